Source: an optimization exercise on an open RTL-to-GDS flow (aim: small area, a short achievable clock period and few clock cycles per item). Production flows keep margins and buffers that such runs may drop.
At most, simulation tests tie the RTL to the original design; equivalence was not proved.
Runs are listed by start time; runs that overlapped did not see each other's results, and the first one shown may already differ from the original design.
The series may have gaps, and a smaller design here may also do less where the tests do not look.
No functional check of the RTL was part of runs 6 and 7.
Power is estimated from default activity; no workload was simulated.

[flow/config.mk]
export PLATFORM = sky130hd
export DESIGN_NAME = npu
export DESIGN_NICKNAME = npu
export VERILOG_FILES = /design/flow/design.v
export SDC_FILE = /design/flow/constraint.sdc
export NUM_CORES = 4
export LEC_CHECK = 0
export CAP_MARGIN = 20
export CORE_MARGIN = 2
export CORE_UTILIZATION = 40
export SLEW_MARGIN = 20
[flow/constraint.sdc]
create_clock -name core_clock -period 6.0 [get_ports {clk}]
set_input_delay 1.2000 -clock core_clock [delete_from_list [all_inputs] [get_ports {clk}]]
set_output_delay 1.2000 -clock core_clock [all_outputs]
set_load 0.01 [all_outputs]
[flow/design.v]
module npu (
    input  wire        clk,
    input  wire        rst,
    input  wire        req_valid,
    output wire        req_ready,
    input  wire [7:0]  req_op,
    input  wire [63:0] req_idx,
    input  wire [63:0] req_src,
    output wire        rsp_valid,
    input  wire        rsp_ready,
    output wire [63:0] rsp_dst,
    output wire        rsp_err
);
    reg        valid;
    reg [63:0] dst_r;
    reg        err_r;
    wire load = !valid || rsp_ready;
    assign req_ready = !rst && load;
    assign rsp_valid = !rst && valid;
    wire        err = |req_op[7:1];
    wire [63:0] perm;
    npu_simd u_perm (.src(req_src), .idx(req_idx), .dst(perm));
    always @(posedge clk) begin
        if (rst)
            valid <= 1'b0;
        else if (load)
            valid <= req_valid;
        if (load) begin
            dst_r <= err ? 64'd0 : perm;
            err_r <= err;
        end
    end
    assign rsp_dst = dst_r;
    assign rsp_err = err_r;
endmodule
module npu_simd (
    input  wire [63:0] src,
    input  wire [63:0] idx,
    output reg  [63:0] dst
);
    integer i;
    always @(*) begin
        for (i = 0; i < 16; i = i + 1)
            dst[4*i +: 4] = src[4*idx[4*i +: 4] +: 4];
    end
endmodule
[flow/run.sh]
#!/bin/bash
# synth_recipe.tcl (not shown) runs the flow's synth.tcl, then flattens the netlist and writes it again
# the make line also repeats each setting of config.mk as NAME=value (left out here)
make -C /OpenROAD-flow-scripts/flow DESIGN_CONFIG=/design/flow/config.mk WORK_HOME=/design/flow/orfs CLKGATE_MAP_FILE= SYNTH_SCRIPT=/design/flow/synth_recipe.tcl finish
==> reports/results.ini, run 1 <==
[status]
status=no timing/DRC/antenna violations

[floorplan]
coreArea_um2=25300
dieHeight_um=165
fp.dieW_um=165
io_pins=207
row_count=58
die_area_um2=27300
initial_core_util_pct=41.0

[critical_path]
slowest_delay_ns=0.49
required_ns=4.80
crit_path_cell_trace=clkdlybuf4s50_1 -> nor2b_1 -> nor2_1 -> clkdlybuf4s50_1
cp_top_family=buffers and inverters
worst-path-max-fanout=3
start_kind=input pin
cp_common_cell=clkdlybuf4s50_1
cp.arrival_ns=2.40
crit_type=in2out
slowest_stage=clkdlybuf4s50_1
end_kind=output pin
cp_num_buf_inv=2

[finish]
fillers=2161
layout-area-overhead-vs-synth_pct=20.6
final_layout_size_suffix_gt1_share_pct=41.6
design_area_um2=12500
multi_input_area_um2=7800
seq_area_um2=1970
finalNetCount=942
fin_cells=1137

[timing]
setup_viol=0
hold_slack_ns=0.644
period_minus_slack_ns=3.60
tightest_slew_ns=1.06
skew_ns=0.0139
slew_headroom_pct=29.2
fmax_mhz=278
finalHoldViolCount=0
slew_violations=0
finalCritPeriodShare_pct=60.0
rsz0062_at_grt=false
fin_tns_setup_ns=0

[placed_design]
routabilityCongestion=0.900
dp_cells=1121
hpwl_um=25900
io_buffers=205
place_area_um2=12300

[clocking]
cts_root_buf=clkbuf_16
ctsResizeCount=0
clk_pin_slew_ns=0.06
cts_buffer_depth=2
cts_max_level=3
tritoncts=done
clock_latency_ns=0.35
cts.sinks=66
cts_hold_buf=0
post_cts_buffers=0
numCtsBuffers=9

[yosys]
synth_cell_types=19
synth.yosys.warnings=2
syn_area_um2=10400
syn-num-nets=858
syn_area_per_cell_um2=14.5
synth_seq_cells=66
ys_seq_area_share_pct=19.0
syn_inst=718

[route]
detail_route.first_pass.iterations=5
vias=8550
drt_iter0_markers=1038
wl_per_cell_um=33.9
routed_wl_um=38500
routed_via_density=7.52
drc=0
ant_nets=0

[hold_path]
hold_path_class=reg2reg

[power]
total_leakage_power_nw=4.10
p_per_area_nw_per_um2=148
peakVddDrop_v=0.0000916

[global_routing]
antenna_found_initial=2
grt_pass1_wl_um=56100
grt_pass1_vias=8695
track_usage_pct=28.6
grt_start_max_net_pins=66
gr-total-overflow=0

[flow_run]
max-cap-violations=0

sequential cells by signal (all words and copies together) (netlist names):
| signal | count |
|---|---|
| valid | 1 |
| err_r | 1 |
| dst_r | 64 |
per-layer routing:
metal	vias up	track usage, %	wire length, um
met4	2	11.7	1210
met1	4421	38.1	13900
li1	3295	-	-
met5	-	0	13
met3	102	6.22	4640
met2	730	45.8	18800
worst paths after layout:
path                       from                endpoint  slack (ns)  cells after the start
max reg2reg  valid$_SDFFE_PP0P_  dst_r[8]$_SDFFCE_PP0P_        4.40                      3
max                   rsp_ready               req_ready        2.40                      4
min          valid$_SDFFE_PP0P_      valid$_SDFFE_PP0P_        0.64                      3
min reg2reg  valid$_SDFFE_PP0P_      valid$_SDFFE_PP0P_        0.64                      3
where the power goes:
part / switching [mW] / leakage (nW) / internal (mW)
Sequential: 0.00571 / 0.758 / 0.525
Combinational: 0.372 / 3.23 / 0.459
Clock: 0.213 / 0.120 / 0.274
Total: 0.591 / 4.10 / 1.26
cell type report:
cell class | count | area share [%]
inverter | 2 | 0.0599
clock buffer | 11 | 1.86
multi-input combinational | 514 | 62.3
clock inverter | 4 | 0.160
tap | 330 | 3.30
antenna | 1 | 0.0200
timing repair buffer | 209 | 16.6
sequential | 66 | 15.7
kinds of logic (layout without fill, tap and decap cells):
logic type,after synthesis,in the layout,synth area share (%)
AND/OR/NAND/NOR,12,12,0.638
flip-flops,66,66,19.0
multiplexers,380,380,68.6
buffers and inverters,138,226,5.90
other,0,1,0
AO/OA/AOI/OAI,122,122,5.92
through the flow:
| step | worst slack, ns | power, mW | util, % |
|---|---|---|---|
| 2_1_floorplan | 3.06 | 1.07 | - |
| 3_3_place_gp | 2.04 | 1.33 | 48.5 |
| 3_5_place_dp | 1.98 | 1.36 | 48.5 |
| 4_1_cts | 2.36 | 1.85 | 49.5 |
| 5_1_grt | 2.33 | 1.91 | 49.5 |
| 6_report | 2.40 | 1.85 | 49.5 |
cells in the mapped netlist (all sizes together):
cell type / n / area, um2
edfxtp: 65 / 1950
nor4: 1 / 6.26
dfxtp: 1 / 20.0
nor2: 3 / 11.3
o21ai: 60 / 300
and2: 4 / 25.0
a21oi: 60 / 300
mux4: 259 / 5840
buf: 63 / 332
nor3: 1 / 5.00
inv: 2 / 7.51
mux2: 60 / 676
clkbuf: 73 / 274
mux2i: 61 / 611
nor2b: 3 / 18.8
a211oi: 2 / 15.0
worst min-delay path: stages, from the launching register on:
cell	delay, ns
dfxtp_1	0.31
nor2b_1	0.16
nor2_1	0.09
nor2_1	0.04
cell usage in the layout, fill, tap and decap left out, types with 2 or more instances in the layout:
cell type / netlist / final
a211oi_1: 2 / 2
a21oi_1: 60 / 60
and2_1: 4 / 4
buf_4: 0 / 4
clkbuf_1: 73 / 2
clkbuf_16: 0 / 9
clkdlybuf4s50_1: 0 / 204
clkinv_1: 0 / 2
edfxtp_1: 65 / 65
mux2_2: 60 / 60
mux2i_1: 61 / 61
mux4_2: 258 / 258
nor2_1: 3 / 3
nor2b_1: 3 / 3
o21ai_0: 60 / 60
Testbench counts, summed over its fixed seeds: cycles 10,682, items 8,000.
==> run 2: changes to the inputs <==
--- a/flow/design.v
+++ b/flow/design.v
@@ -19,16 +19,17 @@
     assign rsp_valid = !rst && valid;
     wire        err = |req_op[7:1];
     wire [63:0] perm;
+    wire hold = !load;
+    wire en = load && !err;
     npu_simd u_perm (.src(req_src), .idx(req_idx), .dst(perm));
     always @(posedge clk) begin
         if (rst)
             valid <= 1'b0;
         else if (load)
             valid <= req_valid;
-        if (load) begin
-            dst_r <= err ? 64'd0 : perm;
+        dst_r <= (dst_r & {64{hold}}) | (perm & {64{en}});
+        if (load)
             err_r <= err;
-        end
     end
     assign rsp_dst = dst_r;
     assign rsp_err = err_r;
==> run 2 against run 1 <==
Compared with the run above: area after synthesis decreased by 4.7%; non-clock buffer count down 2; largest cell class unchanged; first-iteration DRC count decreased by 42%; critical endpoint unchanged; routed wire length decreased by 16%.
==> reports/results.ini, run 2 <==
[hold_path]
hold_path_class=reg2reg
hold_end=dst_r[33]$_DFF_P_
worstHoldStart=dst_r[33]$_DFF_P_
hold_depth=1  ; -2

[yosys]
synth.yosys.warnings=2  ; unchanged
synth_seq_cells=66  ; unchanged
synth_top_area_share_pct=72.1  ; +16 points
synth-edff-count=1  ; -98%
synthMuxAreaShare_pct=72.9  ; +4.3 points
synthTopCellsByCount=mux4_2 (317), clkbuf_1 (88), dfxtp_1 (65)
netlist.top_cell.by_area=mux4_2
syn-num-nets=742  ; -14%
syn_area_per_cell_um2=16.5  ; +14%
yosys-top-cells-area=mux4_2 (72%), dfxtp_1 (13%), a22o_1 (5.7%)
yosysMostFrequentCell=mux4_2
synth_comb_area_leader=multiplexers
syn_inst=602  ; -16%
ys_async_sr_fraction_pct=0  ; unchanged
ys_seq_area_share_pct=13.4  ; -5.5 points
syn_area_um2=9900  ; -4.7%
synth_fa_ha_area_share_pct=0  ; unchanged
synth-compound-area-share_pct=5.66  ; -0.26 points
synth-simple-area-share_pct=0.455  ; -0.18 points
synth_cell_types=17  ; -2
synthXorXnorAreaFrac_pct=0  ; unchanged
dominantRegCellSynth=dfxtp_1

[finish]
final_layout_size_suffix_gt1_share_pct=50.2  ; +8.7 points
n_antenna_cell=0  ; -1
fin_cells=1007  ; -11%
layout_commonest_cell=mux4_2
top_register=dst_r
finalNetCount=818  ; -13%
final_cell_mix=mux4_2 (317), clkdlybuf4s50_1 (198), dfxtp_1 (65)
fin_util_pct=48.9  ; -0.59 points
layout-area-overhead-vs-synth_pct=20.1
largest_register_ffs=64  ; unchanged
reg.largest.list=dst_r: 64 flops, err_r: 1 flops, valid: 1 flops

[critical_path]
r2r_start=valid$_SDFFE_PP0P_
r2r_cells=5  ; +2
crit_type=in2out
reg2reg_slack_ns=3.99  ; -0.41 ns
worst-path-max-fanout=2  ; -1
end_kind=output pin
start_kind=input pin
required_ns=4.80  ; about the same
cp.arrival_ns=2.37  ; -0.03 ns
r2r-end=dst_r[37]$_DFF_P_

[placed_design]
hpwl_um=25100  ; -3.3%
io_buffers=205  ; unchanged
routabilityCongestion=0.944  ; +4.9%
dp_cells=990  ; -12%

[global_routing]
grt_pass1_vias=7723  ; -11%
track_usage_pct=25.4  ; -3.2 points
antenna_found_initial=0  ; -2
grt_start_max_net_pins=67  ; +1.5%
gr-total-overflow=0  ; unchanged
grt_pass1_wl_um=49800  ; -11%

[timing]
finalHoldViolCount=0  ; unchanged
fmax_mhz=280  ; +0.85%
finalCritPeriodShare_pct=59.5  ; -0.51 points
tightest_slew_ns=1.08  ; +0.0169 ns
skew_ns=0.00726  ; -0.00660 ns
period_minus_slack_ns=3.57  ; -0.0305 ns
slew_headroom_pct=28.0  ; -1.1 points
fin_tns_setup_ns=0  ; unchanged
slew_violations=0  ; unchanged
rsz0062_at_grt=false
setup_viol=0  ; unchanged

[floorplan]
initial_core_util_pct=40.7  ; -0.30 points
row_count=57  ; -1.7%
die_area_um2=26000  ; -4.6%
coreArea_um2=24300  ; -4.0%
io_pins=207  ; unchanged
fp.dieW_um=161  ; -2.3%
dieHeight_um=161  ; -2.3%

[clocking]
post_cts_buffers=0  ; unchanged
numCtsBuffers=9  ; unchanged
cts_hold_buf=0  ; unchanged
cts_root_buf=clkbuf_16
clk_pin_slew_ns=0.05  ; about the same
tritoncts=done
cts.sinks=66  ; unchanged
clock_latency_ns=0.35  ; about the same
cts_buffer_depth=2  ; unchanged
cts_max_level=3  ; unchanged
ctsResizeCount=0  ; unchanged

[flow_run]
max-cap-violations=0  ; unchanged

[route]
drt_iter0_markers=604  ; -42%
detail_route.first_pass.iterations=5  ; unchanged
routed_via_density=7.45  ; -0.92%
drc=0  ; unchanged
ant_nets=0  ; unchanged
wl_per_cell_um=32.3  ; -4.6%
vias=7503  ; -12%
routed_wl_um=32500  ; -16%

[power]
p_per_area_nw_per_um2=146  ; -1.4%
total_leakage_power_nw=3.72  ; -9.5%
peakVddDrop_v=0.000132  ; +44%

[status]
status=no timing/DRC/antenna violations

## run 2: cell types whose count changed in the layout (fill, tap and decap cells not counted), sizes merged, moves of 61 or more
cell / before / now
dfxtp: 1 / 65
a22o: 0 / 64
mux2i: 61 / 0
edfxtp: 65 / 1
mux4: 259 / 320
## run 2: per-stage QoR
stage | setup WS, ns | total power, mW | hold slack (ns) | cell area (um2)
5_1_grt | 2.35 | 1.80 | 0.489 | 11900
4_1_cts | 2.43 | 1.74 | 0.480 | 11900
6_report | 2.43 | 1.73 | 0.473 | 11900
3_3_place_gp | 2.17 | 1.21 | 0.461 | 11600
3_5_place_dp | 2.10 | 1.24 | 0.467 | 11600
2_1_floorplan | 2.73 | 0.997 | 0.522 | 9900
## run 2: critical path: stages
cell	delay, ns
clkdlybuf4s50_1	0.50
nor2b_4	0.05
nor2_1	0.08
clkdlybuf4s50_1	0.54
## run 2: worst max path at each step
stage,from,endpoint,cells past startpoint
finish,rsp_ready,req_ready,4
global placement,req_idx[42],dst_r[41]$_DFF_P_,4
floorplan,rsp_ready,req_ready,4
detailed placement,req_idx[50],dst_r[51]$_DFF_P_,4
CTS,rsp_ready,req_ready,4
global route,req_idx[62],dst_r[63]$_DFF_P_,4
## run 2: where the power goes
group	switching [mW]	leakage [nW]	internal [mW]	total, mW
logic	0.334	3.05	0.452	0.786
registers	0.00131	0.532	0.442	0.443
clock network	0.213	0.131	0.289	0.502
total	0.548	3.72	1.18	1.73
## run 2: area by class of cell
cell class,instances,area [um2]
tap,324,405
fill,2016,12400
clock buffer,11,243
timing repair buffer,207,2040
inverter,1,3.75
multi-input combinational,393,7840
clock inverter,5,30.0
sequential,66,1330
## run 2: metal layers
metal	GRT usage, %	up-vias	part of all wire (%)
met5	0	-	0
met4	5.40	0	1.5
met3	4.78	31	11
met2	42.4	564	51
met1	35.1	3986	36
li1	-	2922	-
## run 2: cell families after synthesis
kind of cell / after synthesis
compound gates: 64
buf+inv: 143
flops: 66
mux: 320
simple gates: 9
Testbench counts for the RTL of run 2, summed over its fixed seeds: cycles 10,682, items 8,000.
==> run 3: changes to the inputs <==
==> flow/flow/run.sh (new file) <==
#!/bin/bash
# Standard ORFS layout, with the port buffers made from the smallest buffer.
set -euo pipefail
export BUFFER_PORTS_ARGS="-buffer_cell sky130_fd_sc_hd__buf_1"
bash standard.sh > standard.log 2>&1
==> flow/standard.sh (new file) <==
#!/bin/bash
# synth_recipe.tcl (not shown) runs the flow's synth.tcl, then flattens the netlist and writes it again
# the make line also repeats each setting of config.mk as NAME=value (left out here)
make -C /OpenROAD-flow-scripts/flow DESIGN_CONFIG=/design/flow/config.mk WORK_HOME=/design/flow/orfs CLKGATE_MAP_FILE= SYNTH_SCRIPT=/design/flow/synth_recipe.tcl "${@:-finish}"
removed: flow/run.sh
==> run 3 against run 2 <==
Compared with the run above: still clean on timing, DRC and antenna; non-clock buffer count increased by 5; hold slack gained 0.0060 ns; total power shrank 0.67%; sequential cell count is the same; design area shrank 9.5%; register-to-register slack better by 0.04 ns; combinational power decreased by 7.9%; largest power group unchanged.
==> reports/results.ini, run 3 <==
[yosys]
synth.yosys.warnings=2  ; unchanged
synth_cell_types=17  ; unchanged
syn_inst=602  ; unchanged
yosysMostFrequentCell=mux4_2
synth-edff-count=1  ; unchanged
dominantRegCellSynth=dfxtp_1
syn-num-nets=742  ; unchanged
yosys-top-cells-area=mux4_2 (72%), dfxtp_1 (13%), a22o_1 (5.7%)
syn_area_per_cell_um2=16.5  ; unchanged
synthTopCellsByCount=mux4_2 (317), clkbuf_1 (88), dfxtp_1 (65)
ys_seq_area_share_pct=13.4  ; unchanged
ys_async_sr_fraction_pct=0  ; unchanged
synth_top_area_share_pct=72.1  ; unchanged
syn_area_um2=9900  ; unchanged
netlist.top_cell.by_area=mux4_2
synth_seq_cells=66  ; unchanged

[floorplan]
die_area_um2=26000  ; unchanged
initial_core_util_pct=40.7  ; unchanged
dieHeight_um=161  ; unchanged
io_pins=207  ; unchanged
row_count=57  ; unchanged
fp.dieW_um=161  ; unchanged
coreArea_um2=24300  ; unchanged

[timing]
finalHoldViolCount=0  ; unchanged
slew_headroom_pct=24.7  ; -3.3 points
fmax_mhz=310  ; +11%
tightest_slew_ns=1.13  ; +0.0527 ns
fin_tns_setup_ns=0  ; unchanged
setup_slack_ns=2.78  ; +0.346 ns
period_minus_slack_ns=3.22  ; -0.346 ns
rsz0062_at_grt=false
setup_viol=0  ; unchanged
finalCritPeriodShare_pct=53.7  ; -5.8 points
skew_ns=0.0119  ; +0.00465 ns
slew_violations=0  ; unchanged

[finish]
fin_cells=1015  ; +0.79%
fin_util_pct=44.2  ; -4.7 points
final_cell_mix=mux4_2 (317), buf_1 (191), dfxtp_1 (65)
layout_commonest_cell=mux4_2
finalNetCount=823  ; +0.61%
top_register=dst_r
largest_register_ffs=64  ; unchanged
fillers=2189  ; +8.6%
reg.largest.list=dst_r: 64 flops, err_r: 1 flops, valid: 1 flops
layout-area-overhead-vs-synth_pct=8.59
final_layout_size_suffix_gt1_share_pct=51.6  ; +1.4 points

[critical_path]
cp_num_buf_inv=2  ; unchanged
cp.arrival_ns=2.02  ; -0.35 ns
cp_top_family=simple AND/OR/NAND/NOR gates
crit_type=in2out
required_ns=4.80  ; about the same
crit_path_cell_trace=buf_1 -> nor2b_4 -> nor2_1 -> buf_1
worst-path-max-fanout=24  ; +22
slowest_delay_ns=0.50  ; -0.04 ns
slowest_stage=nor2b_4
start_kind=input pin
reg2reg_slack_ns=4.03  ; +0.04 ns
cp_common_cell=buf_1
end_kind=output pin

[clocking]
cts_root_buf=clkbuf_16
tritoncts=done
clk_pin_slew_ns=0.05  ; about the same
cts_max_level=3  ; unchanged
numCtsBuffers=9  ; unchanged
cts_buffer_depth=2  ; unchanged
cts.sinks=66  ; unchanged
clock_latency_ns=0.35  ; about the same
cts_hold_buf=0  ; unchanged
post_cts_buffers=0  ; unchanged
ctsResizeCount=0  ; unchanged

[global_routing]
grt_pass1_vias=7849  ; +1.6%
track_usage_pct=25.3  ; -0.11 points
gr-total-overflow=0  ; unchanged
grt_start_max_net_pins=45  ; -33%
antenna_found_initial=2  ; +2
grt_pass1_wl_um=50100  ; +0.60%

[route]
wl_per_cell_um=31.6  ; -2.1%
drt_iter0_markers=967  ; +60%
routed_wl_um=32100  ; -1.3%
vias=7716  ; +2.8%
routed_via_density=7.60  ; +2.0%
drc=0  ; unchanged
ant_nets=0  ; unchanged
detail_route.first_pass.iterations=5  ; unchanged

[placed_design]
io_buffers=205  ; unchanged
routabilityCongestion=0.884  ; -6.4%
dp_cells=994  ; +0.40%
hpwl_um=25000  ; -0.25%
place_ws_ns=2.35  ; +0.249 ns

[power]
total_leakage_power_nw=3.28  ; -12%
total_power_mw=1.72  ; -0.67%
p_per_area_nw_per_um2=160  ; +9.8%
peakVddDrop_v=0.000137  ; +3.6%

[hold_path]
hold_path_class=reg2reg

[status]
status=no timing/DRC/antenna violations

[flow_run]
max-cap-violations=0  ; unchanged

## run 3: cell counts after synthesis
Identical to the previous run, type by type.
## run 3: layer usage
layer | vias up | GRT usage [%] | routed length (um)
li1 | 2946 | - | -
met2 | 665 | 41.8 | 16400
met4 | 0 | 7.67 | 692
met5 | - | 0 | 0
met3 | 61 | 7.29 | 4070
met1 | 4044 | 32.6 | 10900
## run 3: cells by family (layout without fill, tap and decap cells)
logic type / Yosys count / count (layout) / synth area share (%)
AOI/OAI and AO/OA: 64 / 64 / 5.66
buffers and inverters: 143 / 229 / 7.56
DFF: 66 / 66 / 13.4
muxes: 320 / 320 / 72.9
other: 0 / 3 / 0
and+or+nand+nor: 9 / 9 / 0.455
## run 3: layout make-up
| type | count | area, um2 | share of cell area (%) |
|---|---|---|---|
| Clock buffer | 12 | 256 | 2.39 |
| Tap cell | 324 | 405 | 3.77 |
| Inverter | 1 | 3.75 | 0.0349 |
| Antenna cell | 3 | 7.51 | 0.0698 |
| Timing Repair Buffer | 212 | 867 | 8.06 |
| Clock inverter | 4 | 50.0 | 0.465 |
| Sequential cell | 66 | 1330 | 12.4 |
| Multi-Input combinational cell | 393 | 7830 | 72.8 |
## run 3: final timing paths
kind                                          from           endpoint  depth (start not counted)
worst max-delay path                     rsp_ready          req_ready                          4
worst min-delay path             dst_r[16]$_DFF_P_  dst_r[16]$_DFF_P_                          1
worst max register to register  valid$_SDFFE_PP0P_  dst_r[46]$_DFF_P_                          5
worst min register to register   dst_r[16]$_DFF_P_  dst_r[16]$_DFF_P_                          1
## run 3: metrics by stage
step / hold WS [ns] / cell area (um2)
global placement: 0.460 / 10400
global route: 0.490 / 10700
finish: 0.479 / 10800
CTS: 0.480 / 10700
floorplan: 0.522 / 9900
detailed placement: 0.465 / 10400
## run 3: power breakdown
group          internal, mW  switching, mW  total, mW
combinational         0.394          0.330      0.724
clock                 0.344          0.208      0.552
sequential            0.442        0.00142      0.443
==> run 4: changes to the inputs <==
--- a/flow/config.mk
+++ b/flow/config.mk
@@ -8,4 +8,5 @@
 export CAP_MARGIN = 20
 export CORE_MARGIN = 2
 export CORE_UTILIZATION = 40
+export SETUP_SLACK_MARGIN = 3.0
 export SLEW_MARGIN = 20
==> run 4 against run 3 <==
Compared with the run above: first-iteration DRC count rose by 23%; maximum frequency is 7.6% higher; critical path type unchanged; global-route usage hardly changed; design area increased by 1.1%; via count shrank 0.49%.
==> reports/results.ini, run 4 <==
[power]
total_leakage_power_nw=3.33  ; +1.6%
peakVddDrop_v=0.000134  ; -2.0%
total_power_mw=1.67  ; -2.7%
p_per_area_nw_per_um2=154  ; -3.8%

[route]
drt_iter0_markers=1185  ; +23%
routed_wl_um=32500  ; +1.3%
detail_route.first_pass.iterations=5  ; unchanged
ant_nets=0  ; unchanged
vias=7678  ; -0.49%
wl_per_cell_um=32.0  ; +1.2%
drc=0  ; unchanged
routed_via_density=7.56  ; -0.59%

[critical_path]
crit_cells=5  ; +1
critPathCapture=req_ready
reg2reg_slack_ns=4.26  ; +0.23 ns
slowest_stage=buf_12
r2r-end=dst_r[46]$_DFF_P_
worst-path-max-fanout=17  ; -29%
crit_path_cell_trace=buf_1 -> nor2b_4 -> buf_12 -> nor2_1 -> buf_1
cp_top_family=buffers and inverters
slowest_delay_ns=0.18  ; -0.32 ns
cp.arrival_ns=1.79  ; -0.23 ns
end_kind=output pin
r2r_start=valid$_SDFFE_PP0P_
cp_num_buf_inv=3  ; +1
crit_type=in2out
critPathLaunch=rsp_ready
start_kind=input pin
r2r_cells=6  ; +1
cp_common_cell=buf_1
required_ns=4.80  ; about the same

[yosys]
dominantRegCellSynth=dfxtp_1
syn_area_um2=9900  ; unchanged
synthTopCellsByCount=mux4_2 (317), clkbuf_1 (88), dfxtp_1 (65)
synth.yosys.warnings=2  ; unchanged
syn_inst=602  ; unchanged
syn-num-nets=742  ; unchanged
synth_seq_cells=66  ; unchanged
synth_top_area_share_pct=72.1  ; unchanged
yosysMostFrequentCell=mux4_2
yosys-top-cells-area=mux4_2 (72%), dfxtp_1 (13%), a22o_1 (5.7%)
ys_seq_area_share_pct=13.4  ; unchanged
syn_area_per_cell_um2=16.5  ; unchanged
synth-edff-count=1  ; unchanged
ys_async_sr_fraction_pct=0  ; unchanged
netlist.top_cell.by_area=mux4_2
synth_cell_types=17  ; unchanged

[clocking]
clk_pin_slew_ns=0.05  ; about the same
cts_hold_buf=0  ; unchanged
numCtsBuffers=9  ; unchanged
cts_max_level=3  ; unchanged
cts_buffer_depth=2  ; unchanged
cts.sinks=66  ; unchanged
cts_root_buf=clkbuf_16
tritoncts=done
clock_latency_ns=0.35  ; about the same

[flow_run]
max-cap-violations=0  ; unchanged

[global_routing]
track_usage_pct=25.3  ; about the same
grt_pass1_vias=7862  ; +0.17%
antenna_found_initial=0  ; -2
gr-total-overflow=0  ; unchanged
grt_start_max_net_pins=68  ; +51%
grt_pass1_wl_um=49900  ; -0.33%

[finish]
fin_cells=1016  ; +0.099%
reg.largest.list=dst_r: 64 flops, err_r: 1 flops, valid: 1 flops
layout_commonest_cell=mux4_2
final_cell_mix=mux4_2 (317), buf_1 (177), dfxtp_1 (65)
largest_register_ffs=64  ; unchanged
finalNetCount=824  ; +0.12%
layout-area-overhead-vs-synth_pct=9.77
final_layout_size_suffix_gt1_share_pct=53.4  ; +1.8 points
top_register=dst_r

[placed_design]
io_buffers=205  ; unchanged
hpwl_um=24700  ; -1.1%
dp_cells=993  ; -0.10%
routabilityCongestion=0.866  ; -2.0%

[floorplan]
coreArea_um2=24300  ; unchanged
initial_core_util_pct=40.7  ; unchanged
fp.dieW_um=161  ; unchanged
io_pins=207  ; unchanged
die_area_um2=26000  ; unchanged
dieHeight_um=161  ; unchanged
row_count=57  ; unchanged

[timing]
slew_violations=0  ; unchanged
tightest_slew_ns=0.951  ; -0.178 ns
slew_headroom_pct=36.6  ; +12 points
setup_viol=0  ; unchanged
finalCritPeriodShare_pct=49.9  ; -3.8 points
skew_ns=0.00837  ; -0.00355 ns
fmax_mhz=334  ; +7.6%
finalHoldViolCount=0  ; unchanged
rsz0062_at_grt=true
hold_slack_ns=0.477  ; -0.00199 ns
period_minus_slack_ns=2.99  ; -0.229 ns
fin_tns_setup_ns=0  ; unchanged

[status]
status=no timing/DRC/antenna violations

[hold_path]
hold_path_class=reg2reg

[run 4: cell counts after synthesis]
Identical to the previous run, type by type.
[run 4: layout make-up]
type / instances / area [um2]
multi-input cells: 393 / 7830
clock inverters: 5 / 30.0
inverters: 1 / 3.75
fillers: 2125 / 13400
clock buffers: 11 / 243
flip-flops and latches: 66 / 1330
diodes: 3 / 7.51
well taps: 324 / 405
repair buffers: 213 / 1020
[run 4: how the worst min path moves through the flow]
stage	slack, ns	from	depth (start not counted)	end
finish	0.48	dst_r[31]$_DFF_P_	1	dst_r[31]$_DFF_P_
global placement	0.46	dst_r[31]$_DFF_P_	1	dst_r[31]$_DFF_P_
global route	0.50	dst_r[1]$_DFF_P_	1	dst_r[1]$_DFF_P_
detailed placement	0.47	dst_r[1]$_DFF_P_	1	dst_r[1]$_DFF_P_
CTS	0.48	dst_r[1]$_DFF_P_	1	dst_r[1]$_DFF_P_
floorplan	0.52	dst_r[53]$_DFF_P_	1	dst_r[53]$_DFF_P_
[run 4: logic make-up (layout without fill, tap and decap cells)]
| kind of cell | count (synthesis) | in the layout | synth area share, % |
|---|---|---|---|
| other | 0 | 3 | 0 |
| buffers and inverters | 143 | 230 | 7.56 |
| AND/OR/NAND/NOR | 9 | 9 | 0.455 |
| AO/OA/AOI/OAI | 64 | 64 | 5.66 |
| multiplexers | 320 | 320 | 72.9 |
| flip-flops | 66 | 66 | 13.4 |
[run 4: worst register-to-register path, cell delays in order, from the launching register on]
cell	delay, ns
dfxtp_1	0.31
nor2b_4	0.13
buf_12	0.15
inv_1	0.07
and3_2	0.16
buf_4	0.56
a22o_1	0.28
[run 4: power by group]
part / leakage (nW) / internal, mW / switching (mW)
combinational: 2.67 / 0.400 / 0.331
clock: 0.131 / 0.289 / 0.210
sequential: 0.532 / 0.442 / 0.00137
[run 4: per-layer routing]
| metal | part of all wire, % | track usage [%] | vias to the layer above |
|---|---|---|---|
| li1 | - | - | 2938 |
| met1 | 34 | 33.3 | 4004 |
| met2 | 51 | 41.2 | 672 |
| met3 | 13 | 7.47 | 64 |
| met4 | 2.4 | 7.26 | 0 |
| met5 | 0 | 0 | - |
[run 4: repair_timing]
action	4_1_cts	5_1_grt
gates cloned	0	2
resized for setup	31	20
setup buffers	0	1
endpoints found under the setup margin	37	13
[run 4: through the flow]
step	utilization, %	area, um2	worst slack (ns)
after floorplan	-	9910	3.05
after global placement	42.6	10400	2.46
after detailed placement	42.7	10400	2.40
after CTS	44.3	10800	2.85
after global routing	44.7	10900	2.97
final	44.7	10900	3.01
==> run 5: changes to the inputs <==
--- a/flow/config.mk
+++ b/flow/config.mk
@@ -8,5 +8,5 @@
 export CAP_MARGIN = 20
 export CORE_MARGIN = 2
 export CORE_UTILIZATION = 40
-export SETUP_SLACK_MARGIN = 3.0
+export SETUP_SLACK_MARGIN = 3.5
 export SLEW_MARGIN = 20
==> run 5 against run 4 <==
Compared with the run above: register-to-register slack lost 0.13 ns; synthesized cell count is the same; sequential share of layout area shrank 0.47 points; sequential power is essentially flat; clock power is essentially flat; maximum frequency grew 4.2%; combinational power grew 5.5%; worst setup slack gained 0.12 ns; routed wire length grew 4.1%; first-iteration DRC count shrank 15%.
==> reports/results.ini, run 5 <==
[finish]
final_cell_mix=mux4_2 (320), buf_1 (107), dfxtp_1 (65)
final_layout_size_suffix_gt1_share_pct=65.4  ; +12 points
reg.largest.list=dst_r: 64 flops, err_r: 1 flops, valid: 1 flops
fin_util_pct=46.5  ; +1.8 points
layout_commonest_cell=mux4_2
largest_register_ffs=64  ; unchanged
layout-area-overhead-vs-synth_pct=14.2
design_area_um2=11300  ; +4.0%
fin_cells=1034  ; +1.8%
seq_area_um2=1330  ; unchanged
top_register=dst_r
multi_input_area_um2=7840  ; about the same
fillers=2106  ; -0.89%
finalNetCount=843  ; +2.3%

[yosys]
synth_cell_types=17  ; unchanged
yosysMostFrequentCell=mux4_2
ys_seq_area_share_pct=13.4  ; unchanged
netlist.top_cell.by_area=mux4_2
synth-edff-count=1  ; unchanged
syn_area_per_cell_um2=16.5  ; unchanged
dominantRegCellSynth=dfxtp_1
yosys-top-cells-area=mux4_2 (72%), dfxtp_1 (13%), a22o_1 (5.7%)
syn-num-nets=742  ; unchanged
synthTopCellsByCount=mux4_2 (317), clkbuf_1 (88), dfxtp_1 (65)
synth_seq_cells=66  ; unchanged
ys_async_sr_fraction_pct=0  ; unchanged
synth.yosys.warnings=2  ; unchanged
syn_inst=602  ; unchanged
synth_top_area_share_pct=72.1  ; unchanged
syn_area_um2=9900  ; unchanged

[timing]
fmax_mhz=348  ; +4.2%
finalCritPeriodShare_pct=47.9  ; -2.0 points
finalHoldViolCount=0  ; unchanged
rsz0062_at_grt=true
slew_headroom_pct=63.3  ; +27 points
fin_tns_setup_ns=0  ; unchanged
setup_slack_ns=3.13  ; +0.119 ns
hold_slack_ns=0.474  ; -0.00245 ns
setup_viol=0  ; unchanged
slew_violations=0  ; unchanged
skew_ns=0.00973  ; +0.00136 ns
period_minus_slack_ns=2.87  ; -0.119 ns
tightest_slew_ns=0.550  ; -0.401 ns

[clocking]
cts.sinks=66  ; unchanged
clk_pin_slew_ns=0.06  ; about the same
cts_max_level=3  ; unchanged
cts_root_buf=clkbuf_16
tritoncts=done
cts_buffer_depth=2  ; unchanged
numCtsBuffers=9  ; unchanged
cts_hold_buf=0  ; unchanged
clock_latency_ns=0.35  ; about the same

[critical_path]
cp.arrival_ns=1.67  ; -0.12 ns
cp_common_cell=buf_6
slowest_stage=nor2b_4
start_kind=input pin
cp_num_buf_inv=3  ; unchanged
slowest_delay_ns=0.13  ; -0.05 ns
end_kind=output pin
worst-path-max-fanout=2  ; -15
cp_top_family=buffers and inverters
crit_type=in2out
crit_path_cell_trace=buf_6 -> nor2b_4 -> buf_12 -> nor2_4 -> buf_6
required_ns=4.80  ; about the same

[global_routing]
grt_pass1_wl_um=50800  ; +1.9%
antenna_found_initial=1  ; +1
grt_pass1_vias=7984  ; +1.6%
groute.layer.met2.usage_pct=42.7  ; +1.6 points
top_usage_layer=met2
gr-usage-met3_pct=6.06  ; -1.4 points
track_usage_pct=26.0  ; +0.68 points
gr-total-overflow=0  ; unchanged
use_met1_pct=34.7  ; +1.4 points
grt_start_max_net_pins=65  ; -4.4%

[floorplan]
die_area_um2=26000  ; unchanged
row_count=57  ; unchanged
dieHeight_um=161  ; unchanged
coreArea_um2=24300  ; unchanged
io_pins=207  ; unchanged
initial_core_util_pct=40.7  ; unchanged
fp.dieW_um=161  ; unchanged

[placed_design]
dp_cells=998  ; +0.50%
place_ws_ns=2.44  ; +0.0313 ns
hpwl_um=24300  ; -1.7%
place_area_um2=10400  ; +0.37%
routabilityCongestion=0.862  ; -0.53%
io_buffers=205  ; unchanged

[route]
routed_via_density=7.51  ; -0.58%
wl_per_cell_um=32.8  ; +2.3%
ant_nets=0  ; unchanged
vias=7769  ; +1.2%
detail_route.first_pass.iterations=5  ; unchanged
drc=0  ; unchanged
routed_wl_um=33900  ; +4.1%
drt_iter0_markers=1004  ; -15%

[flow_run]
max-cap-violations=0  ; unchanged

[status]
status=no timing/DRC/antenna violations

[power]
total_power_mw=1.71  ; +2.2%
total_leakage_power_nw=3.71  ; +12%
peakVddDrop_v=0.000138  ; +3.0%
p_per_area_nw_per_um2=151  ; -1.8%

[hold_path]
hold_path_class=reg2reg

run 5: changes by cell type in the layout (fill, tap and decap cells not counted), sizes merged:
cell,change
buf,+6
clkinvlp,-1
diode,-1
clkbuf,+27
clkinv,+1
bufbuf,+2
clkdlybuf4s15,-16
run 5: worst paths after layout:
kind	startpoint	end	slack, ns	cells past startpoint
worst max register to register	valid$_SDFFE_PP0P_	dst_r[62]$_DFF_P_	4.13	8
worst max-delay path	rsp_ready	req_ready	3.13	5
worst min-delay path	dst_r[53]$_DFF_P_	dst_r[53]$_DFF_P_	0.47	1
worst min register to register	dst_r[53]$_DFF_P_	dst_r[53]$_DFF_P_	0.47	1
run 5: cell type report:
class | count | area share [%]
repair buffers | 232 | 12.9
well taps | 324 | 3.59
clock inverters | 5 | 0.277
flip-flops and latches | 66 | 11.8
clock buffers | 11 | 2.06
multi-input cells | 393 | 69.3
inverters | 1 | 0.0332
diodes | 2 | 0.0443
run 5: power breakdown:
| group | leakage (nW) | switching, mW | internal (mW) |
|---|---|---|---|
| clock | 0.129 | 0.217 | 0.278 |
| combinational | 3.05 | 0.336 | 0.434 |
| sequential | 0.532 | 0.00143 | 0.442 |
| total | 3.71 | 0.554 | 1.15 |
run 5: timing repair:
action | CTS | global route
setup buffers | 2 | 10
endpoints found under the setup margin | 66 | 57
cloned | 2 | 4
resized for setup | 191 | 50
run 5: cells by family (layout without fill, tap and decap cells):
group / after synthesis / in the layout / synth area share (%)
flip-flops: 66 / 66 / 13.4
multiplexers: 320 / 320 / 72.9
AO/OA/AOI/OAI: 64 / 64 / 5.66
AND/OR/NAND/NOR: 9 / 9 / 0.455
buffers and inverters: 143 / 249 / 7.56
other: 0 / 2 / 0
run 5: metal layers:
layer,vias to the layer above,part of all wire [%]
li1,2979,-
met1,4097,35
met2,635,51
met3,58,13
met4,0,2.1
met5,-,0
==> run 6: changes to the inputs <==
--- a/flow/design.v
+++ b/flow/design.v
@@ -15,8 +15,8 @@
     reg [63:0] dst_r;
     reg        err_r;
     wire load = !valid || rsp_ready;
-    assign req_ready = !rst && load;
-    assign rsp_valid = !rst && valid;
+    assign req_ready = load;
+    assign rsp_valid = valid;
     wire        err = |req_op[7:1];
     wire [63:0] perm;
     wire hold = !load;
--- a/flow/config.mk
+++ b/flow/config.mk
@@ -8,5 +8,5 @@
 export CAP_MARGIN = 20
 export CORE_MARGIN = 2
 export CORE_UTILIZATION = 40
-export SETUP_SLACK_MARGIN = 3.5
+export SETUP_SLACK_MARGIN = 3.2
 export SLEW_MARGIN = 20
==> run 6 against run 5 <==
Compared with the run above: still clean on timing, DRC and antenna; combinational power shrank 4.9%; maximum frequency shrank 0.24%; sequential power is essentially flat; design area shrank 2.9%; sequential share of layout area grew 0.36 points; routed wire length shrank 4.1%; global-route usage shrank 0.43 points; largest cell class unchanged.
==> reports/results.ini, run 6 <==
[yosys]
synth_seq_cells=66  ; unchanged
synth-edff-count=1  ; unchanged
synth_top_area_share_pct=70.5  ; -1.6 points
dominantRegCellSynth=dfxtp_1
synthMuxAreaShare_pct=72.9  ; about the same
netlist.top_cell.by_area=mux4_2
ys_async_sr_fraction_pct=0  ; unchanged
synth-simple-area-share_pct=0.353  ; -0.10 points
syn_area_per_cell_um2=16.6  ; +0.69%
synth_cell_types=18  ; +1
synthTopCellsByCount=mux4_2 (311), clkbuf_1 (93), dfxtp_1 (65)
synth_fa_ha_area_share_pct=0  ; unchanged
synth-compound-area-share_pct=5.64  ; -0.020 points
synth.yosys.warnings=2  ; unchanged
yosysMostFrequentCell=mux4_2
syn_inst=600  ; -0.33%
synthXorXnorAreaFrac_pct=0  ; unchanged
synth_comb_area_leader=multiplexers
yosys-top-cells-area=mux4_2 (70%), dfxtp_1 (13%), a22o_1 (5.6%)
syn_area_um2=9940  ; +0.35%
ys_seq_area_share_pct=13.4  ; -0.047 points
syn-num-nets=740  ; -0.27%

[finish]
final_layout_size_suffix_gt1_share_pct=53.8  ; -12 points
fin_cells=1013  ; -2.0%
top_register=dst_r
layout-area-overhead-vs-synth_pct=10.4
fillers=2206  ; +4.7%
finalNetCount=821  ; -2.6%
final_cell_mix=mux4_2 (311), buf_1 (173), dfxtp_1 (65)
layout_commonest_cell=mux4_2
reg.largest.list=dst_r: 64 flops, err_r: 1 flops, valid: 1 flops
largest_register_ffs=64  ; unchanged

[power]
pwr-share-clk_pct=33.4  ; +4.4 points
switchingPower_uw=545  ; -1.6%
power.internal_mw=1.22  ; +5.7%
total_leakage_power_nw=3.40  ; -8.5%
switching_share_pct=30.9  ; -1.5 points
share_comb_of_total_power_pct=41.5  ; -3.6 points
p_per_area_nw_per_um2=161  ; +6.4%
peakVddDrop_v=0.000127  ; -7.9%
power_frac_seq_pct=25.1  ; -0.8 points

[clocking]
tritoncts=done
clk_pin_slew_ns=0.05  ; about the same
cts_root_buf=clkbuf_16
cts_max_level=3  ; unchanged
cts_buffer_depth=2  ; unchanged
cts.sinks=66  ; unchanged
clock_latency_ns=0.35  ; about the same
cts_hold_buf=0  ; unchanged
numCtsBuffers=9  ; unchanged

[route]
dr_wl_met3_um=4190  ; -1.8%
drt_iter0_markers=1001  ; -0.30%
ant_nets=0  ; unchanged
routed_wl_um=32500  ; -4.1%
drc=0  ; unchanged
vias=7634  ; -1.7%
met2_length_um=16500  ; -3.9%
routed_via_density=7.54  ; +0.30%
wl_per_cell_um=32.1  ; -2.1%
detail_route.first_pass.iterations=5  ; unchanged
wl_met1_um=11100  ; -5.4%
top_layer_used=met5

[global_routing]
grt_pass1_vias=7801  ; -2.3%
antenna_found_initial=3  ; +2
grt_start_max_net_pins=65  ; unchanged
gr-total-overflow=0  ; unchanged
grt_pass1_wl_um=50100  ; -1.4%
track_usage_pct=25.6  ; -0.43 points

[timing]
finalCritPeriodShare_pct=48.0  ; +0.12 points
finalHoldViolCount=0  ; unchanged
skew_ns=0.0105  ; +0.000817 ns
rsz0062_at_grt=true
setup_viol=0  ; unchanged
slew_violations=0  ; unchanged
fin_tns_setup_ns=0  ; unchanged
fmax_mhz=347  ; -0.24%
tightest_slew_ns=0.829  ; +0.278 ns
slew_headroom_pct=44.8  ; -19 points
period_minus_slack_ns=2.88  ; +0.00703 ns

[critical_path]
crit_type=in2out
cp.arrival_ns=1.68  ; about the same
end_kind=output pin
worst-path-max-fanout=3  ; +1
start_kind=input pin
required_ns=4.80  ; about the same

[placed_design]
io_buffers=205  ; unchanged
dp_cells=990  ; -0.80%
routabilityCongestion=0.892  ; +3.5%
hpwl_um=24700  ; +1.6%

[floorplan]
fp.dieW_um=162  ; +0.17%
dieHeight_um=162  ; +0.17%
io_pins=207  ; unchanged
initial_core_util_pct=40.7  ; about the same
coreArea_um2=24400  ; +0.29%
row_count=57  ; unchanged
die_area_um2=26100  ; +0.35%

[hold_path]
hold_path_class=reg2reg

[flow_run]
max-cap-violations=0  ; unchanged

[status]
status=no timing/DRC/antenna violations

==> run 6: worst max-delay path, stage by stage <==
cell     delay [ns]
buf_6          0.10
nor2b_4        0.13
buf_12         0.12
inv_6          0.03
buf_6          0.11
==> run 6: kinds of logic (layout without fill, tap and decap cells) <==
kind of cell    count (synthesis)  in the layout
flops                          66             66
mux                           320            320
simple gates                    7              7
compound gates                 64             64
other cells                     0              3
buf+inv                       143            229
==> run 6: area by class of cell <==
class / count / area, um2 / share of cell area [%]
diodes: 3 / 7.51 / 0.0684
clock buffers: 10 / 239 / 2.18
clock inverters: 6 / 90.1 / 0.821
inverters: 1 / 8.76 / 0.0798
multi-input cells: 391 / 7850 / 71.5
flip-flops and latches: 66 / 1330 / 12.1
well taps: 324 / 405 / 3.69
repair buffers: 212 / 1040 / 9.51
==> run 6: power groups by stage <==
| stage | clock network [mW] | registers, mW | logic (mW) |
|---|---|---|---|
| 3_5_place_dp | 0 | 0.453 | 0.710 |
| 6_report | 0.590 | 0.443 | 0.732 |
| 5_1_grt | 0.619 | 0.443 | 0.773 |
| 4_1_cts | 0.600 | 0.443 | 0.723 |
| 2_1_floorplan | 0 | 0.454 | 0.545 |
| 3_3_place_gp | 0 | 0.453 | 0.681 |
==> run 6: stage by stage <==
stage | worst slack, ns | util, % | power [mW] | hold WS [ns] | area, um2
5_1_grt | 3.10 | 45.0 | 1.83 | 0.501 | 11000
4_1_cts | 3.00 | 44.8 | 1.77 | 0.480 | 10900
3_3_place_gp | 2.44 | 42.5 | 1.13 | 0.461 | 10400
6_report | 3.12 | 45.0 | 1.76 | 0.476 | 11000
3_5_place_dp | 2.33 | 42.6 | 1.16 | 0.464 | 10400
2_1_floorplan | 3.22 | - | 0.998 | 0.522 | 9960
==> run 6: worst paths after layout <==
path,start,end,slack [ns],cells past startpoint
setup / recovery,rsp_ready,req_ready,3.12,5
hold / removal,dst_r[53]$_DFF_P_,dst_r[53]$_DFF_P_,0.48,1
setup reg to reg,valid$_SDFFE_PP0P_,dst_r[50]$_DFF_P_,4.42,5
hold reg to reg,dst_r[53]$_DFF_P_,dst_r[53]$_DFF_P_,0.48,1
==> run 6: timing repair <==
action,in CTS,in global routing
endpoints found under the setup margin,65,10
gates resized for setup,82,17
cloned,2,0
setup buffers,1,1
==> run 6: per-layer routing <==
layer	GRT usage (%)	vias up
met5	0	-
li1	-	2940
met1	32.0	4011
met3	9.22	64
met4	5.95	2
met2	42.8	617
==> run 7: changes to the inputs <==
--- a/flow/config.mk
+++ b/flow/config.mk
@@ -8,5 +8,5 @@
 export CAP_MARGIN = 20
 export CORE_MARGIN = 2
 export CORE_UTILIZATION = 40
-export SETUP_SLACK_MARGIN = 3.2
+export SETUP_SLACK_MARGIN = 3.4
 export SLEW_MARGIN = 20
==> run 7 against run 6 <==
Compared with the run above: area after synthesis unchanged; sequential cell count unchanged; critical path depth unchanged; still clean on timing, DRC and antenna; count of clock-buffer cells in the layout decreased by 1; highest routed layer is now met4; final cell count increased by 0.39%; non-clock buffer count increased by 2; critical endpoint unchanged; maximum frequency increased by 0.36%; first-iteration DRC count increased by 24%; die area unchanged.
==> reports/results.ini, run 7 <==
[timing]
fmax_mhz=348  ; +0.36%
setup_viol=0  ; unchanged
rsz0062_at_grt=true
slew_headroom_pct=42.8  ; -2.0 points
finalCritPeriodShare_pct=47.8  ; -0.17 points
skew_ns=0.00873  ; -0.00182 ns
period_minus_slack_ns=2.87  ; -0.0103 ns
fin_tns_setup_ns=0  ; unchanged
slew_violations=0  ; unchanged
hold_slack_ns=0.478  ; +0.00261 ns
tightest_slew_ns=0.858  ; +0.0298 ns
finalHoldViolCount=0  ; unchanged

[route]
drt_iter0_markers=1237  ; +24%
drc=0  ; unchanged
detail_route.first_pass.iterations=5  ; unchanged
vias=7678  ; +0.58%
ant_nets=0  ; unchanged
routed_via_density=7.55  ; +0.18%
wl_per_cell_um=32.0  ; -0.14%
routed_wl_um=32600  ; +0.26%

[critical_path]
crit_cells=5  ; unchanged
cp_top_family=buffers and inverters
crit_path_cell_trace=buf_6 -> nor2b_4 -> buf_12 -> inv_6 -> buf_6
cp_num_buf_inv=4  ; unchanged
critPathLaunch=rsp_ready
slowest_delay_ns=0.13  ; about the same
start_kind=input pin
critPathCapture=req_ready
crit_type=in2out
cp.arrival_ns=1.67  ; about the same
r2r-end=dst_r[49]$_DFF_P_
slowest_stage=nor2b_4
cp_common_cell=buf_6
required_ns=4.80  ; about the same
end_kind=output pin
r2r_cells=6  ; +1
r2r_start=valid$_SDFFE_PP0P_
worst-path-max-fanout=2  ; -1
reg2reg_slack_ns=4.31  ; -0.11 ns

[clocking]
tritoncts=done
numCtsBuffers=9  ; unchanged
cts_hold_buf=0  ; unchanged
cts_max_level=3  ; unchanged
clk_pin_slew_ns=0.05  ; about the same
cts_buffer_depth=2  ; unchanged
cts.sinks=66  ; unchanged
cts_root_buf=clkbuf_16
clock_latency_ns=0.34  ; about the same

[floorplan]
fp.dieW_um=162  ; unchanged
row_count=57  ; unchanged
coreArea_um2=24400  ; unchanged
dieHeight_um=162  ; unchanged
initial_core_util_pct=40.7  ; unchanged
die_area_um2=26100  ; unchanged
io_pins=207  ; unchanged

[yosys]
synth.yosys.warnings=2  ; unchanged
synthTopCellsByCount=mux4_2 (311), clkbuf_1 (93), dfxtp_1 (65)
netlist.top_cell.by_area=mux4_2
syn-num-nets=740  ; unchanged
syn_area_per_cell_um2=16.6  ; unchanged
yosys-top-cells-area=mux4_2 (70%), dfxtp_1 (13%), a22o_1 (5.6%)
ys_seq_area_share_pct=13.4  ; unchanged
synth_top_area_share_pct=70.5  ; unchanged
synth_cell_types=18  ; unchanged
synth-edff-count=1  ; unchanged
yosysMostFrequentCell=mux4_2
syn_area_um2=9940  ; unchanged
dominantRegCellSynth=dfxtp_1
syn_inst=600  ; unchanged
synth_seq_cells=66  ; unchanged
ys_async_sr_fraction_pct=0  ; unchanged

[global_routing]
antenna_found_initial=4  ; +1
track_usage_pct=25.5  ; -0.076 points
grt_pass1_vias=7921  ; +1.5%
grt_pass1_wl_um=50400  ; +0.54%
grt_start_max_net_pins=65  ; unchanged
gr-total-overflow=0  ; unchanged

[finish]
final_cell_mix=mux4_2 (318), buf_1 (153), dfxtp_1 (65)
design_area_um2=11000  ; about the same
final_layout_size_suffix_gt1_share_pct=57.8  ; +4.1 points
finalNetCount=823  ; +0.24%
top_register=dst_r
fillers=2133  ; -3.3%
layout-area-overhead-vs-synth_pct=10.4  ; about the same
layout_commonest_cell=mux4_2
largest_register_ffs=64  ; unchanged
reg.largest.list=dst_r: 64 flops, err_r: 1 flops, valid: 1 flops

[power]
switching_share_pct=30.2  ; -0.72 points
peakVddDrop_v=0.000132  ; +4.2%
share_comb_of_total_power_pct=41.1  ; -0.4 points
total_power_mw=1.80  ; +1.8%
total_leakage_power_nw=3.45  ; +1.7%
p_per_area_nw_per_um2=164  ; +1.8%
switchingPower_uw=542  ; -0.57%
pwr-share-clk_pct=34.2  ; +0.8 points
power.internal_mw=1.25  ; +2.9%
power_frac_seq_pct=24.7  ; -0.4 points

[placed_design]
routabilityCongestion=0.871  ; -2.4%
io_buffers=205  ; unchanged
place_area_um2=10400  ; -0.24%
hpwl_um=24500  ; -1.0%

[status]
status=no timing/DRC/antenna violations

[flow_run]
max-cap-violations=0  ; unchanged

[hold_path]
hold_path_class=reg2reg

run 7: metrics by stage:
stage,utilization [%],setup WS (ns),std cells
final,45.0,3.13,1017
after global routing,45.0,3.11,1016
after CTS,44.7,3.13,1011
after detailed placement,42.5,2.40,990
after global placement,42.4,2.49,990
after floorplan,-,3.32,600
run 7: repair_timing:
action / in CTS / in global routing
setup endpoints to repair: 65 / 26
resized for setup: 136 / 30
gates cloned: 2 / 0
setup buffers: 3 / 1
run 7: cell type report:
| type | instances | area [um2] | share of cell area (%) |
|---|---|---|---|
| Multi-Input combinational cell | 391 | 7820 | 71.3 |
| Sequential cell | 66 | 1330 | 12.1 |
| Timing Repair Buffer | 214 | 1050 | 9.59 |
| Tap cell | 324 | 405 | 3.69 |
| Clock buffer | 9 | 225 | 2.05 |
| Clock inverter | 7 | 118 | 1.07 |
| Antenna cell | 5 | 12.5 | 0.114 |
| Inverter | 1 | 8.76 | 0.0798 |
run 7: power groups by stage:
stage               clock (mW)  sequential (mW)  combinational, mW
finish                   0.615            0.443              0.739
CTS                      0.624            0.443              0.726
global placement             0            0.453              0.685
global route             0.643            0.443              0.775
floorplan                    0            0.454              0.568
detailed placement           0            0.453              0.712
run 7: worst min path at each step:
| stage | start | endpoint | cells after the start |
|---|---|---|---|
| after floorplan | dst_r[10]$_DFF_P_ | dst_r[10]$_DFF_P_ | 1 |
| after global placement | dst_r[18]$_DFF_P_ | dst_r[18]$_DFF_P_ | 1 |
| after detailed placement | dst_r[12]$_DFF_P_ | dst_r[12]$_DFF_P_ | 1 |
| after CTS | dst_r[23]$_DFF_P_ | dst_r[23]$_DFF_P_ | 1 |
| after global routing | dst_r[34]$_DFF_P_ | dst_r[34]$_DFF_P_ | 1 |
| final | dst_r[23]$_DFF_P_ | dst_r[23]$_DFF_P_ | 1 |
run 7: layer usage:
metal / track usage, % / share of wire [%] / wire length, um / up-vias
met1: 33.2 / 35 / 11500 / 4027
met4: 6.68 / 2.5 / 826 / 0
met3: 6.93 / 12 / 3760 / 72
li1: - / - / - / 2936
met2: 42.6 / 50 / 16400 / 643
met5: 0 / 0 / 0 / -
run 7: cells by family (layout without fill, tap and decap cells):
group | count (synthesis) | count (layout) | synth area share, %
flops | 66 | 66 | 13.4
compound gates | 64 | 64 | 5.64
other cells | 0 | 5 | 0
buf+inv | 143 | 231 | 7.76
mux | 320 | 320 | 72.9
simple gates | 7 | 7 | 0.353
==> run 8: changes to the inputs <==
--- a/flow/design.v
+++ b/flow/design.v
@@ -12,10 +12,11 @@
     output wire        rsp_err
 );
     reg        valid;
+    reg        empty;    
     reg [63:0] dst_r;
     reg        err_r;
     wire load = !valid || rsp_ready;
-    assign req_ready = load;
+    assign req_ready = empty || rsp_ready;
     assign rsp_valid = valid;
     wire        err = |req_op[7:1];
     wire [63:0] perm;
@@ -23,10 +24,13 @@
     wire en = load && !err;
     npu_simd u_perm (.src(req_src), .idx(req_idx), .dst(perm));
     always @(posedge clk) begin
-        if (rst)
+        if (rst) begin
             valid <= 1'b0;
-        else if (load)
+            empty <= 1'b1;
+        end else if (load) begin
             valid <= req_valid;
+            empty <= !req_valid;
+        end
         dst_r <= (dst_r & {64{hold}}) | (perm & {64{en}});
         if (load)
             err_r <= err;
--- a/flow/config.mk
+++ b/flow/config.mk
@@ -8,5 +8,5 @@
 export CAP_MARGIN = 20
 export CORE_MARGIN = 2
 export CORE_UTILIZATION = 40
-export SETUP_SLACK_MARGIN = 3.4
+export SETUP_SLACK_MARGIN = 3.3
 export SLEW_MARGIN = 20
==> run 8 against run 7 <==
Compared with the run above: critical path depth decreased by 2; synthesized cell count increased by 0.50%; non-clock buffer count decreased by 1; maximum frequency increased by 1.6%; design area decreased by 1.4%; hold slack got worse by 0.0036 ns; sequential power increased by 2%; global-route usage decreased by 0.43 points; register-to-register slack got worse by 0.15 ns; largest power group unchanged.
==> reports/results.ini, run 8 <==
[critical_path]
worst-path-max-fanout=2  ; unchanged
cp.arrival_ns=1.63  ; -0.04 ns
r2r-end=dst_r[45]$_DFF_P_
critPathLaunch=rsp_ready
r2r_start=valid$_SDFFE_PP0P_
r2r_cells=5  ; -1
required_ns=4.80  ; about the same
end_kind=output pin
crit_type=in2out
reg2reg_slack_ns=4.16  ; -0.15 ns
start_kind=input pin
critPathCapture=req_ready

[clocking]
cts.sinks=67  ; +1.5%
clk_pin_slew_ns=0.06  ; about the same
numCtsBuffers=9  ; unchanged
cts_max_level=3  ; unchanged
tritoncts=done
cts_buffer_depth=2  ; unchanged
cts_root_buf=clkbuf_16
cts_hold_buf=0  ; unchanged
clock_latency_ns=0.35  ; about the same

[yosys]
netlist.top_cell.by_area=mux4_2
ys_seq_area_share_pct=13.6  ; +0.23 points
synth_seq_cells=67  ; +1.5%
synth.yosys.warnings=2  ; unchanged
yosys-top-cells-area=mux4_2 (72%), dfxtp_1 (13%), a22o_1 (5.7%)
syn_inst=603  ; +0.50%
syn-num-nets=743  ; +0.41%
syn_area_um2=9920  ; -0.21%
synth_top_area_share_pct=72.2  ; +1.7 points
synth-edff-count=1  ; unchanged
syn_area_per_cell_um2=16.4  ; -0.71%
ys_async_sr_fraction_pct=0  ; unchanged
yosysMostFrequentCell=mux4_2
synthTopCellsByCount=mux4_2 (318), clkbuf_1 (91), dfxtp_1 (66)
dominantRegCellSynth=dfxtp_1
synth_cell_types=19  ; +1

[global_routing]
grt_start_max_net_pins=68  ; +4.6%
track_usage_pct=25.1  ; -0.43 points
gr-total-overflow=0  ; unchanged
grt_pass1_wl_um=49900  ; -1.1%
grt_pass1_vias=7863  ; -0.73%
antenna_found_initial=2  ; -2

[finish]
layout_commonest_cell=mux4_2
final_cell_mix=mux4_2 (320), buf_1 (174), dfxtp_1 (66)
layout-area-overhead-vs-synth_pct=9.07
final_layout_size_suffix_gt1_share_pct=54.8  ; -3.1 points
top_register=dst_r
largest_register_ffs=64  ; unchanged
finalNetCount=825  ; +0.24%

[route]
ant_nets=0  ; unchanged
routed_via_density=7.56  ; +0.20%
vias=7693  ; +0.20%
detail_route.first_pass.iterations=5  ; unchanged
drt_iter0_markers=1018  ; -18%
drc=0  ; unchanged
wl_per_cell_um=31.6  ; -1.2%
routed_wl_um=32200  ; -1.2%

[timing]
period_minus_slack_ns=2.83  ; -0.0445 ns
hold_slack_ns=0.475  ; -0.00362 ns
tightest_slew_ns=0.861  ; +0.00221 ns
slew_headroom_pct=42.6  ; -0.15 points
setup_viol=0  ; unchanged
rsz0062_at_grt=true
fin_tns_setup_ns=0  ; unchanged
finalHoldViolCount=0  ; unchanged
skew_ns=0.00807  ; -0.000654 ns
fmax_mhz=354  ; +1.6%
finalCritPeriodShare_pct=47.1  ; -0.74 points
slew_violations=0  ; unchanged

[status]
status=no timing/DRC/antenna violations

[floorplan]
row_count=57  ; unchanged
fp.dieW_um=161  ; -0.11%
coreArea_um2=24300  ; -0.29%
dieHeight_um=161  ; -0.11%
io_pins=207  ; unchanged
die_area_um2=26100  ; -0.21%
initial_core_util_pct=40.8  ; about the same

[flow_run]
max-cap-violations=0  ; unchanged

[power]
peakVddDrop_v=0.000135  ; +2.0%
total_leakage_power_nw=3.33  ; -3.5%
p_per_area_nw_per_um2=156  ; -4.6%
total_power_mw=1.69  ; -6.0%

[hold_path]
worstHoldStart=empty$_SDFFE_PP1P_
hold_path_class=reg2reg

[placed_design]
io_buffers=205  ; unchanged
hpwl_um=24800  ; +1.4%
routabilityCongestion=0.907  ; +4.1%

==> run 8: report_power, final <==
group	internal, mW	leakage, nW	switching [mW]	total (mW)
Clock	0.303	0.146	0.209	0.513
Sequential	0.449	0.540	0.00163	0.451
Combinational	0.398	2.65	0.328	0.726
Total	1.15	3.33	0.539	1.69
==> run 8: critical path: stages <==
cell and delay, ns:
buf_8 0.09, or2_4 0.22, buf_6 0.12
==> run 8: metrics by stage <==
stage / setup WS, ns / utilization (%) / cells / instance area (um2)
after detailed placement: 2.38 / 42.8 / 997 / 10400
after CTS: 3.16 / 44.5 / 1014 / 10800
after global routing: 3.17 / 44.5 / 1016 / 10800
after floorplan: 3.31 / - / 603 / 10200
final: 3.17 / 44.5 / 1017 / 10800
after global placement: 2.51 / 42.8 / 997 / 10400
==> run 8: cell type report <==
cell class	count	area, um2
multi-input combinational	393	7830
antenna	3	7.51
tap	324	405
fill	2132	13500
clock inverter	5	36.3
clock buffer	11	253
inverter	1	3.75
sequential	67	1350
timing repair buffer	213	927
==> run 8: worst min path at each step <==
stage	slack, ns	end	depth (start not counted)
CTS	0.48	empty$_SDFFE_PP1P_	1
detailed placement	0.46	empty$_SDFFE_PP1P_	1
finish	0.47	empty$_SDFFE_PP1P_	1
global placement	0.43	empty$_SDFFE_PP1P_	1
floorplan	0.43	empty$_SDFFE_PP1P_	1
global route	0.49	dst_r[12]$_DFF_P_	1
==> run 8: kinds of logic (layout without fill, tap and decap cells) <==
logic type      count (synthesis)  after routing  share of synthesized area, %
other cells                     0              3                             0
buf+inv                       143            230                          7.47
compound gates                 65             65                          5.74
simple gates                    8              8                         0.416
mux                           320            320                          72.7
flops                          67             67                          13.6
==> run 8: per-layer routing <==
layer / vias to the layer above / global-route usage [%] / routed length, um
met2: 637 / 41.7 / 16500
met3: 50 / 6.65 / 3790
met4: 0 / 7.10 / 751
met5: - / 0 / 0
met1: 4065 / 32.6 / 11200
li1: 2941 / - / -
==> run 8: repair_timing <==
| action | CTS | global route |
|---|---|---|
| setup buffers | 1 | 0 |
| pin swaps | 1 | 1 |
| gates cloned | 0 | 0 |
| gates resized for setup | 96 | 31 |
| endpoints found under the setup margin | 65 | 65 |
Testbench counts for the RTL of run 8, summed over its fixed seeds: cycles 10,682, items 8,000.
==> run 9: changes to the inputs <==
--- a/flow/config.mk
+++ b/flow/config.mk
@@ -8,5 +8,6 @@
 export CAP_MARGIN = 20
 export CORE_MARGIN = 2
 export CORE_UTILIZATION = 40
+export CTS_BUF_LIST = sky130_fd_sc_hd__clkbuf_8
 export SETUP_SLACK_MARGIN = 3.3
 export SLEW_MARGIN = 20
==> run 9 against run 8 <==
Compared with the run above: via count increased by 0.51%; count of clock-buffer cells in the layout unchanged; maximum frequency about the same; sequential cell count unchanged; synthesized cell count unchanged; critical endpoint unchanged; largest cell class unchanged.
==> reports/results.ini, run 9 <==
[finish]
fin_cells=1016  ; -0.098%
layout_commonest_cell=mux4_2
finalNetCount=825  ; unchanged
layout-area-overhead-vs-synth_pct=8.37
final_cell_mix=mux4_2 (320), buf_1 (177), dfxtp_1 (66)
largest_register_ffs=64  ; unchanged
top_register=dst_r
final_layout_size_suffix_gt1_share_pct=54.3  ; -0.43 points

[floorplan]
io_pins=207  ; unchanged
coreArea_um2=24300  ; unchanged
die_area_um2=26100  ; unchanged
dieHeight_um=161  ; unchanged
row_count=57  ; unchanged
initial_core_util_pct=40.8  ; unchanged
fp.dieW_um=161  ; unchanged

[route]
vias=7732  ; +0.51%
drc=0  ; unchanged
drt_iter0_markers=1116  ; +9.6%
routed_wl_um=32300  ; +0.32%
detail_route.first_pass.iterations=7  ; +2
wl_per_cell_um=31.8  ; +0.42%
routed_via_density=7.61  ; +0.61%
ant_nets=0  ; unchanged

[yosys]
syn_area_um2=9920  ; unchanged
syn-num-nets=743  ; unchanged
netlist.top_cell.by_area=mux4_2
yosysMostFrequentCell=mux4_2
ys_seq_area_share_pct=13.6  ; unchanged
dominantRegCellSynth=dfxtp_1
synth_seq_cells=67  ; unchanged
synth.yosys.warnings=2  ; unchanged
syn_area_per_cell_um2=16.4  ; unchanged
synth_cell_types=19  ; unchanged
syn_inst=603  ; unchanged
synth_top_area_share_pct=72.2  ; unchanged
ys_async_sr_fraction_pct=0  ; unchanged
synth-edff-count=1  ; unchanged
yosys-top-cells-area=mux4_2 (72%), dfxtp_1 (13%), a22o_1 (5.7%)
synthTopCellsByCount=mux4_2 (318), clkbuf_1 (91), dfxtp_1 (66)

[placed_design]
dp_cells=997  ; unchanged
routabilityCongestion=0.907  ; unchanged
hpwl_um=24800  ; unchanged
io_buffers=205  ; unchanged

[clocking]
tritoncts=done
clock_latency_ns=0.40  ; +0.05 ns
cts_hold_buf=0  ; unchanged
cts_max_level=3  ; unchanged
cts_buffer_depth=2  ; unchanged
clk_pin_slew_ns=0.08  ; +0.02 ns
numCtsBuffers=9  ; unchanged
cts_root_buf=clkbuf_8
cts.sinks=67  ; unchanged

[timing]
period_minus_slack_ns=2.83  ; +0.0000900 ns
slew_headroom_pct=42.4  ; -0.22 points
rsz0062_at_grt=true
fin_tns_setup_ns=0  ; unchanged
setup_viol=0  ; unchanged
fmax_mhz=354  ; about the same
finalHoldViolCount=0  ; unchanged
finalCritPeriodShare_pct=47.1  ; about the same
skew_ns=0.0126  ; +0.00453 ns
slew_violations=0  ; unchanged
tightest_slew_ns=0.864  ; +0.00335 ns

[global_routing]
antenna_found_initial=1  ; -1
grt_start_max_net_pins=68  ; unchanged
grt_pass1_wl_um=49700  ; -0.43%
track_usage_pct=25.0  ; -0.097 points
gr-total-overflow=0  ; unchanged
grt_pass1_vias=7779  ; -1.1%

[hold_path]
hold_depth=1  ; unchanged
hold_path_class=reg2reg

[critical_path]
crit_type=in2out
cp.arrival_ns=1.63  ; about the same
end_kind=output pin
r2r_cells=5  ; unchanged
worst-path-max-fanout=2  ; unchanged
start_kind=input pin
required_ns=4.80  ; about the same

[status]
status=no timing/DRC/antenna violations

[power]
total_leakage_power_nw=3.28  ; -1.5%
p_per_area_nw_per_um2=144  ; -7.7%
peakVddDrop_v=0.0000990  ; -27%

[flow_run]
max-cap-violations=0  ; unchanged

-- run 9: cell counts after synthesis --
No cell type changed its count.
-- run 9: worst max-delay path, stage by stage --
cell	delay [ns]
buf_8	0.09
or2_4	0.22
buf_6	0.12
-- run 9: layout make-up --
type                    instances  area, um2
diodes                          2       5.00
multi-input cells             393       7830
well taps                     324        405
clock buffers                  11        151
clock inverters                 5       36.3
inverters                       1       3.75
fillers                      2144      13600
flip-flops and latches         67       1350
repair buffers                213        961
-- run 9: cell families after synthesis --
logic type	synth area share (%)
and+or+nand+nor	0.416
muxes	72.7
DFF	13.6
buffers and inverters	7.47
AOI/OAI and AO/OA	5.74
-- run 9: metal layers --
layer,global-route usage [%],part of all wire (%),routed length [um],vias up
met1,32.7,36,11500,4125
met4,7.02,2.3,728,0
met2,41.5,51,16400,620
met5,0,0,0,-
met3,6.47,11,3700,46
li1,-,-,-,2941
-- run 9: repair_timing --
action	4_1_cts	5_1_grt
pin swaps	1	1
resized for setup	85	18
endpoints found under the setup margin	65	25
setup buffers	1	0
-- run 9: power breakdown --
| group | internal (mW) | switching (mW) | total, mW | leakage [nW] |
|---|---|---|---|---|
| logic | 0.399 | 0.329 | 0.728 | 2.64 |
| registers | 0.448 | 0.00164 | 0.450 | 0.540 |
| clock network | 0.174 | 0.197 | 0.371 | 0.0997 |
| total | 1.02 | 0.528 | 1.55 | 3.28 |
-- run 9: worst paths after layout --
check,slack [ns],startpoint,end
worst max-delay path,3.17,rsp_ready,req_ready
worst min register to register,0.48,empty$_SDFFE_PP1P_,empty$_SDFFE_PP1P_
worst max register to register,4.16,valid$_SDFFE_PP0P_,dst_r[45]$_DFF_P_
worst min-delay path,0.48,empty$_SDFFE_PP1P_,empty$_SDFFE_PP1P_
-- run 9: metrics by stage --
stage | area [um2] | setup WS, ns | power (mW) | hold slack (ns) | util, %
floorplan | 10200 | 3.31 | 1.03 | 0.427 | -
global placement | 10400 | 2.51 | 1.15 | 0.434 | 42.8
detailed placement | 10400 | 2.38 | 1.18 | 0.456 | 42.8
CTS | 10800 | 3.16 | 1.55 | 0.484 | 44.2
global route | 10700 | 3.17 | 1.61 | 0.499 | 44.2
finish | 10700 | 3.17 | 1.55 | 0.480 | 44.2
==> run 10: changes to the inputs <==
==> flow/flow/run.sh (replaced) <==
#!/bin/bash
# The standard layout (standard.sh), with these changes after synthesis:
#  - the port buffers are made from the smallest buffer;
#  - the delay cells are not used, so that timing repair sizes buffers up
#    to real buffers rather than to delay cells of the same footprint;
#  - clock tree synthesis uses clkbuf_8 and inserts no dummy loads.
set -euo pipefail
bash standard.sh synth > synth.log 2>&1
export BUFFER_PORTS_ARGS="-buffer_cell sky130_fd_sc_hd__buf_1"
export DONT_USE_CELLS="sky130_fd_sc_hd__clkdlybuf4s15_1 sky130_fd_sc_hd__clkdlybuf4s15_2 sky130_fd_sc_hd__clkdlybuf4s18_1 sky130_fd_sc_hd__clkdlybuf4s18_2 sky130_fd_sc_hd__clkdlybuf4s25_1 sky130_fd_sc_hd__clkdlybuf4s25_2 sky130_fd_sc_hd__clkdlybuf4s50_1 sky130_fd_sc_hd__clkdlybuf4s50_2 sky130_fd_sc_hd__dlygate4sd1_1 sky130_fd_sc_hd__dlygate4sd2_1 sky130_fd_sc_hd__dlygate4sd3_1 sky130_fd_sc_hd__dlymetal6s2s_1 sky130_fd_sc_hd__dlymetal6s4s_1 sky130_fd_sc_hd__dlymetal6s6s_1"
export CTS_ARGS="-sink_clustering_enable -repair_clock_nets -buf_list sky130_fd_sc_hd__clkbuf_8 -dont_use_dummy_load"
bash standard.sh > standard.log 2>&1
--- a/flow/config.mk
+++ b/flow/config.mk
@@ -8,6 +8,5 @@
 export CAP_MARGIN = 20
 export CORE_MARGIN = 2
 export CORE_UTILIZATION = 40
-export CTS_BUF_LIST = sky130_fd_sc_hd__clkbuf_8
-export SETUP_SLACK_MARGIN = 3.3
+export SETUP_SLACK_MARGIN = 3.1
 export SLEW_MARGIN = 20
==> run 10 against run 9 <==
Compared with the run above: global-route usage up 0.18 points; via count decreased by 3.3%; maximum frequency down 1.5%; critical path depth did not move; design area fell by 0.30%; clock skew is 0.013 ns higher; largest cell class unchanged; die area unchanged; largest power group unchanged; sequential share of layout area about the same; combinational power fell by 0.8%; routed wire length shrank 0.96%; synthesized cell count stayed put; area after synthesis is the same.
==> reports/results.ini, run 10 <==
[status]
status=no timing/DRC/antenna violations

[yosys]
synth_comb_area_leader=multiplexers
synth_top_area_share_pct=72.2  ; unchanged
syn-num-nets=743  ; unchanged
synth-simple-area-share_pct=0.416  ; unchanged
yosys-top-cells-area=mux4_2 (72%), dfxtp_1 (13%), a22o_1 (5.7%)
synth.yosys.warnings=2  ; unchanged
synth_fa_ha_area_share_pct=0  ; unchanged
dominantRegCellSynth=dfxtp_1
netlist.top_cell.by_area=mux4_2
synth_cell_types=19  ; unchanged
syn_inst=603  ; unchanged
synth_seq_cells=67  ; unchanged
synth-compound-area-share_pct=5.74  ; unchanged
synthTopCellsByCount=mux4_2 (318), clkbuf_1 (91), dfxtp_1 (66)
synthMuxAreaShare_pct=72.7  ; unchanged
synthXorXnorAreaFrac_pct=0  ; unchanged
synth-edff-count=1  ; unchanged
yosysMostFrequentCell=mux4_2
ys_async_sr_fraction_pct=0  ; unchanged
syn_area_per_cell_um2=16.4  ; unchanged
syn_area_um2=9920  ; unchanged
ys_seq_area_share_pct=13.6  ; unchanged

[floorplan]
io_pins=207  ; unchanged
fp.dieW_um=161  ; unchanged
initial_core_util_pct=40.8  ; unchanged
die_area_um2=26100  ; unchanged
row_count=57  ; unchanged
coreArea_um2=24300  ; unchanged
dieHeight_um=161  ; unchanged

[route]
routed_via_density=7.43  ; -2.4%
detail_route.first_pass.iterations=5  ; -2
drc=0  ; unchanged
vias=7478  ; -3.3%
ant_nets=0  ; unchanged
wl_per_cell_um=31.7  ; about the same
routed_wl_um=32000  ; -0.96%
drt_iter0_markers=726  ; -35%

[global_routing]
antenna_found_initial=4  ; +3
grt_pass1_wl_um=49600  ; about the same
track_usage_pct=25.1  ; +0.18 points
gr-total-overflow=0  ; unchanged
grt_pass1_vias=7752  ; -0.35%
grt_start_max_net_pins=68  ; unchanged

[power]
p_per_area_nw_per_um2=137  ; -4.8%
switchingPower_uw=490  ; -7.2%
share_comb_of_total_power_pct=49.1  ; +2.1 points
peakVddDrop_v=0.0000886  ; -11%
pwr-share-clk_pct=20.2  ; -3.8 points
power.internal_uw=980  ; -4.0%
power_frac_seq_pct=30.6  ; +1.5 points
total_leakage_power_nw=3.25  ; -1.0%
total_power_mw=1.47  ; -5.1%
switching_share_pct=33.3  ; -0.76 points

[timing]
tightest_slew_ns=0.897  ; +0.0330 ns
skew_ns=0.0252  ; +0.0126 ns
finalHoldViolCount=0  ; unchanged
rsz0062_at_grt=false
finalCritPeriodShare_pct=47.8  ; +0.72 points
slew_headroom_pct=40.2  ; -2.2 points
period_minus_slack_ns=2.87  ; +0.0434 ns
slew_violations=0  ; unchanged
fin_tns_setup_ns=0  ; unchanged
fmax_mhz=348  ; -1.5%
setup_viol=0  ; unchanged

[critical_path]
end_kind=output pin
crit_path_cell_trace=buf_1 -> or2_4 -> buf_6
slowest_delay_ns=0.24  ; +0.02 ns
cp.arrival_ns=1.67  ; +0.04 ns
required_ns=4.80  ; about the same
worst-path-max-fanout=2  ; unchanged
start_kind=input pin
slowest_stage=or2_4
crit_type=in2out

[finish]
top_register=dst_r
finalNetCount=821  ; -0.48%
largest_register_ffs=64  ; unchanged
layout_commonest_cell=mux4_2
layout-area-overhead-vs-synth_pct=8.04
final_cell_mix=mux4_2 (318), buf_1 (174), dfxtp_1 (66)
final_layout_size_suffix_gt1_share_pct=53.8  ; -0.59 points

[clocking]
cts.sinks=67  ; unchanged
cts_buffer_depth=2  ; unchanged
clock_latency_ns=0.38  ; -0.02 ns
cts_hold_buf=0  ; unchanged
numCtsBuffers=9  ; unchanged
post_cts_buffers=0  ; -1
cts_root_buf=clkbuf_8
ctsResizeCount=55  ; -35%
tritoncts=done
cts_max_level=3  ; unchanged
clk_pin_slew_ns=0.05  ; -0.03 ns

[placed_design]
io_buffers=205  ; unchanged
hpwl_um=24700  ; -0.53%
routabilityCongestion=0.826  ; -8.8%

[flow_run]
max-cap-violations=0  ; unchanged

[hold_path]
hold_path_class=reg2reg

run 10: cell counts after synthesis:
No cell type changed its count.
run 10: worst max-delay path, delay by kind of cell:
kind          cells  cell delay (ns)
buf+inv           2             0.23
simple gates      1             0.24
run 10: kinds of logic after synthesis:
logic type / count (synthesis)
AND/OR/NAND/NOR: 8
multiplexers: 320
AO/OA/AOI/OAI: 65
flip-flops: 67
buffers and inverters: 143
run 10: path summary, 6_finish.rpt:
| path | cells past startpoint | startpoint | to | slack [ns] |
|---|---|---|---|---|
| worst min-delay path | 1 | dst_r[40]$_DFF_P_ | dst_r[40]$_DFF_P_ | 0.47 |
| worst max register to register | 6 | valid$_SDFFE_PP0P_ | dst_r[58]$_DFF_P_ | 3.95 |
| worst max-delay path | 3 | rsp_ready | req_ready | 3.13 |
| worst min register to register | 1 | dst_r[40]$_DFF_P_ | dst_r[40]$_DFF_P_ | 0.47 |
run 10: stage by stage:
stage	hold slack (ns)	worst slack (ns)	std cells	instance area [um2]	utilization, %
final	0.475	3.13	1007	10700	44.1
after global routing	0.491	3.10	1007	10700	44.1
after global placement	0.435	2.43	994	10400	42.7
after floorplan	0.427	3.16	603	9920	-
after detailed placement	0.465	2.38	994	10400	42.7
after CTS	0.482	3.11	1003	10700	44.1
run 10: cell type report:
| class | instances | area (um2) |
|---|---|---|
| Fill cell | 2127 | 13600 |
| Multi-Input combinational cell | 393 | 7840 |
| Sequential cell | 67 | 1350 |
| Timing Repair Buffer | 209 | 983 |
| Tap cell | 324 | 405 |
| Clock buffer | 9 | 124 |
| Antenna cell | 4 | 10.0 |
| Inverter | 1 | 3.75 |
run 10: power groups by stage:
| stage | sequential (mW) | clock (mW) | combinational, mW |
|---|---|---|---|
| 2_1_floorplan | 0.461 | 0 | 0.543 |
| 3_3_place_gp | 0.460 | 0 | 0.681 |
| 3_5_place_dp | 0.460 | 0 | 0.712 |
| 4_1_cts | 0.450 | 0.304 | 0.718 |
| 5_1_grt | 0.450 | 0.321 | 0.763 |
| 6_report | 0.450 | 0.297 | 0.722 |
run 10: layer usage:
| layer | wire length (um) | GRT usage, % | part of all wire (%) |
|---|---|---|---|
| met1 | 11000 | 31.3 | 34 |
| met3 | 3640 | 8.12 | 11 |
| met5 | 0 | 0 | 0 |
| met4 | 975 | 8.36 | 3.1 |
| met2 | 16400 | 41.7 | 51 |
==> run 11: changes to the inputs <==
--- a/flow/config.mk
+++ b/flow/config.mk
@@ -8,5 +8,5 @@
 export CAP_MARGIN = 20
 export CORE_MARGIN = 2
 export CORE_UTILIZATION = 40
-export SETUP_SLACK_MARGIN = 3.1
+export SETUP_SLACK_MARGIN = 3.3
 export SLEW_MARGIN = 20
==> run 11 against run 10 <==
Compared with the run above: count of clock-buffer cells in the layout did not move; sequential cell count did not move; sequential share of layout area rose by 0.052 points; worst setup slack improved by 0.043 ns; synthesized cell count did not move; sequential power barely moved; area after synthesis did not move; die area did not move; design area fell by 0.41%; register-to-register slack improved by 0.19 ns; hold slack improved by 0.0028 ns; final cell count barely moved; critical path type unchanged; largest power group unchanged.
==> reports/results.ini, run 11 <==
[status]
status=no timing/DRC/antenna violations

[yosys]
yosys-top-cells-area=mux4_2 (72%), dfxtp_1 (13%), a22o_1 (5.7%)
yosysMostFrequentCell=mux4_2
synth_cell_types=19  ; unchanged
synth.yosys.warnings=2  ; unchanged
synthTopCellsByCount=mux4_2 (318), clkbuf_1 (91), dfxtp_1 (66)
synth-compound-area-share_pct=5.74  ; unchanged
synth_seq_cells=67  ; unchanged
syn_area_per_cell_um2=16.4  ; unchanged
dominantRegCellSynth=dfxtp_1
synth_fa_ha_area_share_pct=0  ; unchanged
syn_area_um2=9920  ; unchanged
synth_top_area_share_pct=72.2  ; unchanged
synth_comb_area_leader=multiplexers
syn-num-nets=743  ; unchanged
ys_seq_area_share_pct=13.6  ; unchanged
netlist.top_cell.by_area=mux4_2
syn_inst=603  ; unchanged
synth-simple-area-share_pct=0.416  ; unchanged
ys_async_sr_fraction_pct=0  ; unchanged
synth-edff-count=1  ; unchanged
synthXorXnorAreaFrac_pct=0  ; unchanged
synthMuxAreaShare_pct=72.7  ; unchanged

[clocking]
cts_hold_buf=0  ; unchanged
cts_root_buf=clkbuf_8
cts_buffer_depth=2  ; unchanged
cts.sinks=67  ; unchanged
clk_pin_slew_ns=0.07  ; +0.02 ns
numCtsBuffers=9  ; unchanged
clock_latency_ns=0.37  ; about the same
tritoncts=done
cts_max_level=3  ; unchanged

[floorplan]
initial_core_util_pct=40.8  ; unchanged
coreArea_um2=24300  ; unchanged
io_pins=207  ; unchanged
fp.dieW_um=161  ; unchanged
die_area_um2=26100  ; unchanged
row_count=57  ; unchanged
dieHeight_um=161  ; unchanged

[route]
ant_nets=0  ; unchanged
dr_wl_met3_um=3960  ; +8.6%
drc=0  ; unchanged
vias=7665  ; +2.5%
met2_length_um=16100  ; -1.5%
top_layer_used=met4
wl_per_cell_um=31.9  ; +0.35%
routed_via_density=7.60  ; +2.4%
routed_wl_um=32100  ; +0.45%
drt_iter0_markers=1122  ; +55%
detail_route.first_pass.iterations=7  ; +2
wl_met1_um=11100  ; +1.1%

[critical_path]
cp.arrival_ns=1.63  ; -0.04 ns
start_kind=input pin
crit_type=in2out
worst-path-max-fanout=2  ; unchanged
end_kind=output pin
required_ns=4.80  ; about the same

[placed_design]
io_buffers=205  ; unchanged
hpwl_um=24800  ; +0.53%
routabilityCongestion=0.907  ; +9.7%
place_area_um2=10400  ; +0.12%

[power]
peakVddDrop_v=0.0000970  ; +9.5%
total_leakage_power_nw=3.24  ; about the same
p_per_area_nw_per_um2=138  ; +0.58%

[timing]
slew_violations=0  ; unchanged
finalCritPeriodShare_pct=47.1  ; -0.72 points
setup_viol=0  ; unchanged
skew_ns=0.0209  ; -0.00425 ns
tightest_slew_ns=0.889  ; -0.00760 ns
period_minus_slack_ns=2.83  ; -0.0435 ns
rsz0062_at_grt=true
slew_headroom_pct=40.7  ; +0.51 points
finalHoldViolCount=0  ; unchanged
fmax_mhz=354  ; +1.5%
fin_tns_setup_ns=0  ; unchanged

[flow_run]
max-cap-violations=0  ; unchanged

[finish]
layout-area-overhead-vs-synth_pct=7.59
finalNetCount=825  ; +0.49%
fin_util_pct=43.9  ; -0.18 points
design_area_um2=10700  ; -0.41%
layout_commonest_cell=mux4_2
largest_register_ffs=64  ; unchanged
final_layout_size_suffix_gt1_share_pct=53.9  ; +0.12 points
final_cell_mix=mux4_2 (320), buf_1 (177), dfxtp_1 (66)
top_register=dst_r

[global_routing]
gr-total-overflow=0  ; unchanged
track_usage_pct=24.9  ; -0.27 points
antenna_found_initial=1  ; -3
grt_start_max_net_pins=68  ; unchanged
grt_pass1_wl_um=49400  ; -0.46%
grt_pass1_vias=7773  ; +0.27%

[hold_path]
hold_path_class=reg2reg

[run 11: worst max-delay path, cell delays in order]
cell and delay, ns:
buf_8 0.09, or2_4 0.22, buf_6 0.12
[run 11: stage by stage]
| stage | power (mW) | setup WS, ns | std cells | hold slack, ns |
|---|---|---|---|---|
| final | 1.47 | 3.17 | 1008 | 0.478 |
| after detailed placement | 1.18 | 2.38 | 997 | 0.456 |
| after global routing | 1.53 | 3.17 | 1008 | 0.496 |
| after global placement | 1.15 | 2.51 | 997 | 0.434 |
| after CTS | 1.48 | 3.16 | 1007 | 0.482 |
| after floorplan | 1.03 | 3.31 | 603 | 0.427 |
[run 11: final cells by class]
type,count,area [um2]
tap,324,405
timing repair buffer,213,951
sequential,67,1350
multi-input combinational,393,7830
inverter,1,3.75
antenna,1,2.50
fill,2148,13600
clock buffer,9,124
[run 11: power by group]
group | internal, mW | switching [mW]
clock | 0.133 | 0.162
sequential | 0.449 | 0.00164
combinational | 0.398 | 0.328
total | 0.980 | 0.492
[run 11: routing by layer]
layer	global-route usage, %	up-vias
met5	0	-
met4	7.02	0
met3	6.88	71
met2	41.5	669
met1	32.1	3993
li1	-	2932
[run 11: final timing paths]
check,startpoint,to,slack (ns),depth (start not counted)
min,empty$_SDFFE_PP1P_,empty$_SDFFE_PP1P_,0.48,1
min reg2reg,empty$_SDFFE_PP1P_,empty$_SDFFE_PP1P_,0.48,1
max,rsp_ready,req_ready,3.17,3
max reg2reg,valid$_SDFFE_PP0P_,dst_r[45]$_DFF_P_,4.14,5
[run 11: cells by family (layout without fill, tap and decap cells)]
kind of cell,after synthesis,count (layout)
buffers and inverters,143,223
AO/OA/AOI/OAI,65,65
multiplexers,320,320
other,0,1
AND/OR/NAND/NOR,8,8
flip-flops,67,67
[run 11: repair_timing]
| item | CTS | global route |
|---|---|---|
| endpoints found under the setup margin | 65 | 24 |
| gates resized for setup | 90 | 18 |
| setup buffers | 1 | 0 |
| cloned | 0 | 0 |
| pin swaps | 1 | 1 |

-- afterwards: timing with drivers on the ports --
No port has a modelled driver above. Below, the same layouts with a new extraction and two added sets of constraints. Step 1, drivers: a clkbuf_16 drives clk and a buf_2 each remaining input, both assumed. Step 2 moves the port delays by t, midway between the first and last clock arrival at a register: inputs arrive t later, outputs are due t later. That takes back most of the time a late clock gives input paths. Slacks: ideal ports / drivers / drivers and shift; pairs: ideal ports / drivers.
| run | t, ns | setup WS [ns] | worst hold slack (ns) | worst register clock-pin slew, ns | worst slew at a driven data input, ns |
|---|---|---|---|---|---|
| run 1 | 0.396 | 2.402 / 2.379 / 2.203 | 0.644 / 0.644 / 0.644 | 0.07 / 0.07 | 0.08 |
| run 2 | 0.390 | 2.432 / 2.401 / 2.125 | 0.473 / 0.473 / 0.473 | 0.06 / 0.06 | 0.06 |
| run 3 | 0.390 | 2.778 / 2.750 / 2.533 | 0.479 / 0.479 / 0.479 | 0.06 / 0.06 | 0.09 |
| run 4 | 0.388 | 3.007 / 2.984 / 2.635 | 0.477 / 0.477 / 0.477 | 0.06 / 0.06 | 0.08 |
| run 5 | 0.396 | 3.126 / 3.093 / 3.093 | 0.474 / 0.474 / 0.474 | 0.06 / 0.06 | 0.09 |
| run 6 | 0.391 | 3.119 / 3.087 / 2.863 | 0.476 / 0.476 / 0.476 | 0.07 / 0.07 | 0.08 |
| run 7 | 0.387 | 3.129 / 3.098 / 3.012 | 0.478 / 0.478 / 0.478 | 0.06 / 0.06 | 0.08 |
| run 8 | 0.386 | 3.174 / 3.127 / 2.940 | 0.475 / 0.475 / 0.475 | 0.06 / 0.06 | 0.08 |
| run 9 | 0.421 | 3.174 / 3.127 / 2.903 | 0.480 / 0.480 / 0.480 | 0.09 / 0.09 | 0.08 |
| run 10 | 0.407 | 3.130 / 3.110 / 2.784 | 0.475 / 0.475 / 0.475 | 0.08 / 0.08 | 0.08 |
| run 11 | 0.400 | 3.174 / 3.127 / 2.906 | 0.478 / 0.478 / 0.478 | 0.08 / 0.08 | 0.08 |
After both steps every run listed still meets setup and hold. The setup slack of run 4, which loses most, moves by -0.023 ns with the drivers and by -0.372 ns with both steps.
